Background: an optimization exercise with open tools, aiming at small area, a short achievable clock period and few clock cycles per item. Do not read the settings as production practice.
At most, simulation tests tie the RTL to the original design; equivalence was not proved.
The runs stand in the order in which they began. Some may have run side by side, so a run need not build on the results above it, and the first need not be the original design.
Not every run is shown, and edits may drop behaviour that the tests do not exercise.
Only the layout flow was run in runs 1 to 4; the RTL was not checked for function there.
Power and IR drop assume default switching activity.

File: flow/config.mk
export PLATFORM = sky130hd
export DESIGN_NAME = sprite_tiles
export DESIGN_NICKNAME = sprite_tiles
export VERILOG_FILES = /design/flow/design.v
export SDC_FILE = /design/flow/constraint.sdc
export NUM_CORES = 4
export LEC_CHECK = 0
export CAP_MARGIN = 20
export CORE_MARGIN = 2
export CORE_UTILIZATION = 40
export PLACE_DENSITY = 0.6
export SLEW_MARGIN = 20
File: flow/constraint.sdc
create_clock -name core_clock -period 10.0 [get_ports {clk}]
set_input_delay 2.0000 -clock core_clock [delete_from_list [all_inputs] [get_ports {clk}]]
set_output_delay 2.0000 -clock core_clock [all_outputs]
set_load 0.01 [all_outputs]
File: flow/design.v
module sprite_tiles #(
    parameter signed [11:0] VIS_MIN_X = 12'sd0,
    parameter signed [11:0] VIS_MAX_X = 12'sd255,
    parameter signed [11:0] VIS_MIN_Y = 12'sd0,
    parameter signed [11:0] VIS_MAX_Y = 12'sd223
) (
    input  wire        clk,
    input  wire        rst,
    input  wire        in_valid,
    output wire        in_ready,
    input  wire [15:0] in_size,
    input  wire [7:0]  in_zoomx,
    input  wire [7:0]  in_zoomy,
    input  wire [8:0]  in_x,
    input  wire [8:0]  in_y,
    input  wire [15:0] in_code,
    input  wire [15:0] in_attr,
    input  wire [3:0]  in_pri_a,
    input  wire [3:0]  in_pri_b,
    input  wire        in_high_only,
    output reg         out_valid,
    input  wire        out_ready,
    output reg  [15:0] out_tile,
    output reg  [11:0] out_x,
    output reg  [11:0] out_y,
    output reg  [5:0]  out_w,
    output reg  [5:0]  out_h,
    output reg  [19:0] out_dx,
    output reg  [19:0] out_dy,
    output reg         out_fx,
    output reg         out_fy,
    output reg  [4:0]  out_color,
    output reg         out_last
);
    localparam [2:0] S_IDLE  = 3'd0,
                     S_CHECK = 3'd1,
                     S_DIVX  = 3'd2,
                     S_DIVY  = 3'd3,
                     S_TILE  = 3'd4,
                     S_OUT   = 3'd5;
    reg [2:0]  state;
    reg [15:0] size_r;
    reg [7:0]  zoomx_r, zoomy_r;
    reg [8:0]  x_r, y_r;
    reg [15:0] code_r, attr_r;
    reg [3:0]  pa_r, pb_r;
    reg        ho_r;
    reg [5:0]  wx, hy;           
    reg [19:0] zdx, zdy;         
    reg [4:0]  r, c;             
    reg [20:0] div_num;
    reg [5:0]  div_den;
    reg [20:0] div_q;
    reg [6:0]  div_rem;
    reg [4:0]  div_cnt;
    assign in_ready = (state == S_IDLE);
    wire [4:0]         xnum = {1'b0, size_r[3:0]} + 5'd1;
    wire [4:0]         ynum = {1'b0, size_r[7:4]} + 5'd1;
    wire signed [31:0] xdim = $signed({11'd0, zoomx_r, 13'd0});    
    wire signed [31:0] ydim = $signed({11'd0, zoomy_r, 13'd0});
    wire signed [31:0] x16  = {{7{x_r[8]}}, x_r, 16'd0};
    wire signed [31:0] y16  = {{7{y_r[8]}}, y_r, 16'd0} - $signed({27'd0, ynum}) * ydim;
    wire [31:0]        tsx  = xdim[31:4] + 32'd4096;
    wire [31:0]        tsy  = ydim[31:4] + 32'd4096;
    wire [31:0]        w_full = (tsx * 32'd16 + 32'h8000) >> 16;
    wire [31:0]        h_full = (tsy * 32'd16 + 32'h8000) >> 16;
    wire signed [31:0] bx_lo = x16 >>> 16;
    wire signed [31:0] bx_hi = (x16 + $signed({27'd0, xnum}) * xdim) >>> 16;
    wire signed [31:0] by_lo = y16 >>> 16;
    wire signed [31:0] by_hi = (y16 + $signed({27'd0, ynum}) * ydim) >>> 16;
    wire [3:0] pri    = attr_r[11:8];
    wire [3:0] pri_lo = (pa_r < pb_r) ? pa_r : pb_r;
    wire [3:0] pri_hi = (pa_r < pb_r) ? pb_r : pa_r;
    wire skip_bit  = size_r[15];
    wire skip_zoom = (xdim[31:16] == 16'd0) || (ydim[31:16] == 16'd0);
    wire skip_pri  = (pri < pri_lo) || (pri > pri_hi);
    wire skip_high = ho_r && !attr_r[4];
    wire meets_x   = (bx_lo <= VIS_MAX_X) && (bx_hi > VIS_MIN_X);
    wire meets_y   = (by_lo <= VIS_MAX_Y) && (by_hi > VIS_MIN_Y);
    wire skip      = skip_bit || skip_zoom || skip_pri || skip_high || !(meets_x && meets_y);
    wire        fx = attr_r[6];
    wire        fy = attr_r[7];
    wire [4:0]  tx = fx ? (xnum - 5'd1 - c) : c;
    wire [4:0]  ty = fy ? (ynum - 5'd1 - r) : r;
    wire [15:0] tile_n = code_r + ty * xnum + tx;
    wire signed [31:0] tile_x = (x16 + $signed({27'd0, c}) * xdim) >>> 16;
    wire signed [31:0] tile_y = (y16 + $signed({27'd0, r}) * ydim) >>> 16;
    wire        last_c = (c == xnum - 5'd1);
    wire        last_r = (r == ynum - 5'd1);
    always @(posedge clk) begin
        if (rst) begin
            state     <= S_IDLE;
            out_valid <= 1'b0;
        end else begin
            case (state)
                S_IDLE: begin
                    if (in_valid) begin
                        size_r  <= in_size;
                        zoomx_r <= in_zoomx;
                        zoomy_r <= in_zoomy;
                        x_r     <= in_x;
                        y_r     <= in_y;
                        code_r  <= in_code;
                        attr_r  <= in_attr;
                        pa_r    <= in_pri_a;
                        pb_r    <= in_pri_b;
                        ho_r    <= in_high_only;
                        state   <= S_CHECK;
                    end
                end
                S_CHECK: begin
                    if (skip) begin
                        state <= S_IDLE;
                    end else begin
                        wx      <= w_full[5:0];
                        hy      <= h_full[5:0];
                        div_num <= 21'h100000;       
                        div_den <= w_full[5:0];
                        div_q   <= 21'd0;
                        div_rem <= 7'd0;
                        div_cnt <= 5'd20;
                        state   <= S_DIVX;
                    end
                end
                S_DIVX, S_DIVY: begin
                    if ({div_rem[5:0], div_num[20]} >= {1'b0, div_den}) begin
                        div_rem <= {div_rem[5:0], div_num[20]} - {1'b0, div_den};
                        div_q   <= {div_q[19:0], 1'b1};
                    end else begin
                        div_rem <= {div_rem[5:0], div_num[20]};
                        div_q   <= {div_q[19:0], 1'b0};
                    end
                    div_num <= {div_num[19:0], 1'b0};
                    div_cnt <= div_cnt - 5'd1;
                    if (div_cnt == 5'd0) begin
                        if (state == S_DIVX) begin
                            zdx     <= ({div_rem[5:0], div_num[20]} >= {1'b0, div_den}) ?
                                       {div_q[18:0], 1'b1} : {div_q[18:0], 1'b0};
                            div_num <= 21'h100000;
                            div_den <= hy;
                            div_q   <= 21'd0;
                            div_rem <= 7'd0;
                            div_cnt <= 5'd20;
                            state   <= S_DIVY;
                        end else begin
                            zdy   <= ({div_rem[5:0], div_num[20]} >= {1'b0, div_den}) ?
                                     {div_q[18:0], 1'b1} : {div_q[18:0], 1'b0};
                            r     <= 5'd0;
                            c     <= 5'd0;
                            state <= S_TILE;
                        end
                    end
                end
                S_TILE: begin
                    out_tile  <= tile_n;
                    out_x     <= tile_x[11:0];
                    out_y     <= tile_y[11:0];
                    out_w     <= wx;
                    out_h     <= hy;
                    out_dx    <= zdx;
                    out_dy    <= zdy;
                    out_fx    <= fx;
                    out_fy    <= fy;
                    out_color <= attr_r[4:0];
                    out_last  <= last_c && last_r;
                    out_valid <= 1'b1;
                    state     <= S_OUT;
                end
                S_OUT: begin
                    if (out_ready) begin
                        out_valid <= 1'b0;
                        if (last_c) begin
                            c <= 5'd0;
                            r <= r + 5'd1;
                        end else begin
                            c <= c + 5'd1;
                        end
                        state <= (last_c && last_r) ? S_IDLE : S_TILE;
                    end
                end
                default: state <= S_IDLE;
            endcase
        end
    end
endmodule
File: flow/run.sh
#!/bin/bash
# synth_recipe.tcl (not shown) runs the flow's synth.tcl, then flattens the netlist and writes it again
# the make line also repeats each setting of config.mk as NAME=value (left out here)
make -C /OpenROAD-flow-scripts/flow DESIGN_CONFIG=/design/flow/config.mk WORK_HOME=/design/flow/orfs CLKGATE_MAP_FILE= SYNTH_SCRIPT=/design/flow/synth_recipe.tcl finish
==> results.yml, run 1 <==
timing:
  drv_slew: 0
  relSlewSlack_pct: 30.91
  fin_ws_ns: 1.215
  hold_viol: 0
  hold-worst-slack_ns: 0.4141
  fmax_mhz: 113.8
  fin_crit_sh_pct: 87.85
  rsz0062_at_grt: "false"
  period_needed_ns: 8.785
  tightest_slew_ns: 1.036
  setup_viol: 0
  fin_skew_ns: 0.02860
  fin_setup_tns_ns: 0
power:
  total_power_mw: 4.249
  p_int_mw: 2.856
  clkPwrFrac_pct: 30.4
  power.density_mw_per_mm2: 185.5
  share_comb_of_total_power_pct: 37.0
  seqPwrFrac_pct: 32.6
  p_sw_mw: 1.392
  leakage_nw: 9.563
  switching_share_pct: 32.77
  ir_drop_mv: 0.1873
synth:
  yosysUniqueCellTypes: 74
  synth.most_common_cell: "edfxtp_1"
  syn-num-nets: 2100
  yosysWarningCount: 1
  async_flop_share_pct: 0
  syn_avg_cell_area_um2: 11.23
  synth_common_cells: "edfxtp_1, inv_1, ha_1"
  syn-cell-area_mm2: 0.01916
  ys_seq_area_share_pct: 43.98
  synth_top_flop_cell: "edfxtp_1"
  synth-seq-cells: 282
  yosys.area.top_type: "edfxtp_1"
  yosys-top-cells-area: "edfxtp_1, ha_1, fa_1"
  synth_cells: 1707
  yosysTopAreaCellShare_pct: 43.56
  synth_edf_count: 278
setup_path:
  cp.arrival_ns: 9.04
  path_buf_inv: 4
  critical_path_class: "flip-flop to flip-flop"
  critPathMaxStageDelay_ns: 0.56
  r2r-start: "size_r[4]"
  cp_max_fo: 31
  start_kind: "flip-flop"
  critPathMostFrequentCell: "ha_1"
  startpoint: "size_r[4]"
  crit_slowest_cell: "edfxtp_1"
  crit_required_ns: 10.26
  cp_top_family: "adder cells"
  end_kind: "flip-flop"
grt:
  overflow: 0
  antenna_found_initial: 1
  grt_usage_pct: 16.67
  grt_max_degree: 84
  grt_pass1_wl_mm: 66.07
  grt_pass1_vias: 13204
job:
  cap_violations: 0
placed_design:
  dpl_cell_area_mm2: 0.02169
  place_ws_ns: 1.249
  gp_congestion: 0.8416
  post-place-cells: 2469
  hpwlAfterDp_mm: 30.73
  numPortBuffers: 184
floorplanning:
  dieHeight_um: 222.9
  die_x_um: 222.9
  dieArea_mm2: 0.04968
  initial_core_util_pct: 40.31
  ios: 197
  rows: 80
  core_region_area_mm2: 0.04755
clocking:
  cts_setup_buffers: 0
  clock_sinks: 282
  numCtsBuffers: 35
  clockBufferDepth: 3
  clock_latency_ns: 0.56
  htree_num_levels: 2
  cts_tree: "done"
  clk_pin_slew_ns: 0.06
  cts_root_buf: "clkbuf_16"
  cts_resized: 0
  ctsHoldBuffers: 0
run_status:
  status: "finished clean"
route:
  wire_per_inst_um: 15.90
  drtIter0Drc: 537
  viasPerCell: 5.023
  ant_nets: 0
  vias: 12729
  drt_first_pass_iters: 6
  remaining_drc_errors: 0
  routed_wl_mm: 40.29
final_layout:
  nFillCells: 4321
  area_delta_synth_final_pct: 19.49
  post-route-util_pct: 48.16
  multi_input_area_mm2: 0.009803
  instances_no_fill: 2534
  ff_latch_area_mm2: 0.008428
  layout-drive-gt1-share_pct: 5.159
  fin_area_mm2: 0.02290
  antenna_cells: 0
  fin_nets: 2285
min_path:
  hp-start: "zdx[4]"
  hold_class: "flip-flop to flip-flop"
-- metal layers --
layer,vias up,routed length [um],GRT usage [%]
met5,-,0,0
met4,0,1029,5.239
met3,59,1861,2.937
met2,243,19540,28.95
met1,6176,17870,21.18
li1,6251,-,-
-- worst paths after layout --
check	endpoint	slack, ns	cells past startpoint
worst max-delay path	div_q[14]	1.21	30
worst min-delay path	out_dx[4]	0.41	0
worst max register to register	div_q[14]	1.21	30
worst min register to register	out_dx[4]	0.41	0
-- cells in the final DEF (no fill, tap or decap), types with 5 or more instances in the layout --
cell / n
mux2_2: 5
clkinv_2: 5
buf_4: 6
o2111ai_1: 5
clkinv_1: 7
xor2_1: 37
nand2_1: 150
clkdlybuf4s50_1: 184
and2_1: 94
a211oi_1: 6
o21bai_1: 15
a31oi_1: 5
nor3_1: 23
mux2i_1: 13
nand2b_1: 19
nor2b_1: 20
xnor2_1: 84
and3_1: 11
nand4_1: 8
nor2_1: 94
a21oi_1: 71
a21o_1: 29
o21a_1: 15
a21boi_0: 6
o21ai_0: 51
nand3_1: 21
bufinv_16: 5
or2_2: 6
clkbuf_16: 35
ha_1: 201
fa_1: 97
o211ai_1: 5
edfxtp_1: 278
inv_1: 211
-- state kept, by name, indices dropped and copies added, names as in the netlist, 9 cells and up --
| name | flops |
|---|---|
| out_tile | 16 |
| attr_r | 11 |
| size_r | 9 |
| out_x | 12 |
| zdy | 20 |
| zdx | 20 |
| div_q | 19 |
| out_y | 12 |
| out_dx | 20 |
| out_dy | 20 |
| x_r | 9 |
| code_r | 16 |
| y_r | 9 |
-- power by group through the flow --
stage	clock [mW]	combinational (mW)	sequential, mW
after floorplan	0	1.25	1.39
after global placement	0	1.54	1.41
after detailed placement	0	1.57	1.41
after CTS	1.34	1.59	1.38
after global routing	1.38	1.78	1.39
final	1.29	1.57	1.38
-- area by class of cell --
cell class	instances	area share (%)
Clock inverter	26	1.333
Timing Repair Buffer	192	8.311
Tap cell	615	3.360
Clock buffer	38	3.874
Sequential cell	282	36.80
Multi-Input combinational cell	1167	42.81
Inverter	214	3.508
-- logic make-up (layout without fill, tap and decap cells) --
group	count (synthesis)	count (layout)	synth area share, %
AO/OA/AOI/OAI	256	256	8.768
XOR/XNOR	124	124	5.745
adder cells (fa/ha/maj)	303	303	23.54
buffers and inverters	258	470	5.112
flip-flops	282	282	43.98
multiplexers	18	18	0.9727
AND/OR/NAND/NOR	466	466	11.88
==> run 2: changes to the inputs <==
==> flow/design.v (replaced) <==
module sprite_tiles #(
    parameter signed [11:0] VIS_MIN_X = 12'sd0,
    parameter signed [11:0] VIS_MAX_X = 12'sd255,
    parameter signed [11:0] VIS_MIN_Y = 12'sd0,
    parameter signed [11:0] VIS_MAX_Y = 12'sd223
) (
    input  wire        clk,
    input  wire        rst,
    input  wire        in_valid,
    output wire        in_ready,
    input  wire [15:0] in_size,
    input  wire [7:0]  in_zoomx,
    input  wire [7:0]  in_zoomy,
    input  wire [8:0]  in_x,
    input  wire [8:0]  in_y,
    input  wire [15:0] in_code,
    input  wire [15:0] in_attr,
    input  wire [3:0]  in_pri_a,
    input  wire [3:0]  in_pri_b,
    input  wire        in_high_only,
    output reg         out_valid,
    input  wire        out_ready,
    output wire [15:0] out_tile,
    output wire [11:0] out_x,
    output wire [11:0] out_y,
    output wire [5:0]  out_w,
    output wire [5:0]  out_h,
    output wire [19:0] out_dx,
    output wire [19:0] out_dy,
    output wire        out_fx,
    output wire        out_fy,
    output wire [4:0]  out_color,
    output wire        out_last
);
    localparam [64*20-1:0] RB = {
        64'h0000000000000004,
        64'h0000000000000078,
        64'h0000000000007f80,
        64'h000000007fff8198,
        64'h7fffffff80078600,
        64'h800001ff80799818,
        64'h8001fe0787980780,
        64'h807e1e1999fe0198,
        64'h8786666001861e00,
        64'h999e007806798018,
        64'h0079ff9e01818780,
        64'h019f819e19e79998,
        64'h061fe07f86060600,
        64'h0061806180780018,
        64'h1998660180001f80,
        64'h819998199fff8198,
        64'h87e667e6001f8600,
        64'h81999ffe00799818,
        64'h8001fe0607800780,
        64'h99e7800019fe0198
    };
    function [19:0] recip(input [5:0] z);
        integer b;
        for (b = 0; b < 20; b = b + 1) recip[b] = RB[64*b + z];
    endfunction
    reg        idle;             
    reg        setup;            
    reg [3:0]  xm1;              
    reg [3:0]  cc;               
    reg [3:0]  rr;               
    reg [7:0]  zx, zy;
    reg [8:0]  x0;
    reg [15:0] tile;
    reg [13:0] xa, ya;           
    reg        fx, fy;
    reg [4:0]  color;
    assign in_ready = idle;
    wire [3:0] pri    = in_attr[11:8];
    wire       pri_ok = ((in_pri_a <= pri) && (pri <= in_pri_b)) ||
                        ((in_pri_b <= pri) && (pri <= in_pri_a));
    wire       qskip  = in_size[15] || (in_zoomx[7:3] == 5'd0) || (in_zoomy[7:3] == 5'd0) ||
                        !pri_ok || (in_high_only && !in_attr[4]) ||
                        in_y[8] || (in_y == 9'd0);
    wire       last_c = (cc == 4'd0);
    wire       last_r = (rr == 4'd0);
    wire [13:0] xsum = xa + {6'd0, zx}
                     + {6'd0, zx & {8{setup & xm1[0]}}}
                     + {5'd0, zx & {8{setup & xm1[1]}}, 1'b0}
                     + {4'd0, zx & {8{setup & xm1[2]}}, 2'b00}
                     + {3'd0, zx & {8{setup & xm1[3]}}, 3'b000};
    wire [13:0] ysum = ya + ({6'd0, zy} ^ {14{setup}})
                     + ({6'd0, zy & {8{setup & rr[0]}}} ^ {14{setup}})
                     + ({5'd0, zy & {8{setup & rr[1]}}, 1'b0} ^ {14{setup}})
                     + ({4'd0, zy & {8{setup & rr[2]}}, 2'b00} ^ {14{setup}})
                     + ({3'd0, zy & {8{setup & rr[3]}}, 3'b000} ^ {14{setup}})
                     + {11'd0, setup, 1'b0, setup};
    wire [4:0]  xnum  = {1'b0, xm1} + 5'd1;
    wire [5:0]  span  = {1'b0, xm1, 1'b1};                   
    wire        sneg  = (last_c && fx != fy) ? fy : fx;
    wire [5:0]  smag  = (last_c && fx != fy) ? span : 6'd1;
    wire [15:0] step  = setup ? {11'd0, xm1 & {4{fx}}} :
                        sneg ? -{10'd0, smag} : {10'd0, smag};
    wire        fyr   = setup & fy;
    wire [15:0] tsum  = tile + step
                      + {11'd0, xnum & {5{fyr & rr[0]}}}
                      + {10'd0, xnum & {5{fyr & rr[1]}}, 1'b0}
                      + {9'd0,  xnum & {5{fyr & rr[2]}}, 2'b0}
                      + {8'd0,  xnum & {5{fyr & rr[3]}}, 3'b0};
    wire        meets = !xsum[13] && (xsum[12:3] != 10'd0) &&
                        ($signed(ysum) <= 14'sd1791);
    always @(posedge clk) begin
        if (rst) begin
            idle      <= 1'b1;
            setup     <= 1'b0;
            out_valid <= 1'b0;
        end else if (idle) begin
            if (in_valid && !qskip) begin
                idle  <= 1'b0;
                setup <= 1'b1;
            end
        end else if (setup) begin
            setup <= 1'b0;
            if (meets) out_valid <= 1'b1;
            else       idle      <= 1'b1;
        end else if (out_ready) begin
            if (last_c && last_r) begin
                out_valid <= 1'b0;
                idle      <= 1'b1;
            end
        end
    end
    always @(posedge clk) begin
        if (idle) begin
            xm1   <= in_size[3:0];
            cc    <= in_size[3:0];
            rr    <= in_size[7:4];
            zx    <= in_zoomx;
            zy    <= in_zoomy;
            x0    <= in_x;
            tile  <= in_code;
            xa    <= {{2{in_x[8]}}, in_x, 3'b000};
            ya    <= {{2{in_y[8]}}, in_y, 3'b000};
            fx    <= in_attr[6];
            fy    <= in_attr[7];
            color <= in_attr[4:0];
        end else if (setup || out_ready) begin
            tile <= tsum;
            if (setup || last_c) ya <= ysum;
            if (!setup) begin
                cc <= last_c ? xm1 : cc - 4'd1;
                xa <= last_c ? {{2{x0[8]}}, x0, 3'b000} : xsum;
                if (last_c) rr <= rr - 4'd1;
            end
        end
    end
    assign out_tile  = tile;
    assign out_x     = {xa[13], xa[13:3]};
    assign out_y     = {ya[13], ya[13:3]};
    assign out_w     = {1'b0, zx[7:3]} + {5'd0, zx[2]} + 6'd1;
    assign out_h     = {1'b0, zy[7:3]} + {5'd0, zy[2]} + 6'd1;
    assign out_dx    = recip(zx[7:2]);
    assign out_dy    = recip(zy[7:2]);
    assign out_fx    = fx;
    assign out_fy    = fy;
    assign out_color = color;
    assign out_last  = last_c && last_r;
endmodule
==> run 2 against run 1 <==
  * Still clean
  * Combinational power decreased by 18%
  * Worst setup slack improved by 3.0 ns
  * Non-clock buffer count increased by 1
  * Synthesized cell count shrank 27%
  * Core utilization rose by 0.74 points
  * Design area decreased by 42%
  * Critical path type unchanged
  * Critical endpoint is now out_valid
  * Highest routed layer unchanged
==> results.yml, run 2 <==
placed_design:
  gp_congestion: 0.8746
  numPortBuffers: 184
  dpl_cell_area_mm2: 0.01290
  post-place-cells: 1675
  hpwlAfterDp_mm: 21.93
power:
  total_power_mw: 2.210
  power.density_mw_per_mm2: 167.2
  ir_drop_mv: 0.08787
  leakage_nw: 5.669
route:
  remaining_drc_errors: 0
  routed_wl_mm: 28.57
  ant_nets: 0
  viasPerCell: 5.462
  wire_per_inst_um: 16.87
  drt_first_pass_iters: 5
  drtIter0Drc: 887
  vias: 9247
final_layout:
  layout-drive-gt1-share_pct: 4.444
  top_register: "tile"
  instances_no_fill: 1693
  largest_reg_flops: 16
  ff_latch_area_mm2: 0.002648
  nFillCells: 2598
  fin_area_mm2: 0.01322
  multi_input_area_mm2: 0.007552
  area_delta_synth_final_pct: 19.69
  fin_nets: 1640
  layout_common_cells: "clkdlybuf4s50_1, nand2_1, ha_1"
  final_common_cell: "clkdlybuf4s50_1"
  largestRegisters: "tile x16, xa x14, ya x14"
timing:
  fmax_mhz: 172.5
  fin_setup_tns_ns: 0
  period_needed_ns: 5.798
  relSlewSlack_pct: 33.44
  rsz0062_at_grt: "false"
  fin_skew_ns: 0.008343
  setup_viol: 0
  tightest_slew_ns: 0.9983
  hold-worst-slack_ns: 0.4703
  fin_crit_sh_pct: 57.98
  drv_slew: 0
  hold_viol: 0
clocking:
  clock_sinks: 91
  clk_pin_slew_ns: 0.07
  clock_latency_ns: 0.36
  htree_num_levels: 3
  ctsHoldBuffers: 0
  cts_tree: "done"
  clockBufferDepth: 2
  numCtsBuffers: 9
  cts_setup_buffers: 0
  cts_resized: 0
  cts_root_buf: "clkbuf_16"
synth:
  synth_top_flop_cell: "edfxtp_1"
  syn_avg_cell_area_um2: 8.883
  ys_seq_area_share_pct: 23.93
  yosys.area.top_type: "edfxtp_1"
  yosysWarningCount: 1
  synth_cells: 1243
  yosysUniqueCellTypes: 77
  async_flop_share_pct: 0
  syn-cell-area_mm2: 0.01104
  synth_edf_count: 82
  syn-num-nets: 1538
  synth-seq-cells: 91
  synth.most_common_cell: "nand2_1"
  yosys-top-cells-area: "edfxtp_1, fa_1, ha_1"
  synth_common_cells: "nand2_1, ha_1, nor2_1"
  yosysTopAreaCellShare_pct: 22.30
floorplanning:
  initial_core_util_pct: 40.86
  dieArea_mm2: 0.02895
  core_region_area_mm2: 0.02703
  rows: 60
  die_x_um: 170.1
  dieHeight_um: 170.1
  ios: 197
setup_path:
  critical_path_class: "flip-flop to flip-flop"
  cp.arrival_ns: 6.05
  crit_required_ns: 10.25
  cp_max_fo: 62
  end_kind: "flip-flop"
  start_kind: "flip-flop"
min_path:
  hold_class: "flip-flop to flip-flop"
run_status:
  status: "finished clean"
grt:
  grt_usage_pct: 19.91
  grt_pass1_wl_mm: 46.29
  antenna_found_initial: 2
  grt_pass1_vias: 8868
  overflow: 0
  grt_max_degree: 63
job:
  cap_violations: 0
[run 2: cells by family after synthesis]
group | count (synthesis) | synth area share [%]
and+or+nand+nor | 362 | 15.05
AOI/OAI and AO/OA | 308 | 18.33
adders and majority gates | 200 | 27.90
muxes | 23 | 2.379
buffers and inverters | 200 | 7.728
xor gates and xnor gates | 59 | 4.680
DFF | 91 | 23.93
[run 2: worst max-delay path: stages (launching register included)]
cell	delay, ns
dfxtp_2	0.60
buf_4	0.53
a21boi_0	0.34
fa_1	0.47
fa_1	0.52
fa_1	0.55
inv_1	0.06
fa_1	0.49
inv_1	0.04
ha_1	0.23
fa_1	0.41
a21o_1	0.24
a21oi_2	0.26
o211ai_1	0.14
o311a_1	0.15
nor3b_1	0.32
o31ai_2	0.11
a32o_1	0.23
[run 2: where the power goes]
group	switching (mW)	total (mW)	internal, mW	leakage, nW
registers	0.0748	0.555	0.480	0.939
clock network	0.169	0.367	0.199	0.145
logic	0.698	1.29	0.590	4.59
total	0.941	2.21	1.27	5.67
[run 2: final timing paths]
path	from	to	slack, ns	depth (start not counted)
worst max register to register	setup	out_valid	4.20	17
worst min-delay path	xa[0]	xa[0]	0.47	2
worst max-delay path	setup	out_valid	4.20	17
worst min register to register	xa[0]	xa[0]	0.47	2
[run 2: cell type report]
cell class | instances | share of cell area, %
diodes | 2 | 0.03787
well taps | 341 | 3.228
multi-input cells | 952 | 57.14
repair buffers | 193 | 14.45
clock inverters | 7 | 0.6248
clock buffers | 9 | 1.704
inverters | 98 | 2.783
flip-flops and latches | 91 | 20.03
[run 2: through the flow]
stage / worst slack [ns] / util, %
floorplan: 4.580 / -
global placement: 3.946 / 47.72
detailed placement: 3.956 / 47.72
CTS: 3.912 / 48.86
global route: 3.835 / 48.88
finish: 4.202 / 48.90
[run 2: metal layers]
layer / share of wire, % / vias to the layer above / GRT usage (%)
met1: 47 / 4408 / 28.72
met3: 5.5 / 21 / 3.209
met4: 1.3 / 0 / 4.496
li1: - / 4557 / -
met5: 0 / - / 0
met2: 46 / 261 / 31.39
==> run 3: changes to the inputs <==
--- a/flow/design.v
+++ b/flow/design.v
@@ -60,5 +60,6 @@
     endfunction
     reg        idle;             
-    reg        setup;            
+    reg        sety;             
+    reg        setx;             
     reg [3:0]  xm1;              
     reg [3:0]  cc;               
@@ -77,45 +78,41 @@
                         !pri_ok || (in_high_only && !in_attr[4]) ||
                         in_y[8] || (in_y == 9'd0);
-    wire       last_c = (cc == 4'd0);
-    wire       last_r = (rr == 4'd0);
-    wire [13:0] xsum = xa + {6'd0, zx}
-                     + {6'd0, zx & {8{setup & xm1[0]}}}
-                     + {5'd0, zx & {8{setup & xm1[1]}}, 1'b0}
-                     + {4'd0, zx & {8{setup & xm1[2]}}, 2'b00}
-                     + {3'd0, zx & {8{setup & xm1[3]}}, 3'b000};
-    wire [13:0] ysum = ya + ({6'd0, zy} ^ {14{setup}})
-                     + ({6'd0, zy & {8{setup & rr[0]}}} ^ {14{setup}})
-                     + ({5'd0, zy & {8{setup & rr[1]}}, 1'b0} ^ {14{setup}})
-                     + ({4'd0, zy & {8{setup & rr[2]}}, 2'b00} ^ {14{setup}})
-                     + ({3'd0, zy & {8{setup & rr[3]}}, 3'b000} ^ {14{setup}})
-                     + {11'd0, setup, 1'b0, setup};
+    wire        last_c = (cc == 4'd0);
+    wire        last_r = (rr == 4'd0);
+    wire [13:0] xsum  = xa + {6'd0, zx};
+    wire [13:0] ysum  = sety ? ya - {6'd0, zy} : ya + {6'd0, zy};
+    wire        x_in  = !xsum[13] && (xsum[12:3] != 10'd0);     
+    wire        y_in  = $signed(ysum) <= 14'sd1791;             
     wire [4:0]  xnum  = {1'b0, xm1} + 5'd1;
-    wire [5:0]  span  = {1'b0, xm1, 1'b1};                   
+    wire [5:0]  span  = {1'b0, xm1, 1'b1};                      
     wire        sneg  = (last_c && fx != fy) ? fy : fx;
     wire [5:0]  smag  = (last_c && fx != fy) ? span : 6'd1;
-    wire [15:0] step  = setup ? {11'd0, xm1 & {4{fx}}} :
+    wire [15:0] step  = sety ? (last_c ? {12'd0, xm1 & {4{fx}}} : {11'd0, xnum & {5{fy}}}) :
                         sneg ? -{10'd0, smag} : {10'd0, smag};
-    wire        fyr   = setup & fy;
-    wire [15:0] tsum  = tile + step
-                      + {11'd0, xnum & {5{fyr & rr[0]}}}
-                      + {10'd0, xnum & {5{fyr & rr[1]}}, 1'b0}
-                      + {9'd0,  xnum & {5{fyr & rr[2]}}, 2'b0}
-                      + {8'd0,  xnum & {5{fyr & rr[3]}}, 3'b0};
-    wire        meets = !xsum[13] && (xsum[12:3] != 10'd0) &&
-                        ($signed(ysum) <= 14'sd1791);
+    wire [15:0] tsum  = tile + step;
     always @(posedge clk) begin
         if (rst) begin
             idle      <= 1'b1;
-            setup     <= 1'b0;
+            sety      <= 1'b0;
+            setx      <= 1'b0;
             out_valid <= 1'b0;
         end else if (idle) begin
             if (in_valid && !qskip) begin
-                idle  <= 1'b0;
-                setup <= 1'b1;
+                idle <= 1'b0;
+                sety <= 1'b1;
             end
-        end else if (setup) begin
-            setup <= 1'b0;
-            if (meets) out_valid <= 1'b1;
-            else       idle      <= 1'b1;
+        end else if (sety) begin
+            if (last_c) begin
+                sety      <= 1'b0;
+                setx      <= y_in && x0[8];
+                out_valid <= y_in && !x0[8];
+                idle      <= !y_in;
+            end
+        end else if (setx) begin
+            if (x_in || last_c) begin
+                setx      <= 1'b0;
+                out_valid <= x_in;
+                idle      <= !x_in;
+            end
         end else if (out_ready) begin
             if (last_c && last_r) begin
@@ -128,5 +125,5 @@
         if (idle) begin
             xm1   <= in_size[3:0];
-            cc    <= in_size[3:0];
+            cc    <= in_size[7:4];
             rr    <= in_size[7:4];
             zx    <= in_zoomx;
@@ -139,11 +136,21 @@
             fy    <= in_attr[7];
             color <= in_attr[4:0];
-        end else if (setup || out_ready) begin
+        end else if (sety) begin
+            ya   <= ysum;
             tile <= tsum;
-            if (setup || last_c) ya <= ysum;
-            if (!setup) begin
-                cc <= last_c ? xm1 : cc - 4'd1;
-                xa <= last_c ? {{2{x0[8]}}, x0, 3'b000} : xsum;
-                if (last_c) rr <= rr - 4'd1;
+            cc   <= last_c ? xm1 : cc - 4'd1;
+        end else if (setx) begin
+            xa   <= x_in ? {{2{x0[8]}}, x0, 3'b000} : xsum;
+            cc   <= x_in ? xm1 : cc - 4'd1;
+        end else if (out_ready) begin
+            tile <= tsum;
+            if (last_c) begin
+                cc <= xm1;
+                rr <= rr - 4'd1;
+                xa <= {{2{x0[8]}}, x0, 3'b000};
+                ya <= ysum;
+            end else begin
+                cc <= cc - 4'd1;
+                xa <= xsum;
             end
         end
--- a/flow/config.mk
+++ b/flow/config.mk
@@ -6,7 +6,9 @@
 export NUM_CORES = 4
 export LEC_CHECK = 0
+export ABC_CLOCK_PERIOD_IN_PS = 3000
 export CAP_MARGIN = 20
 export CORE_MARGIN = 2
 export CORE_UTILIZATION = 40
 export PLACE_DENSITY = 0.6
+export SETUP_SLACK_MARGIN = 5
 export SLEW_MARGIN = 20
==> run 3 against run 2 <==
  * Core utilization up 2.3 points
  * First-iteration DRC count down 36%
  * Synthesized area down 20%
  * Maximum frequency up 19%
  * Worst hold slack better by 0.023 ns
  * Sequential share of layout area up 4.0 points
  * Design area down 16%
  * Clock power down 4%
  * Worst setup slack better by 0.93 ns
  * Critical path type is now flip-flop to output port
  * Largest cell class unchanged
==> results.yml, run 3 <==
final_layout:
  nFillCells: 2074
  area_delta_synth_final_pct: 26.37
  final_common_cell: "clkdlybuf4s50_1"
  largest_reg_flops: 16
  layout-drive-gt1-share_pct: 7.927
  layout_common_cells: "clkdlybuf4s50_1, nand2_1, nor2_1"
  ff_latch_area_mm2: 0.002666
  antenna_cells: 0
  post-route-util_pct: 51.23
  top_register: "tile"
  multi_input_area_mm2: 0.005578
  largestRegisters: "tile x16, xa x14, ya x14"
  fin_nets: 1370
route:
  wire_per_inst_um: 16.10
  viasPerCell: 5.531
  drt_first_pass_iters: 5
  ant_nets: 0
  vias: 8246
  drtIter0Drc: 564
  routed_wl_mm: 24.00
  remaining_drc_errors: 0
clocking:
  ctsHoldBuffers: 0
  htree_num_levels: 3
  clk_pin_slew_ns: 0.06
  cts_tree: "done"
  numCtsBuffers: 9
  clockBufferDepth: 2
  clock_latency_ns: 0.36
  cts_root_buf: "clkbuf_16"
  clock_sinks: 92
synth:
  synth_top_flop_cell: "edfxtp_1"
  yosys-top-cells-area: "edfxtp_1, ha_1, nand2_1"
  ys_seq_area_share_pct: 30.28
  synth_edf_count: 82
  synth.most_common_cell: "nand2_1"
  synth_common_cells: "nand2_1, nor2_1, o21ai_0"
  yosys.area.top_type: "edfxtp_1"
  syn_avg_cell_area_um2: 8.171
  yosysTopAreaCellShare_pct: 28.01
  synth-seq-cells: 92
  synth_cells: 1076
  syn-num-nets: 1240
  yosysUniqueCellTypes: 91
  async_flop_share_pct: 0
  yosysWarningCount: 1
  syn-cell-area_mm2: 0.008792
timing:
  fin_crit_sh_pct: 48.63
  fmax_mhz: 205.6
  rsz0062_at_grt: "false"
  hold_viol: 0
  fin_setup_tns_ns: 0
  tightest_slew_ns: 1.000
  drv_slew: 0
  period_needed_ns: 4.863
  setup_viol: 0
  relSlewSlack_pct: 33.33
  fin_skew_ns: 0.01383
setup_path:
  crit_required_ns: 8.00
  ff2ff_setup_slack_ns: 5.55
  start_kind: "flip-flop"
  cp.arrival_ns: 2.86
  cp_max_fo: 5
  end_kind: "output port"
  critical_path_class: "flip-flop to output port"
grt:
  grt_usage_pct: 20.36
  antenna_found_initial: 0
  grt_pass1_vias: 7665
  grt_pass1_wl_mm: 39.46
  overflow: 0
  grt_max_degree: 77
job:
  cap_violations: 0
placed_design:
  hpwlAfterDp_mm: 17.66
  gp_congestion: 0.8969
  numPortBuffers: 184
floorplanning:
  dieArea_mm2: 0.02318
  initial_core_util_pct: 40.54
  die_x_um: 152.3
  ios: 197
  dieHeight_um: 152.3
  rows: 54
  core_region_area_mm2: 0.02169
power:
  ir_drop_mv: 0.07818
  leakage_nw: 4.404
  total_power_mw: 1.505
  power.density_mw_per_mm2: 135.4
min_path:
  hold_class: "flip-flop to flip-flop"
run_status:
  status: "finished clean"
-- run 3: worst paths after layout --
check	from	endpoint	depth (start not counted)
worst min register to register	xa[0]	xa[0]	1
worst min-delay path	xa[0]	xa[0]	1
worst max register to register	cc[0]	tile[14]	16
worst max-delay path	zy[3]	out_dy[0]	8
-- run 3: area by class of cell --
| class | instances | share of cell area (%) |
|---|---|---|
| Multi-Input combinational cell | 846 | 50.20 |
| Sequential cell | 92 | 24.00 |
| Timing Repair Buffer | 208 | 18.20 |
| Tap cell | 280 | 3.153 |
| Clock buffer | 10 | 2.061 |
| Inverter | 48 | 1.700 |
| Clock inverter | 6 | 0.6419 |
| Timing Repair inverter | 1 | 0.04504 |
-- run 3: metrics by stage --
step | area (um^2) | worst slack, ns | hold slack (ns) | std cells
after detailed placement | 10610 | 4.911 | 0.4740 | 1458
after global placement | 10610 | 4.930 | 0.4655 | 1458
after CTS | 10990 | 4.975 | 0.4957 | 1478
after global routing | 11110 | 5.004 | 0.5143 | 1491
final | 11110 | 5.137 | 0.4937 | 1491
after floorplan | 8792 | 5.861 | 0.4536 | 1076
-- run 3: layer usage --
metal	GRT usage, %	vias to the layer above	share of wire, %
met5	0	-	0
met2	33.27	213	47
met1	27.79	3833	46
met4	6.097	0	2.1
met3	3.299	39	4.8
li1	-	4161	-
-- run 3: worst max-delay path, cell delays in order, from the launching register on --
cell and delay, ns:
edfxtp_1 0.48, inv_2 0.14, ha_4 0.17, inv_1 0.05, ha_1 0.25, or3_1 0.40
a32o_1 0.26, a221o_1 0.28, clkdlybuf4s50_1 0.48
-- run 3: kinds of logic (layout without fill, tap and decap cells) --
logic type	after synthesis	in the layout	synth area share, %
simple gates	366	366	19.03
compound gates	332	332	25.16
buf+inv	138	273	7.044
flops	92	92	30.28
fa+ha+maj	69	69	10.08
xor+xnor	59	59	5.877
mux	20	20	2.533
-- run 3: report_power, final --
part	leakage, nW	total, mW	switching (mW)	internal (mW)
Clock	0.140	0.354	0.158	0.196
Sequential	0.947	0.490	0.0314	0.458
Combinational	3.32	0.660	0.343	0.317
-- run 3: what timing repair did --
| action | 4_1_cts | 5_1_grt |
|---|---|---|
| setup buffers | 4 | 12 |
| pin swaps | 0 | 1 |
| resized for setup | 12 | 8 |
| cloned | 0 | 1 |
| hold endpoints to repair | 0 | 0 |
| setup endpoints to repair | 22 | 15 |
==> run 4: changes to the inputs <==
--- a/flow/design.v
+++ b/flow/design.v
@@ -65,10 +65,15 @@
     reg [3:0]  cc;               
     reg [3:0]  rr;               
+    reg        lc, lr;           
     reg [7:0]  zx, zy;
     reg [8:0]  x0;
     reg [15:0] tile;
-    reg [13:0] xa, ya;           
+    reg [13:0] xa;               
+    reg [12:0] ya;
     reg        fx, fy;
     reg [4:0]  color;
+    reg [5:0]  w, h;
+    reg [19:0] dx, dy;
+    reg        last;
     assign in_ready = idle;
     wire [3:0] pri    = in_attr[11:8];
@@ -78,17 +83,25 @@
                         !pri_ok || (in_high_only && !in_attr[4]) ||
                         in_y[8] || (in_y == 9'd0);
-    wire        last_c = (cc == 4'd0);
-    wire        last_r = (rr == 4'd0);
     wire [13:0] xsum  = xa + {6'd0, zx};
-    wire [13:0] ysum  = sety ? ya - {6'd0, zy} : ya + {6'd0, zy};
     wire        x_in  = !xsum[13] && (xsum[12:3] != 10'd0);     
-    wire        y_in  = $signed(ysum) <= 14'sd1791;             
+    wire        c0    = (cc == 4'd0);
+    wire        y_end = (cc[3:1] == 3'd0);
+    wire [8:0]  zy2   = c0 ? {1'b0, zy} : {zy, 1'b0};
+    wire [12:0] ysum  = sety ? ya - {4'd0, zy2} : ya + {5'd0, zy};
+    wire        y_in  = $signed(ysum) <= 13'sd1791;             
     wire [4:0]  xnum  = {1'b0, xm1} + 5'd1;
     wire [5:0]  span  = {1'b0, xm1, 1'b1};                      
-    wire        sneg  = (last_c && fx != fy) ? fy : fx;
-    wire [5:0]  smag  = (last_c && fx != fy) ? span : 6'd1;
-    wire [15:0] step  = sety ? (last_c ? {12'd0, xm1 & {4{fx}}} : {11'd0, xnum & {5{fy}}}) :
+    wire [5:0]  tfin  = fy ? (fx ? span : {1'b0, xnum}) : (fx ? {2'd0, xm1} : 6'd0);
+    wire [5:0]  tset  = c0 ? {2'd0, xm1 & {4{fx}}} :
+                        (cc == 4'd1) ? tfin : {xnum & {5{fy}}, 1'b0};
+    wire        sneg  = (lc && fx != fy) ? fy : fx;
+    wire [5:0]  smag  = (lc && fx != fy) ? span : 6'd1;
+    wire [15:0] step  = sety ? {10'd0, tset} :
                         sneg ? -{10'd0, smag} : {10'd0, smag};
     wire [15:0] tsum  = tile + step;
+    wire        take  = out_valid && out_ready;
+    wire        xm0   = (xm1 == 4'd0);
+    wire        lc_n  = lc ? xm0 : (cc == 4'd1);                
+    wire        lr_n  = lc ? (rr == 4'd1) : lr;
     always @(posedge clk) begin
         if (rst) begin
@@ -103,5 +116,5 @@
             end
         end else if (sety) begin
-            if (last_c) begin
+            if (y_end) begin
                 sety      <= 1'b0;
                 setx      <= y_in && x0[8];
@@ -110,5 +123,5 @@
             end
         end else if (setx) begin
-            if (x_in || last_c) begin
+            if (x_in || c0) begin
                 setx      <= 1'b0;
                 out_valid <= x_in;
@@ -116,5 +129,5 @@
             end
         end else if (out_ready) begin
-            if (last_c && last_r) begin
+            if (lc && lr) begin
                 out_valid <= 1'b0;
                 idle      <= 1'b1;
@@ -132,5 +145,5 @@
             tile  <= in_code;
             xa    <= {{2{in_x[8]}}, in_x, 3'b000};
-            ya    <= {{2{in_y[8]}}, in_y, 3'b000};
+            ya    <= {{1{in_y[8]}}, in_y, 3'b000};
             fx    <= in_attr[6];
             fy    <= in_attr[7];
@@ -139,11 +152,21 @@
             ya   <= ysum;
             tile <= tsum;
-            cc   <= last_c ? xm1 : cc - 4'd1;
+            cc   <= y_end ? xm1 : cc - 4'd2;
+            lc   <= xm0;
+            lr   <= (rr == 4'd0);
+            last <= xm0 && (rr == 4'd0);
+            w    <= {1'b0, zx[7:3]} + {5'd0, zx[2]} + 6'd1;
+            h    <= {1'b0, zy[7:3]} + {5'd0, zy[2]} + 6'd1;
+            dx   <= recip(zx[7:2]);
+            dy   <= recip(zy[7:2]);
         end else if (setx) begin
             xa   <= x_in ? {{2{x0[8]}}, x0, 3'b000} : xsum;
             cc   <= x_in ? xm1 : cc - 4'd1;
-        end else if (out_ready) begin
+        end else if (take) begin
             tile <= tsum;
-            if (last_c) begin
+            lc   <= lc_n;
+            lr   <= lr_n;
+            last <= lc_n && lr_n;
+            if (lc) begin
                 cc <= xm1;
                 rr <= rr - 4'd1;
@@ -158,12 +181,12 @@
     assign out_tile  = tile;
     assign out_x     = {xa[13], xa[13:3]};
-    assign out_y     = {ya[13], ya[13:3]};
-    assign out_w     = {1'b0, zx[7:3]} + {5'd0, zx[2]} + 6'd1;
-    assign out_h     = {1'b0, zy[7:3]} + {5'd0, zy[2]} + 6'd1;
-    assign out_dx    = recip(zx[7:2]);
-    assign out_dy    = recip(zy[7:2]);
+    assign out_y     = {{2{ya[12]}}, ya[12:3]};
+    assign out_w     = w;
+    assign out_h     = h;
+    assign out_dx    = dx;
+    assign out_dy    = dy;
     assign out_fx    = fx;
     assign out_fy    = fy;
     assign out_color = color;
-    assign out_last  = last_c && last_r;
+    assign out_last  = last;
 endmodule
==> run 4 against run 3 <==
  * Maximum frequency rose by 4.4%
  * Worst hold slack got worse by 0.026 ns
  * Combinational power fell by 16%
  * Power rose by 34%
  * Synthesized area rose by 23%
  * Clock power rose by 100%
  * Core utilization fell by 1.3 points
  * Flip-flop and latch count rose by 54
  * Largest power group is now sequential cells
==> results.yml, run 4 <==
clocking:
  cts_resized: 0
  cts_tree: "done"
  cts_root_buf: "clkbuf_16"
  numCtsBuffers: 17
  ctsHoldBuffers: 0
  cts_setup_buffers: 0
  clock_sinks: 146
  clockBufferDepth: 2
  htree_num_levels: 4
  clk_pin_slew_ns: 0.06
  clock_latency_ns: 0.43
synth:
  synth-simple-area-share_pct: 16.39
  yosysUniqueCellTypes: 81
  async_flop_share_pct: 0
  yosys.area_share.adder_pct: 8.423
  syn_avg_cell_area_um2: 9.004
  synth_cells: 1201
  syn-cell-area_mm2: 0.01081
  synth_common_cells: "edfxtp_1, nand2_1, nor2_1"
  synth-seq-cells: 146
  synth.most_common_cell: "edfxtp_1"
  synth_xor_area_share_pct: 4.200
  ys_seq_area_share_pct: 39.62
  yosysWarningCount: 1
  yosys.area.top_type: "edfxtp_1"
  yosysTopAreaCellShare_pct: 37.76
  yosys-top-cells-area: "edfxtp_1, ha_1, o21ai_0"
  synth_compound_area_share_pct: 23.06
  syn-num-nets: 1367
  synth_edf_count: 136
  synth_comb_area_leader: "compound AO/OA/AOI/OAI gates"
  synth_top_flop_cell: "edfxtp_1"
  muxShareOfSynthArea_pct: 2.268
final_layout:
  area_delta_synth_final_pct: 23.42
  instances_no_fill: 1670
  layout-drive-gt1-share_pct: 5.798
  layout_common_cells: "clkdlybuf4s50_1, edfxtp_1, nand2_1"
  nFillCells: 2509
  ff_latch_area_mm2: 0.004288
  multi_input_area_mm2: 0.005884
  largestRegisters: "dx x20, dy x20, tile x16"
  fin_nets: 1483
  final_common_cell: "clkdlybuf4s50_1"
timing:
  drv_slew: 0
  hold_viol: 0
  rsz0062_at_grt: "false"
  fin_setup_tns_ns: 0
  relSlewSlack_pct: 32.33
  fin_crit_sh_pct: 46.57
  setup_viol: 0
  period_needed_ns: 4.657
  tightest_slew_ns: 1.004
  fmax_mhz: 214.7
  fin_skew_ns: 0.01098
power:
  ir_drop_mv: 0.08199
  leakage_nw: 5.030
  power.density_mw_per_mm2: 151.4
grt:
  grt_usage_pct: 20.43
  overflow: 0
  antenna_found_initial: 1
  grt_max_degree: 62
  grt_pass1_vias: 8808
  grt_pass1_wl_mm: 46.46
placed_design:
  hpwlAfterDp_mm: 21.16
  post-place-cells: 1639
  gp_congestion: 0.8752
  numPortBuffers: 184
route:
  wire_per_inst_um: 17.60
  ant_nets: 0
  viasPerCell: 5.658
  routed_wl_mm: 29.39
  remaining_drc_errors: 0
  vias: 9449
  drt_first_pass_iters: 5
  drtIter0Drc: 775
floorplanning:
  initial_core_util_pct: 40.46
  core_region_area_mm2: 0.02673
  dieArea_mm2: 0.02837
  ios: 197
  die_x_um: 168.4
  rows: 60
  dieHeight_um: 168.4
setup_path:
  crit_required_ns: 10.32
  cp_top_family: "compound AO/OA/AOI/OAI gates"
  start_kind: "flip-flop"
  cp_max_fo: 16
  ff2ff_setup_slack_ns: 5.34
  critical_path_class: "flip-flop to flip-flop"
  path_buf_inv: 1
  worstPathCellList: "inv_1 > ha_1 > and2_1 > nand2_1 > a311o_1 > ha_1 > a21o_1 > nand2_1 > a31oi_1 > mux2i_1 > a211oi_1 > o21ai_0 > nor3_1 > o31a_1"
  cp.arrival_ns: 4.97
  end_kind: "flip-flop"
  crit_slowest_cell: "o21ai_0"
  critPathMaxStageDelay_ns: 0.79
run_status:
  status: "finished clean"
job:
  cap_violations: 0
min_path:
  hold_class: "flip-flop to flip-flop"
[run 4: power breakdown]
group,total (mW),internal (mW),switching [mW]
Combinational,0.556,0.248,0.307
Sequential,0.751,0.713,0.0380
Clock,0.714,0.443,0.271
Total,2.02,1.40,0.617
[run 4: layout make-up]
cell class              instances  share of cell area, %
clock buffers                  18                  3.216
diodes                          1                0.01875
well taps                     341                  3.197
repair buffers                195                  14.42
inverters                      50                  1.406
multi-input cells             907                  44.09
flip-flops and latches        146                  32.13
clock inverters                12                  1.528
[run 4: kinds of logic after synthesis]
| family | after synthesis |
|---|---|
| adder cells (fa/ha/maj) | 71 |
| XOR/XNOR | 51 |
| flip-flops | 146 |
| buffers and inverters | 148 |
| multiplexers | 21 |
| AND/OR/NAND/NOR | 383 |
| AO/OA/AOI/OAI | 381 |
[run 4: through the flow]
step / power [mW] / area (um^2) / worst slack [ns] / hold slack (ns) / utilization [%]
4_1_cts: 2.030 / 13340 / 5.370 / 0.4763 / 49.93
5_1_grt: 2.117 / 13350 / 5.044 / 0.5071 / 49.94
3_3_place_gp: 1.309 / 12710 / 5.438 / 0.4440 / 47.56
6_report: 2.021 / 13350 / 5.343 / 0.4677 / 49.94
2_1_floorplan: 1.148 / 10810 / 5.883 / 0.4291 / -
3_5_place_dp: 1.313 / 12710 / 5.390 / 0.4628 / 47.56
[run 4: final timing paths]
path,start,endpoint,depth (start not counted)
max,cc[1],idle,14
min,xa[0],xa[0],2
max reg2reg,cc[1],idle,14
min reg2reg,xa[0],xa[0],2
[run 4: metal layers]
metal,vias to the layer above,GRT usage [%],wire length [um]
met2,305,32.74,13670
li1,4677,-,-
met1,4431,28.41,13560
met5,-,0,0
met3,36,2.962,1555
met4,0,6.822,599
[run 4: worst min-delay path: stages, from the launching register on]
cell and delay, ns:
dfxtp_1 0.33, nand2_1 0.05, o21ai_0 0.06
==> run 5: changes to the inputs <==
--- a/flow/design.v
+++ b/flow/design.v
@@ -66,4 +66,5 @@
     reg [3:0]  rr;               
     reg        lc, lr;           
+    reg        yc0, yend;        
     reg [7:0]  zx, zy;
     reg [8:0]  x0;
@@ -86,6 +87,5 @@
     wire        x_in  = !xsum[13] && (xsum[12:3] != 10'd0);     
     wire        c0    = (cc == 4'd0);
-    wire        y_end = (cc[3:1] == 3'd0);
-    wire [8:0]  zy2   = c0 ? {1'b0, zy} : {zy, 1'b0};
+    wire [8:0]  zy2   = yc0 ? {1'b0, zy} : {zy, 1'b0};
     wire [12:0] ysum  = sety ? ya - {4'd0, zy2} : ya + {5'd0, zy};
     wire        y_in  = $signed(ysum) <= 13'sd1791;             
@@ -93,6 +93,6 @@
     wire [5:0]  span  = {1'b0, xm1, 1'b1};                      
     wire [5:0]  tfin  = fy ? (fx ? span : {1'b0, xnum}) : (fx ? {2'd0, xm1} : 6'd0);
-    wire [5:0]  tset  = c0 ? {2'd0, xm1 & {4{fx}}} :
-                        (cc == 4'd1) ? tfin : {xnum & {5{fy}}, 1'b0};
+    wire [5:0]  tset  = yc0 ? {2'd0, xm1 & {4{fx}}} :
+                        yend ? tfin : {xnum & {5{fy}}, 1'b0};
     wire        sneg  = (lc && fx != fy) ? fy : fx;
     wire [5:0]  smag  = (lc && fx != fy) ? span : 6'd1;
@@ -116,5 +116,5 @@
             end
         end else if (sety) begin
-            if (y_end) begin
+            if (yend) begin
                 sety      <= 1'b0;
                 setx      <= y_in && x0[8];
@@ -140,4 +140,6 @@
             cc    <= in_size[7:4];
             rr    <= in_size[7:4];
+            yc0   <= (in_size[7:4] == 4'd0);
+            yend  <= (in_size[7:5] == 3'd0);
             zx    <= in_zoomx;
             zy    <= in_zoomy;
@@ -152,5 +154,7 @@
             ya   <= ysum;
             tile <= tsum;
-            cc   <= y_end ? xm1 : cc - 4'd2;
+            cc   <= yend ? xm1 : cc - 4'd2;
+            yc0  <= (cc == 4'd2);
+            yend <= (cc[3:1] == 3'd1);
             lc   <= xm0;
             lr   <= (rr == 4'd0);
==> flow/flow/run.sh (new file) <==
#!/bin/bash
set -euo pipefail
bash standard.sh \
  'SETUP_SLACK_MARGIN=6.8' \
  'BUFFER_PORTS_ARGS=-buffer_cell sky130_fd_sc_hd__buf_1' \
  finish > standard_flow.log 2>&1
==> flow/standard.sh (new file) <==
#!/bin/bash
# synth_recipe.tcl (not shown) runs the flow's synth.tcl, then flattens the netlist and writes it again
# the make line also repeats each setting of config.mk as NAME=value (left out here)
make -C /OpenROAD-flow-scripts/flow DESIGN_CONFIG=/design/flow/config.mk WORK_HOME=/design/flow/orfs CLKGATE_MAP_FILE= SYNTH_SCRIPT=/design/flow/synth_recipe.tcl "${@:-finish}"
--- a/flow/config.mk
+++ b/flow/config.mk
@@ -6,9 +6,7 @@
 export NUM_CORES = 4
 export LEC_CHECK = 0
-export ABC_CLOCK_PERIOD_IN_PS = 3000
 export CAP_MARGIN = 20
 export CORE_MARGIN = 2
 export CORE_UTILIZATION = 40
 export PLACE_DENSITY = 0.6
-export SETUP_SLACK_MARGIN = 5
 export SLEW_MARGIN = 20
removed: flow/run.sh
==> run 5 against run 4 <==
  * Still clean
  * Critical path depth grew 1
  * Final cell count grew 2.9%
  * Power grew 0.67%
  * Combinational power grew 13%
  * Synthesized area grew 0.75%
  * Synthesized cell count shrank 1.5%
  * First-iteration DRC count grew 15%
  * Worst hold slack gained 0.027 ns
  * Largest power group unchanged
  * Highest routed layer is now met5
==> results.yml, run 5 <==
timing:
  hold_viol: 0
  fin_crit_sh_pct: 34.28
  fin_ws_ns: 6.572
  fmax_mhz: 291.7
  tightest_slew_ns: 0.8425
  relSlewSlack_pct: 43.70
  fin_setup_tns_ns: 0
  rsz0062_at_grt: "true"
  hold-worst-slack_ns: 0.4945
  drv_slew: 0
  fin_skew_ns: 0.01866
  setup_viol: 0
  period_needed_ns: 3.428
grt:
  overflow: 0
  busiest_layer: "met2"
  grt_pass1_wl_mm: 49.71
  grt_pass1_vias: 9559
  use_met2_pct: 36.08
  grt_usage_pct: 21.78
  use_met3_pct: 2.969
  grt_max_degree: 57
  grtUsageMet1_pct: 29.38
  antenna_found_initial: 2
setup_path:
  critPathMostFrequentCell: "a221oi_2"
  critPathMaxStageDelay_ns: 0.49
  crit_slowest_cell: "edfxtp_1"
  crit_required_ns: 10.19
  cp_max_fo: 4
  critical_path_class: "flip-flop to flip-flop"
  end_kind: "flip-flop"
  start_kind: "flip-flop"
  cp_top_family: "compound AO/OA/AOI/OAI gates"
  cp.arrival_ns: 3.61
  worstPathCellList: "ha_2 > xnor2_2 > o21ai_1 > mux2_4 > a221oi_2 > nor2_2 > ha_4 > buf_4 > o21ai_4 > o21ai_2 > nand3_2 > a31oi_4 > a221oi_2 > xnor2_1 > mux2_2"
  path_buf_inv: 1
power:
  seqPwrFrac_pct: 37.1
  switching_share_pct: 34.12
  power.density_mw_per_mm2: 152.1
  ir_drop_mv: 0.07666
  p_int_mw: 1.340
  total_power_mw: 2.034
  p_sw_mw: 0.6940
  leakage_nw: 4.977
  clkPwrFrac_pct: 31.9
  share_comb_of_total_power_pct: 30.9
final_layout:
  area_delta_synth_final_pct: 22.76
  instances_no_fill: 1718
  layout-drive-gt1-share_pct: 15.99
  largestRegisters: "dx x20, dy x20, tile x16"
  fin_nets: 1532
  final_common_cell: "buf_1"
  fin_area_mm2: 0.01338
  layout_common_cells: "buf_1, edfxtp_1, nand2_1"
  post-route-util_pct: 49.77
  nFillCells: 2535
synth:
  yosys.area.top_type: "edfxtp_1"
  yosysUniqueCellTypes: 81
  ys_seq_area_share_pct: 39.87
  yosysTopAreaCellShare_pct: 38.03
  synth_cells: 1183
  yosys-top-cells-area: "edfxtp_1, ha_1, nand2_1"
  synth_common_cells: "edfxtp_1, nand2_1, o21ai_0"
  synth_edf_count: 138
  synth.most_common_cell: "edfxtp_1"
  synth_top_flop_cell: "edfxtp_1"
  syn-num-nets: 1352
  syn-cell-area_mm2: 0.01090
  synth-seq-cells: 148
  yosysWarningCount: 1
  async_flop_share_pct: 0
  syn_avg_cell_area_um2: 9.210
clocking:
  numCtsBuffers: 17
  clockBufferDepth: 2
  clock_latency_ns: 0.43
  clock_sinks: 148
  cts_root_buf: "clkbuf_16"
  htree_num_levels: 4
  clk_pin_slew_ns: 0.07
  cts_tree: "done"
route:
  ant_nets: 0
  drtIter0Drc: 893
  drt_first_pass_iters: 6
  vias: 9933
  wire_per_inst_um: 18.40
  viasPerCell: 5.782
  remaining_drc_errors: 0
  routed_wl_mm: 31.62
job:
  cap_violations: 0
floorplanning:
  dieArea_mm2: 0.02857
  rows: 60
  initial_core_util_pct: 40.54
  core_region_area_mm2: 0.02688
  die_x_um: 169.0
  ios: 197
  dieHeight_um: 169.0
placed_design:
  place_ws_ns: 6.054
  dpl_cell_area_mm2: 0.01165
  post-place-cells: 1621
  numPortBuffers: 184
  hpwlAfterDp_mm: 20.57
  gp_congestion: 0.8535
min_path:
  hold_class: "flip-flop to flip-flop"
run_status:
  status: "finished clean"
[run 5: cell type report]
| class | instances | area [um^2] | area share (%) |
|---|---|---|---|
| antenna | 1 | 2.502 | 0.01871 |
| clock buffer | 17 | 425.4 | 3.181 |
| clock inverter | 15 | 148.9 | 1.113 |
| tap | 341 | 426.7 | 3.190 |
| sequential | 148 | 4349 | 32.52 |
| timing repair buffer | 260 | 1435 | 10.73 |
| multi-input combinational | 885 | 6386 | 47.75 |
| inverter | 51 | 201.4 | 1.506 |
[run 5: power by group through the flow]
stage | Clock [mW] | Sequential, mW | Combinational, mW
2_1_floorplan | 0 | 0.765 | 0.398
3_3_place_gp | 0 | 0.774 | 0.499
3_5_place_dp | 0 | 0.775 | 0.504
4_1_cts | 0.661 | 0.757 | 0.583
5_1_grt | 0.683 | 0.760 | 0.694
6_report | 0.650 | 0.755 | 0.629
[run 5: path summary, 6_finish.rpt]
path / startpoint / to / slack (ns) / cells after the start
worst min-delay path: xa[2] / xa[2] / 0.49 / 1
worst max-delay path: xm1[1] / tile[15] / 6.57 / 15
worst max register to register: xm1[1] / tile[15] / 6.57 / 15
worst min register to register: xa[2] / xa[2] / 0.49 / 1
[run 5: logic make-up (layout without fill, tap and decap cells)]
| logic type | Yosys count | count (layout) | share of synthesized area (%) |
|---|---|---|---|
| buffers and inverters | 150 | 343 | 6.465 |
| xor gates and xnor gates | 54 | 54 | 4.410 |
| other | 0 | 1 | 0 |
| adders and majority gates | 74 | 74 | 8.705 |
| DFF | 148 | 148 | 39.87 |
| muxes | 22 | 22 | 2.251 |
| AOI/OAI and AO/OA | 380 | 380 | 23.43 |
| and+or+nand+nor | 355 | 355 | 14.87 |
[run 5: per-layer routing]
metal | up-vias | routed length, um
li1 | 4755 | -
met1 | 4742 | 14200
met2 | 372 | 14890
met3 | 62 | 1724
met4 | 2 | 786
met5 | - | 18
[run 5: what timing repair did]
action                                  CTS  global route
hold buffers                              0             0
setup buffers                            46            16
gates cloned                              1             1
resized for setup                        80            47
endpoints found under the setup margin   38            42
pin swaps                                32            36
[run 5: worst register-to-register path, cell delays in order, from the launching register on]
cell and delay, ns:
edfxtp_1 0.49, ha_2 0.25, xnor2_2 0.16, o21ai_1 0.08, mux2_4 0.26, a221oi_2 0.31, nor2_2 0.09, ha_4 0.23
buf_4 0.14, o21ai_4 0.17, o21ai_2 0.09, nand3_2 0.12, a31oi_4 0.12, a221oi_2 0.32, xnor2_1 0.10, mux2_2 0.26
Testbench counts for the RTL of run 5, summed over its fixed seeds: cycles 17,048, items 1,600.
==> run 6: changes to the inputs <==
--- a/flow/design.v
+++ b/flow/design.v
@@ -101,4 +101,5 @@
     wire [15:0] tsum  = tile + step;
     wire        take  = out_valid && out_ready;
+    wire [19:0] rq    = recip(idle ? in_zoomx[7:2] : zy[7:2]);
     wire        xm0   = (xm1 == 4'd0);
     wire        lc_n  = lc ? xm0 : (cc == 4'd1);                
@@ -144,4 +145,6 @@
             zx    <= in_zoomx;
             zy    <= in_zoomy;
+            w     <= {1'b0, in_zoomx[7:3]} + {5'd0, in_zoomx[2]} + 6'd1;
+            dx    <= rq;
             x0    <= in_x;
             tile  <= in_code;
@@ -160,8 +163,6 @@
             lr   <= (rr == 4'd0);
             last <= xm0 && (rr == 4'd0);
-            w    <= {1'b0, zx[7:3]} + {5'd0, zx[2]} + 6'd1;
             h    <= {1'b0, zy[7:3]} + {5'd0, zy[2]} + 6'd1;
-            dx   <= recip(zx[7:2]);
-            dy   <= recip(zy[7:2]);
+            dy   <= rq;
         end else if (setx) begin
             xa   <= x_in ? {{2{x0[8]}}, x0, 3'b000} : xsum;
==> run 6 against run 5 <==
  * Global-route usage shrank 0.30 points
  * Synthesized cell count is 14% lower
  * Largest cell class unchanged
  * Sequential share of layout area fell by 0.43 points
  * Critical path type unchanged
  * Via count shrank 9.4%
  * Die area down 9.2%
  * Sequential power grew 3.7%
  * Maximum frequency decreased by 9.8%
  * Routed wire length is 5.4% lower
==> results.yml, run 6 <==
run_status:
  status: "finished clean"
setup_path:
  end_kind: "flip-flop"
  r2r-start: "xm1[0]"
  cp_max_fo: 5
  crit_required_ns: 10.19
  crit_path_end: "tile[15]"
  ff2ff_setup_slack_ns: 6.20
  reg2reg_depth: 18
  start_kind: "flip-flop"
  cp.arrival_ns: 3.99
  critical_path_class: "flip-flop to flip-flop"
  startpoint: "xm1[0]"
  worstReg2RegEnd: "tile[15]"
power:
  leakage_nw: 5.316
  ir_drop_mv: 0.1090
  power.density_mw_per_mm2: 156.7
timing:
  relSlewSlack_pct: 30.64
  setup_viol: 0
  period_needed_ns: 3.801
  tightest_slew_ns: 1.040
  hold_viol: 0
  drv_slew: 0
  rsz0062_at_grt: "true"
  fin_skew_ns: 0.01441
  fin_setup_tns_ns: 0
  fmax_mhz: 263.1
  fin_crit_sh_pct: 38.01
placed_design:
  gp_congestion: 0.8589
  hpwlAfterDp_mm: 18.62
  numPortBuffers: 184
  post-place-cells: 1464
clocking:
  clockBufferDepth: 2
  clk_pin_slew_ns: 0.06
  clock_latency_ns: 0.44
  cts_tree: "done"
  clock_sinks: 148
  numCtsBuffers: 17
  ctsHoldBuffers: 0
  cts_root_buf: "clkbuf_16"
  htree_num_levels: 4
grt:
  grt_usage_pct: 21.48
  grt_pass1_vias: 8512
  antenna_found_initial: 1
  grt_max_degree: 80
  grt_pass1_wl_mm: 44.18
  overflow: 0
synth:
  yosysUniqueCellTypes: 70
  synth_top_flop_cell: "edfxtp_1"
  synth.most_common_cell: "edfxtp_1"
  synth_cells: 1022
  yosys-top-cells-area: "edfxtp_1, ha_1, nand2_1"
  synth_edf_count: 138
  syn-num-nets: 1186
  ys_seq_area_share_pct: 44.01
  syn_avg_cell_area_um2: 9.659
  syn-cell-area_mm2: 0.009872
  synth_common_cells: "edfxtp_1, nand2_1, nor2_1"
  yosysWarningCount: 1
  yosys.area.top_type: "edfxtp_1"
  yosysTopAreaCellShare_pct: 41.98
  async_flop_share_pct: 0
  synth-seq-cells: 148
final_layout:
  nFillCells: 2147
  instances_no_fill: 1624
  antenna_cells: 0
  largestRegisters: "dx x20, dy x20, tile x16"
  layout-drive-gt1-share_pct: 26.92
  final_common_cell: "buf_1"
  layout_common_cells: "buf_1, edfxtp_1, nand2_1"
  area_delta_synth_final_pct: 37.25
  fin_nets: 1452
floorplanning:
  ios: 197
  initial_core_util_pct: 40.71
  core_region_area_mm2: 0.02425
  dieArea_mm2: 0.02595
  dieHeight_um: 161.1
  die_x_um: 161.1
  rows: 57
route:
  ant_nets: 0
  drtIter0Drc: 696
  wire_per_inst_um: 18.42
  routed_wl_mm: 29.91
  vias: 8996
  remaining_drc_errors: 0
  drt_first_pass_iters: 6
  viasPerCell: 5.539
min_path:
  hp-start: "ya[0]"
  hold_class: "flip-flop to flip-flop"
job:
  cap_violations: 0
==> run 6: changes by cell type after synthesis, sizes merged, moves of 10 or more <==
| cell | delta |
|---|---|
| a211oi | -10 |
| o21ai | -12 |
| clkbuf | -16 |
| nand2 | -20 |
| o211ai | -12 |
==> run 6: metrics by stage <==
stage          instance area [um^2]  hold slack [ns]  utilization (%)  worst slack [ns]  power (mW)
2_1_floorplan                 10100           0.4536                -             6.481       1.165
3_3_place_gp                  10820           0.4667            44.62             5.489       1.270
3_5_place_dp                  10820           0.4746            44.62             5.509       1.278
4_1_cts                       12470           0.4899            51.41             6.207       2.017
5_1_grt                       13550           0.5332            55.88             6.032       2.218
6_report                      13550           0.4867            55.88             6.199       2.123
==> run 6: cell families after synthesis <==
logic type	Yosys count	share of synthesized area, %
AOI/OAI and AO/OA	284	18.85
xor gates and xnor gates	52	4.613
adders and majority gates	69	8.973
buffers and inverters	123	5.855
DFF	148	44.01
muxes	32	3.371
and+or+nand+nor	314	14.33
==> run 6: worst min path at each step <==
stage / cells after the start / endpoint
global placement: 1 / xa[0]
finish: 2 / ya[0]
CTS: 1 / xa[0]
floorplan: 1 / xa[0]
detailed placement: 1 / xa[0]
global route: 1 / xa[0]
==> run 6: where the power goes <==
part / total (mW) / switching [mW] / internal [mW]
Combinational: 0.697 / 0.375 / 0.321
Clock: 0.644 / 0.295 / 0.349
Sequential: 0.783 / 0.0406 / 0.742
==> run 6: repair_timing <==
action | 4_1_cts | 5_1_grt
endpoints found under the setup margin | 72 | 79
cloned | 0 | 3
setup buffers | 84 | 42
resized for setup | 108 | 161
pin swaps | 43 | 69
==> run 6: final cells by class <==
cell class | instances | area, um^2 | area share [%]
multi-input combinational | 751 | 5983 | 44.16
sequential | 148 | 4348 | 32.09
timing repair buffer | 322 | 2046 | 15.10
clock buffer | 17 | 425.4 | 3.140
tap | 324 | 405.4 | 2.992
inverter | 48 | 197.7 | 1.459
clock inverter | 14 | 143.9 | 1.062
==> run 6: per-layer routing <==
layer | global-route usage, % | share of wire [%] | vias up
met3 | 4.725 | 6.0 | 69
met4 | 8.726 | 3.0 | 2
met2 | 35.52 | 48 | 323
met5 | 0 | 0.043 | -
met1 | 27.37 | 43 | 4332
li1 | - | - | 4270
==> run 6: worst max-delay path: stages, from the launching register on <==
cell,delay [ns]
edfxtp_1,0.53
inv_2,0.14
ha_4,0.21
mux2_4,0.27
nand2_2,0.06
o21ai_2,0.05
a221oi_2,0.27
a21oi_2,0.07
buf_4,0.15
ha_4,0.20
a21o_1,0.18
a21oi_2,0.18
o21ai_2,0.12
a31oi_4,0.23
a21oi_2,0.10
and3_4,0.18
a311oi_2,0.26
xnor2_1,0.10
mux2_4,0.26
Testbench counts for the RTL of run 6, summed over its fixed seeds: cycles 17,048, items 1,600.
==> run 7: changes to the inputs <==
--- a/flow/design.v
+++ b/flow/design.v
@@ -90,14 +90,17 @@
     wire [12:0] ysum  = sety ? ya - {4'd0, zy2} : ya + {5'd0, zy};
     wire        y_in  = $signed(ysum) <= 13'sd1791;             
-    wire [4:0]  xnum  = {1'b0, xm1} + 5'd1;
-    wire [5:0]  span  = {1'b0, xm1, 1'b1};                      
-    wire [5:0]  tfin  = fy ? (fx ? span : {1'b0, xnum}) : (fx ? {2'd0, xm1} : 6'd0);
-    wire [5:0]  tset  = yc0 ? {2'd0, xm1 & {4{fx}}} :
-                        yend ? tfin : {xnum & {5{fy}}, 1'b0};
-    wire        sneg  = (lc && fx != fy) ? fy : fx;
-    wire [5:0]  smag  = (lc && fx != fy) ? span : 6'd1;
-    wire [15:0] step  = sety ? {10'd0, tset} :
-                        sneg ? -{10'd0, smag} : {10'd0, smag};
-    wire [15:0] tsum  = tile + step;
+    wire [5:0]  span  = {1'b0, xm1, 1'b1};
+    wire [5:0]  sopd  = yc0  ? {2'd0, xm1 & {4{fx}}} :
+                        yend ? ((fy && fx) ? span : {2'd0, xm1 & {4{fx | fy}}}) :
+                               (span & {6{fy}});
+    wire        scin  = !yc0 && fy && !(yend && fx);
+    wire        row   = lc && (fx != fy);
+    wire        neg   = row ? fy : fx;
+    wire [5:0]  emag  = row ? span : 6'd0;
+    wire [15:0] eopd  = neg ? ~{10'd0, row ? span : 6'd1} : {10'd0, emag};
+    wire        ecin  = neg || !row;
+    wire [15:0] step  = sety ? {10'd0, sopd} : eopd;
+    wire        tcin  = sety ? scin : ecin;
+    wire [15:0] tsum  = tile + step + {15'd0, tcin};
     wire        take  = out_valid && out_ready;
     wire [19:0] rq    = recip(idle ? in_zoomx[7:2] : zy[7:2]);
--- a/flow/config.mk
+++ b/flow/config.mk
@@ -11,2 +11,3 @@
 export PLACE_DENSITY = 0.6
 export SLEW_MARGIN = 20
+export TNS_END_PERCENT = 0
==> run 7 against run 6 <==
  * Design area down 12%
  * Clock-buffer cell count unchanged
  * Via count down 5.6%
  * Non-clock buffer count down 93
  * Sequential share of layout area up 4.4 points
  * Largest power group unchanged
  * Highest routed layer is now met4
==> results.yml, run 7 <==
route:
  viasPerCell: 5.545
  remaining_drc_errors: 0
  ant_nets: 0
  routed_wl_mm: 26.77
  drtIter0Drc: 853
  wire_per_inst_um: 17.47
  vias: 8495
  drt_first_pass_iters: 5
timing:
  fmax_mhz: 280.7
  fin_setup_tns_ns: 0
  fin_skew_ns: 0.01766
  hold-worst-slack_ns: 0.4745
  setup_viol: 0
  hold_viol: 0
  fin_ws_ns: 6.437
  relSlewSlack_pct: 38.02
  drv_slew: 0
  tightest_slew_ns: 0.9287
  fin_crit_sh_pct: 35.63
  rsz0062_at_grt: "true"
  period_needed_ns: 3.563
min_path:
  min_path_cells: 1
  hold_class: "flip-flop to flip-flop"
  hp-start: "xa[2]"
  worstHoldEndpoint: "xa[2]"
synth:
  syn_avg_cell_area_um2: 9.674
  ys_seq_area_share_pct: 44.11
  synth_top_flop_cell: "edfxtp_1"
  synth_common_cells: "edfxtp_1, nand2_1, o21ai_0"
  synth.most_common_cell: "edfxtp_1"
  syn-num-nets: 1182
  synth_edf_count: 138
  synth-seq-cells: 148
  syn-cell-area_mm2: 0.009848
  yosys.area.top_type: "edfxtp_1"
  synth_cells: 1018
  yosysWarningCount: 1
  async_flop_share_pct: 0
  yosys-top-cells-area: "edfxtp_1, ha_1, nand2_1"
  yosysTopAreaCellShare_pct: 42.08
  yosysUniqueCellTypes: 72
floorplanning:
  dieHeight_um: 160.9
  die_x_um: 160.9
  core_region_area_mm2: 0.02425
  ios: 197
  dieArea_mm2: 0.02589
  rows: 57
  initial_core_util_pct: 40.61
setup_path:
  cp_max_fo: 8
  worstPathCellList: "buf_2 > nand2_2 > a21boi_4 > inv_2 > ha_4 > inv_4 > ha_2 > nor2_4 > nor2_1 > a221oi_2 > a211oi_1 > o21ai_1"
  critPathMaxStageDelay_ns: 0.31
  critical_path_class: "primary input to flip-flop"
  ff2ff_setup_slack_ns: 6.47
  end_kind: "flip-flop"
  start_kind: "primary input"
  reg2reg_depth: 12
  crit_required_ns: 10.26
  worstReg2RegEnd: "out_valid"
  crit_slowest_cell: "a221oi_2"
  r2r-start: "zy[3]"
  cp.arrival_ns: 3.83
final_layout:
  layout-drive-gt1-share_pct: 12.75
  final_common_cell: "buf_1"
  post-route-util_pct: 49.11
  nFillCells: 2336
  multi_input_area_mm2: 0.005223
  fin_nets: 1359
  ff_latch_area_mm2: 0.004348
  layout_common_cells: "buf_1, edfxtp_1, nand2_1"
  antenna_cells: 0
  largestRegisters: "dx x20, dy x20, tile x16"
  area_delta_synth_final_pct: 20.92
placed_design:
  numPortBuffers: 184
  gp_congestion: 0.8959
  place_ws_ns: 5.549
  hpwlAfterDp_mm: 18.68
power:
  power.density_mw_per_mm2: 169.7
  ir_drop_mv: 0.09317
  total_power_mw: 2.021
  leakage_nw: 4.619
clocking:
  clk_pin_slew_ns: 0.07
  htree_num_levels: 4
  cts_tree: "done"
  clock_sinks: 148
  numCtsBuffers: 17
  clockBufferDepth: 2
  clock_latency_ns: 0.44
  cts_root_buf: "clkbuf_16"
grt:
  grt_max_degree: 66
  antenna_found_initial: 0
  grt_usage_pct: 20.49
  grt_pass1_vias: 8113
  grt_pass1_wl_mm: 42.29
  overflow: 0
run_status:
  status: "finished clean"
job:
  cap_violations: 0
## run 7: cell count changes in the layout (fill, tap and decap cells not counted), sizes merged, moves of 6 or more
| cell | delta |
|---|---|
| mux2i | -11 |
| nand2 | +6 |
| clkinv | -6 |
| inv | +12 |
| a211oi | +8 |
| a221o | +12 |
| a21oi | -17 |
| buf | -90 |
| nor2 | -13 |
| o21ai | -12 |
## run 7: repair_timing
action	4_1_cts	5_1_grt
setup endpoints to repair	87	89
setup buffers	31	6
resized for setup	36	24
cloned	1	0
pin swaps	13	19
hold buffers	0	0
## run 7: cells by family (layout without fill, tap and decap cells)
logic type / count (synthesis) / in the layout / share of synthesized area [%]
compound gates: 285 / 285 / 19.73
xor+xnor: 48 / 48 / 4.269
fa+ha+maj: 69 / 69 / 9.071
buf+inv: 130 / 320 / 6.022
flops: 148 / 148 / 44.11
mux: 17 / 17 / 1.804
simple gates: 321 / 321 / 14.99
## run 7: how the worst max path moves through the flow
stage,depth (start not counted),end,start,slack [ns]
floorplan,11,dx[7],in_zoomx[3],6.41
global placement,9,dx[13],in_zoomx[4],5.52
detailed placement,9,dx[13],in_zoomx[4],5.55
CTS,13,out_valid,zy[2],6.44
global route,17,tile[15],fy,6.28
finish,12,dy[13],in_zoomx[2],6.44
## run 7: where the power goes
part | switching, mW | total, mW | internal (mW)
clock network | 0.295 | 0.727 | 0.432
logic | 0.301 | 0.510 | 0.209
registers | 0.0427 | 0.784 | 0.742
## run 7: final cells by class
class	count	share of cell area [%]
Tap cell	324	3.404
Multi-Input combinational cell	740	43.85
Sequential cell	148	36.51
Clock inverter	15	1.933
Clock buffer	17	3.572
Timing Repair inverter	1	0.04203
Inverter	58	1.912
Timing Repair Buffer	229	8.773
## run 7: through the flow
stage          instance area, um^2  instances
6_report                     11910       1532
2_1_floorplan                 9966       1018
4_1_cts                      11780       1526
3_5_place_dp                 10710       1462
3_3_place_gp                 10710       1462
5_1_grt                      11910       1532
## run 7: worst max-delay path, delay by kind of cell
| family | cells | cell delay (ns) |
|---|---|---|
| buffers and inverters | 3 | 0.30 |
| AOI/OAI and AO/OA | 4 | 0.77 |
| and+or+nand+nor | 3 | 0.24 |
| adders and majority gates | 2 | 0.51 |
## run 7: layer usage
metal / track usage, % / vias up / routed length [um]
met3: 4.520 / 38 / 1561
met5: 0 / - / 0
met2: 34.51 / 302 / 13090
met4: 6.494 / 0 / 441
li1: - / 4104 / -
met1: 26.31 / 4051 / 11670
Testbench counts for the RTL of run 7, summed over its fixed seeds: cycles 17,048, items 1,600.
==> run 8: changes to the inputs <==
--- a/flow/design.v
+++ b/flow/design.v
@@ -74,7 +74,5 @@
     reg        fx, fy;
     reg [4:0]  color;
-    reg [5:0]  w, h;
     reg [19:0] dx, dy;
-    reg        last;
     assign in_ready = idle;
     wire [3:0] pri    = in_attr[11:8];
@@ -148,5 +146,4 @@
             zx    <= in_zoomx;
             zy    <= in_zoomy;
-            w     <= {1'b0, in_zoomx[7:3]} + {5'd0, in_zoomx[2]} + 6'd1;
             dx    <= rq;
             x0    <= in_x;
@@ -165,6 +162,4 @@
             lc   <= xm0;
             lr   <= (rr == 4'd0);
-            last <= xm0 && (rr == 4'd0);
-            h    <= {1'b0, zy[7:3]} + {5'd0, zy[2]} + 6'd1;
             dy   <= rq;
         end else if (setx) begin
@@ -175,5 +170,4 @@
             lc   <= lc_n;
             lr   <= lr_n;
-            last <= lc_n && lr_n;
             if (lc) begin
                 cc <= xm1;
@@ -190,6 +184,6 @@
     assign out_x     = {xa[13], xa[13:3]};
     assign out_y     = {{2{ya[12]}}, ya[12:3]};
-    assign out_w     = w;
-    assign out_h     = h;
+    assign out_w     = {1'b0, zx[7:3]} + {5'd0, zx[2]} + 6'd1;
+    assign out_h     = {1'b0, zy[7:3]} + {5'd0, zy[2]} + 6'd1;
     assign out_dx    = dx;
     assign out_dy    = dy;
@@ -197,4 +191,4 @@
     assign out_fy    = fy;
     assign out_color = color;
-    assign out_last  = last;
+    assign out_last  = lc && lr;
 endmodule
==> flow/flow/run.sh (replaced) <==
#!/bin/bash
set -euo pipefail
bash standard.sh \
  'SETUP_SLACK_MARGIN=6.4' \
  'BUFFER_PORTS_ARGS=-buffer_cell sky130_fd_sc_hd__buf_1' \
  finish > standard_flow.log 2>&1
--- a/flow/config.mk
+++ b/flow/config.mk
@@ -9,4 +9,5 @@
 export CORE_MARGIN = 2
 export CORE_UTILIZATION = 40
+export CTS_BUF_LIST = sky130_fd_sc_hd__clkbuf_8
 export PLACE_DENSITY = 0.6
 export SLEW_MARGIN = 20
==> run 8 against run 7 <==
  * Clock power shrank 39%
  * Flip-flop and latch count shrank 13
  * Critical endpoint is now out_h[4]
  * Combinational power grew 3%
  * Sequential share of layout area shrank 0.51 points
  * Synthesized area shrank 6.5%
  * Clock-buffer cell count is the same
  * Global-route usage shrank 0.49 points
  * Die area shrank 6.3%
  * First-iteration DRC count shrank 18%
  * Largest power group unchanged
  * Worst hold slack gained 0.0036 ns
  * Largest cell class unchanged
==> results.yml, run 8 <==
timing:
  fmax_mhz: 265.7
  relSlewSlack_pct: 33.65
  hold_viol: 0
  fin_crit_sh_pct: 37.63
  drv_slew: 0
  rsz0062_at_grt: "true"
  setup_viol: 0
  fin_skew_ns: 0.01283
  tightest_slew_ns: 0.9941
  fin_setup_tns_ns: 0
  period_needed_ns: 3.763
final_layout:
  area_delta_synth_final_pct: 19.34
  nFillCells: 2206
  layout_common_cells: "buf_1, edfxtp_1, nand2_1"
  fin_area_mm2: 0.01099
  final_common_cell: "buf_1"
  fin_nets: 1317
  largestRegisters: "dx x20, dy x20, tile x16"
  layout-drive-gt1-share_pct: 14.41
placed_design:
  hpwlAfterDp_mm: 17.21
  gp_congestion: 0.8928
  dpl_cell_area_mm2: 0.01001
  numPortBuffers: 184
grt:
  grt_max_degree: 87
  antenna_found_initial: 1
  grt_pass1_vias: 7387
  grt_pass1_wl_mm: 38.27
  overflow: 0
  grt_usage_pct: 20.00
synth:
  syn_avg_cell_area_um2: 9.547
  synth.most_common_cell: "edfxtp_1"
  syn-num-nets: 1129
  ys_seq_area_share_pct: 42.92
  yosys.area.top_type: "edfxtp_1"
  synth_top_flop_cell: "edfxtp_1"
  async_flop_share_pct: 0
  yosys-top-cells-area: "edfxtp_1, ha_1, nand2_1"
  synth_cells: 965
  synth-seq-cells: 135
  syn-cell-area_mm2: 0.009213
  synth_common_cells: "edfxtp_1, nand2_1, o21ai_0"
  yosysUniqueCellTypes: 73
  synth_edf_count: 125
  yosysTopAreaCellShare_pct: 40.74
  yosysWarningCount: 1
route:
  routed_wl_mm: 24.50
  drtIter0Drc: 700
  remaining_drc_errors: 0
  viasPerCell: 5.468
  vias: 7940
  ant_nets: 0
  wire_per_inst_um: 16.87
  drt_first_pass_iters: 5
setup_path:
  reg2reg_depth: 16
  path_buf_inv: 3
  worstPathCellList: "inv_2 > ha_4 > inv_4 > ha_4 > nand3_2 > xnor2_1 > buf_2"
  critPathMaxStageDelay_ns: 0.46
  cp_top_family: "flip-flops"
  critPathMostFrequentCell: "ha_4"
  start_kind: "flip-flop"
  critical_path_class: "flip-flop to output port"
  cp_max_fo: 3
  ff2ff_setup_slack_ns: 6.32
  crit_slowest_cell: "edfxtp_1"
  crit_required_ns: 8.00
  cp.arrival_ns: 1.76
  end_kind: "output port"
  r2r-start: "zy[2]"
  worstReg2RegEnd: "out_valid"
min_path:
  hold_class: "flip-flop to flip-flop"
  hp-start: "ya[0]"
  min_path_cells: 2
  worstHoldEndpoint: "ya[0]"
clocking:
  numCtsBuffers: 17
  clock_sinks: 135
  htree_num_levels: 4
  cts_tree: "done"
  clockBufferDepth: 2
  cts_root_buf: "clkbuf_8"
  clk_pin_slew_ns: 0.08
  ctsHoldBuffers: 0
  clock_latency_ns: 0.46
power:
  ir_drop_mv: 0.07632
  power.density_mw_per_mm2: 153.5
  total_power_mw: 1.688
  leakage_nw: 4.305
run_status:
  status: "finished clean"
floorplanning:
  core_region_area_mm2: 0.02264
  ios: 197
  initial_core_util_pct: 40.69
  dieArea_mm2: 0.02426
  rows: 55
  dieHeight_um: 155.8
  die_x_um: 155.8
job:
  cap_violations: 0
[run 8: changes by cell type after synthesis, sizes merged, moves of 6 or more]
cell,previous run,this run
edfxtp,138,125
and2,12,6
a31oi,17,11
o21ai,77,89
a21o,12,6
nand2b,14,6
nor2,74,68
mux2i,11,29
o311ai,9,2
nand2,123,107
a221o,13,0
[run 8: how the worst max path moves through the flow]
stage / depth (start not counted) / from / to / slack, ns
2_1_floorplan: 7 / in_zoomx[2] / dx[5] / 6.33
3_3_place_gp: 9 / in_zoomx[2] / dx[13] / 5.63
3_5_place_dp: 9 / in_zoomx[2] / dx[13] / 5.65
4_1_cts: 7 / zy[2] / out_h[4] / 6.24
5_1_grt: 17 / fy / tile[13] / 6.06
6_report: 7 / zy[2] / out_h[4] / 6.24
[run 8: cell families after synthesis]
logic type	synth area share [%]
buffers and inverters	6.220
and+or+nand+nor	14.29
DFF	42.92
adders and majority gates	9.697
xor gates and xnor gates	4.563
muxes	3.803
AOI/OAI and AO/OA	18.51
[run 8: per-stage QoR]
step                      hold WS [ns]  utilization, %  worst slack, ns  instances
final                           0.4781           48.56            6.237       1452
after CTS                       0.4825           47.70            6.240       1440
after floorplan                 0.4315               -            6.330        965
after detailed placement        0.4700           44.20            5.648       1375
after global placement          0.4555           44.20            5.630       1375
after global routing            0.5030           48.55            6.062       1451
[run 8: power breakdown]
| group | switching (mW) | leakage [nW] | total (mW) | internal, mW |
|---|---|---|---|---|
| logic | 0.302 | 2.74 | 0.524 | 0.223 |
| registers | 0.0421 | 1.38 | 0.721 | 0.679 |
| clock network | 0.261 | 0.188 | 0.443 | 0.182 |
[run 8: final cells by class]
type | count | area [um^2] | share of cell area (%)
multi-input cells | 702 | 4985 | 45.34
flip-flops and latches | 135 | 3958 | 36.00
repair buffers | 237 | 1092 | 9.935
well taps | 285 | 356.6 | 3.243
clock buffers | 17 | 234.0 | 2.128
inverters | 60 | 232.7 | 2.117
clock inverters | 15 | 133.9 | 1.218
diodes | 1 | 2.502 | 0.02276
[run 8: repair_timing]
item | 4_1_cts | 5_1_grt
setup endpoints to repair | 53 | 86
gates resized for setup | 43 | 31
setup buffers | 33 | 11
pin swaps | 11 | 14
[run 8: worst reg2reg max path, delay by kind of cell, from the launching register on]
kind	cells	cell delay (ns)
fa+ha+maj	2	0.40
buf+inv	1	0.13
flops	1	0.48
simple gates	7	1.31
compound gates	5	1.13
xor+xnor	1	0.14
[run 8: routing by layer]
layer  share of wire [%]  vias up  wire length (um)  track usage (%)
met3                 6.5       36              1600            4.833
met5                   0        -                 0                0
met4                 2.2        0               528            6.728
met2                  46      258             11340            31.82
met1                  45     3738             11030            26.82
li1                    -     3908                 -                -
Testbench counts for the RTL of run 8, summed over its fixed seeds: cycles 17,048, items 1,600.
==> run 9: changes to the inputs <==
==> flow/run.sh (new file) <==
#!/bin/bash
# synth_recipe.tcl (not shown) runs the flow's synth.tcl, then flattens the netlist and writes it again
# the make line also repeats each setting of config.mk as NAME=value (left out here)
make -C /OpenROAD-flow-scripts/flow DESIGN_CONFIG=/design/flow/config.mk WORK_HOME=/design/flow/orfs CLKGATE_MAP_FILE= SYNTH_SCRIPT=/design/flow/synth_recipe.tcl finish
--- a/flow/config.mk
+++ b/flow/config.mk
@@ -11,4 +11,5 @@
 export CTS_BUF_LIST = sky130_fd_sc_hd__clkbuf_8
 export PLACE_DENSITY = 0.6
+export SETUP_SLACK_MARGIN = 5
 export SLEW_MARGIN = 20
 export TNS_END_PERCENT = 0
removed: flow/flow/run.sh
removed: flow/standard.sh
==> run 9 against run 8 <==
  * Largest cell class unchanged
  * Maximum frequency decreased by 17%
  * Largest power group unchanged
  * Routed wire length decreased by 2.4%
  * Final cell count decreased by 3.2%
  * Register-to-register slack got worse by 0.77 ns
  * Clock skew about the same
==> results.yml, run 9 <==
run_status:
  status: "finished clean"
route:
  routed_wl_mm: 23.91
  wire_per_inst_um: 17.00
  drtIter0Drc: 787
  drt_first_pass_iters: 5
  vias: 7717
  ant_nets: 0
  viasPerCell: 5.489
  remaining_drc_errors: 0
timing:
  fin_crit_sh_pct: 45.52
  relSlewSlack_pct: 28.73
  rsz0062_at_grt: "false"
  setup_viol: 0
  fin_setup_tns_ns: 0
  hold_viol: 0
  fin_skew_ns: 0.01266
  period_needed_ns: 4.552
  tightest_slew_ns: 1.048
  drv_slew: 0
  fin_ws_ns: 5.448
  fmax_mhz: 219.7
final_layout:
  instances_no_fill: 1406
  layout-drive-gt1-share_pct: 5.620
  layout_common_cells: "clkdlybuf4s50_1, edfxtp_1, nand2_1"
  final_common_cell: "clkdlybuf4s50_1"
  largestRegisters: "dx x20, dy x20, tile x16"
  multi_input_area_mm2: 0.004693
  nFillCells: 2123
  antenna_cells: 0
  ff_latch_area_mm2: 0.003958
  fin_nets: 1272
  area_delta_synth_final_pct: 25.00
floorplanning:
  dieArea_mm2: 0.02426
  die_x_um: 155.8
  dieHeight_um: 155.8
  core_region_area_mm2: 0.02264
  rows: 55
  ios: 197
  initial_core_util_pct: 40.69
setup_path:
  worstPathCellList: "clkdlybuf4s50_1 > nand2_1 > a21boi_0 > ha_1 > nor2_1 > o21ai_0 > nor2_1 > a221oi_1 > o221ai_1"
  ff2ff_setup_slack_ns: 5.55
  path_buf_inv: 1
  cp.arrival_ns: 4.72
  start_kind: "primary input"
  critPathMostFrequentCell: "nor2_1"
  cp_top_family: "compound AO/OA/AOI/OAI gates"
  crit_slowest_cell: "o21ai_0"
  critPathMaxStageDelay_ns: 0.55
  crit_required_ns: 10.17
  critical_path_class: "primary input to flip-flop"
  end_kind: "flip-flop"
  cp_max_fo: 15
clocking:
  cts_tree: "done"
  htree_num_levels: 4
  ctsHoldBuffers: 0
  cts_setup_buffers: 0
  clock_latency_ns: 0.45
  cts_resized: 0
  clockBufferDepth: 2
  clk_pin_slew_ns: 0.09
  numCtsBuffers: 17
  cts_root_buf: "clkbuf_8"
  clock_sinks: 135
job:
  cap_violations: 0
synth:
  yosys.area.top_type: "edfxtp_1"
  syn_avg_cell_area_um2: 9.547
  yosysTopAreaCellShare_pct: 40.74
  yosys-top-cells-area: "edfxtp_1, ha_1, nand2_1"
  synth_common_cells: "edfxtp_1, nand2_1, o21ai_0"
  ys_seq_area_share_pct: 42.92
  synth-seq-cells: 135
  syn-num-nets: 1129
  synth_cells: 965
  synth.most_common_cell: "edfxtp_1"
  synth_top_flop_cell: "edfxtp_1"
  yosysWarningCount: 1
  syn-cell-area_mm2: 0.009213
  synth_edf_count: 125
  async_flop_share_pct: 0
  yosysUniqueCellTypes: 73
grt:
  grt_pass1_wl_mm: 38.25
  grt_pass1_vias: 7240
  overflow: 0
  grt_max_degree: 86
  antenna_found_initial: 0
  grt_usage_pct: 19.93
placed_design:
  hpwlAfterDp_mm: 17.55
  place_ws_ns: 5.015
  post-place-cells: 1374
  gp_congestion: 0.8842
  numPortBuffers: 184
power:
  clkPwrFrac_pct: 26.4
  share_comb_of_total_power_pct: 30.9
  leakage_nw: 4.547
  switching_share_pct: 34.11
  p_sw_mw: 0.5796
  power.density_mw_per_mm2: 147.5
  seqPwrFrac_pct: 42.7
  ir_drop_mv: 0.07010
  p_int_mw: 1.119
min_path:
  hold_class: "flip-flop to flip-flop"
run 9: metrics by stage:
step | util (%) | hold WS, ns | area (um^2) | power (mW)
2_1_floorplan | - | 0.4315 | 9213 | 1.071
3_3_place_gp | 49.18 | 0.4540 | 11130 | 1.259
4_1_cts | 50.86 | 0.4720 | 11520 | 1.713
3_5_place_dp | 49.18 | 0.4586 | 11130 | 1.262
5_1_grt | 50.86 | 0.5054 | 11520 | 1.800
6_report | 50.86 | 0.4722 | 11520 | 1.699
run 9: power by group through the flow:
stage	combinational (mW)	clock, mW	sequential, mW
global placement	0.522	0	0.737
detailed placement	0.524	0	0.738
floorplan	0.338	0	0.733
CTS	0.527	0.460	0.726
global route	0.584	0.483	0.733
finish	0.526	0.448	0.725
run 9: final cells by class:
class,instances,share of cell area (%)
Timing Repair Buffer,192,16.51
Inverter,60,1.956
Sequential cell,135,34.37
Tap cell,285,3.096
Clock buffer,17,2.032
Multi-Input combinational cell,702,40.75
Clock inverter,15,1.282
run 9: final timing paths:
path / startpoint / to / cells after the start
setup / recovery: in_zoomx[2] / dx[13] / 9
hold / removal: ya[0] / ya[0] / 2
setup reg to reg: fy / tile[14] / 16
hold reg to reg: ya[0] / ya[0] / 2
run 9: kinds of logic (layout without fill, tap and decap cells):
group,after synthesis,after routing,synth area share [%]
xor+xnor,48,48,4.563
fa+ha+maj,69,69,9.697
flops,135,135,42.92
simple gates,286,286,14.29
mux,34,34,3.803
buf+inv,128,284,6.220
compound gates,265,265,18.51
run 9: worst reg2reg max path, cell delays in order, from the launching register on:
cell      delay, ns
edfxtp_1       0.54
inv_1          0.11
ha_1           0.37
nand2_1        0.12
o32ai_1        0.60
a222oi_1       0.18
inv_1          0.10
ha_1           0.25
nor2b_1        0.14
o21ai_0        0.22
a21oi_1        0.13
o21ai_0        0.33
a211oi_1       0.20
or3_1          0.42
a31oi_1        0.22
xnor2_1        0.15
o21ai_0        0.09
run 9: layer usage:
layer	vias to the layer above	GRT usage (%)	part of all wire (%)
met3	11	5.278	6.4
met5	-	0	0
li1	3818	-	-
met1	3653	27.57	47
met2	235	31.77	46
met4	0	3.757	0.57

port drivers added, routing unchanged:
The results above use ideal ports. As a check the final layouts listed here were re-extracted and re-timed, cells and wires unchanged.
Step 1, drivers: a clkbuf_16 drives clk and a buf_2 each remaining input, both assumed.
Step 2 adds t to the input delays and takes it off the output delays; t is the mean of the earliest and latest rising clock arrival at the registers after step 1. Input paths then give back, and output paths get back, about the clock's delay inside the block.
Slacks: no drivers / after step 1 / after step 2; pairs: no drivers / after step 1.
| run | t (ns) | setup WS [ns] | clock arrival spread, ns | worst data-port slew with drivers (ns) |
|---|---|---|---|---|
| run 1 | 0.597 | 1.215 / 1.215 / 1.215 | 0.029 / 0.029 | 0.11 |
| run 2 | 0.393 | 4.202 / 4.178 / 4.202 | 0.011 / 0.012 | 0.07 |
| run 3 | 0.395 | 5.137 / 5.093 / 5.488 | 0.014 / 0.014 | 0.06 |
| run 4 | 0.471 | 5.343 / 5.343 / 5.343 | 0.012 / 0.012 | 0.07 |
| run 5 | 0.474 | 6.572 / 6.572 / 6.433 | 0.019 / 0.019 | 0.08 |
| run 6 | 0.485 | 6.199 / 6.199 / 6.123 | 0.015 / 0.015 | 0.08 |
| run 7 | 0.476 | 6.437 / 6.459 / 5.983 | 0.017 / 0.018 | 0.06 |
| run 8 | 0.493 | 6.237 / 6.196 / 5.801 | 0.013 / 0.014 | 0.07 |
| run 9 | 0.483 | 5.448 / 5.451 / 4.968 | 0.015 / 0.015 | 0.06 |
After both steps setup and hold are still met in every run listed. For run 9, which loses most, drivers alone change the setup slack by +0.003 ns; drivers and shift together by -0.480 ns.
